Context: an optimization exercise on an open-source flow, tuned for small area, a short achievable clock period and few clock cycles. The choices shown serve that exercise and are no tape-out recipe. Only simulation tests tie the RTL to the original design; equivalence was not proved. Runs are listed by start time; runs that overlapped did not see each other's results, and the first one shown may already differ from the original design. The series may have gaps, and a smaller design here may also do less where the tests do not look. Power and IR drop assume default switching activity.

**design/flow/run.sh**
```bash
#!/bin/bash
# synth_recipe.tcl (not shown) runs the flow's synth.tcl, then flattens the netlist and writes it again
# the make line also repeats each setting of config.mk as NAME=value (left out here)
make -C /OpenROAD-flow-scripts/flow DESIGN_CONFIG=/design/flow/config.mk WORK_HOME=/design/flow/orfs CLKGATE_MAP_FILE= SYNTH_SCRIPT=/design/flow/synth_recipe.tcl finish
```
**design/flow/config.mk**
```make
export PLATFORM = sky130hd
export DESIGN_NAME = gomes_cursor
export DESIGN_NICKNAME = gomes_cursor
export VERILOG_FILES = /design/flow/design.v
export SDC_FILE = /design/flow/constraint.sdc
export NUM_CORES = 4
export LEC_CHECK = 0
export CAP_MARGIN = 20
export CORE_MARGIN = 2
export CORE_UTILIZATION = 40
export PLACE_DENSITY = 0.6
export SLEW_MARGIN = 20
```
**design/flow/constraint.sdc**
```tcl
create_clock -name core_clock -period 5.0 [get_ports {clk}]
set_input_delay 1.0000 -clock core_clock [delete_from_list [all_inputs] [get_ports {clk}]]
set_output_delay 1.0000 -clock core_clock [all_outputs]
set_load 0.01 [all_outputs]
```
**design/flow/design.v**
```verilog
module gomes_cursor (
    input  wire        clk,
    input  wire        rst,         
    input  wire        cmd_valid,
    output wire        cmd_ready,
    input  wire [7:0]  cmd_code,
    input  wire [63:0] cmd_a,       
    input  wire [3:0]  cmd_w,       
    input  wire [79:0] cmd_in,      
    input  wire [3:0]  cmd_avail,   
    output reg         rsp_valid,
    output reg  [3:0]  rsp_err,
    output reg  [79:0] rsp_data,
    output reg  [3:0]  rsp_len,
    output reg  [1:0]  rsp_vstat
);
    localparam [3:0] E_OK           = 4'd0;
    localparam [3:0] E_TRUNCATED    = 4'd2;
    localparam [3:0] E_VARINT_OVF   = 4'd4;
    localparam [3:0] E_PRECONDITION = 4'd6;
    localparam [3:0] E_BAD_COMMAND  = 4'd9;
    reg strict;
    assign cmd_ready = 1'b1;
    function [3:0] therm_count(input [9:0] t);
        begin
            therm_count[3] = t[7];
            therm_count[2] = t[3] & ~t[7];
            therm_count[1] = (t[1] & ~t[3]) | (t[5] & ~t[7]) | t[9];
            therm_count[0] = (t[0] & ~t[1]) | (t[2] & ~t[3]) | (t[4] & ~t[5]) |
                             (t[6] & ~t[7]) | (t[8] & ~t[9]);
        end
    endfunction
    function [7:0] tag_char(input [5:0] g);
        tag_char = (g == 6'd0) ? 8'h20 : {1'b0, g[5], 1'b0, g[4:0]};
    endfunction
    wire c_zze  = (cmd_code == 8'h01);
    wire c_zzd  = (cmd_code == 8'h02);
    wire c_vwr  = (cmd_code == 8'h03);
    wire c_vrd  = (cmd_code == 8'h04);
    wire c_nwr  = (cmd_code == 8'h05);
    wire c_u8   = (cmd_code == 8'h06);
    wire c_u16  = (cmd_code == 8'h07);
    wire c_u32  = (cmd_code == 8'h08);
    wire c_f64  = (cmd_code == 8'h09);
    wire c_tagp = (cmd_code == 8'h10);
    wire c_tagu = (cmd_code == 8'h11);
    wire c_cfgw = (cmd_code == 8'h41);
    wire c_cfgr = (cmd_code == 8'h42);
    wire c_stat = (cmd_code == 8'h43);
    wire c_brst = (cmd_code == 8'h4F);
    wire c_bad  = ~(c_zze | c_zzd | c_vwr | c_vrd | c_nwr | c_u8 | c_u16 | c_u32 |
                    c_f64 | c_tagp | c_tagu | c_cfgw | c_cfgr | c_stat | c_brst);
    wire [9:0] av;
    genvar gi;
    generate
        for (gi = 0; gi < 10; gi = gi + 1) begin : g_av
            assign av[gi] = (cmd_avail > gi);
        end
    endgenerate
    wire [63:0] u  = {cmd_a[62:0], 1'b0} ^ {64{cmd_a[63]}};    
    wire [63:0] zd = {1'b0, cmd_a[63:1]} ^ {64{cmd_a[0]}};     
    wire [9:0] nz;
    wire [9:0] vw_cont;    
    generate
        for (gi = 0; gi < 9; gi = gi + 1) begin : g_nz
            assign nz[gi] = |u[7*gi +: 7];
        end
    endgenerate
    assign nz[9] = u[63];
    assign vw_cont[9] = 1'b0;
    generate
        for (gi = 8; gi >= 0; gi = gi - 1) begin : g_cont
            assign vw_cont[gi] = nz[gi+1] | vw_cont[gi+1];
        end
    endgenerate
    wire [79:0] vw_data;
    generate
        for (gi = 0; gi < 9; gi = gi + 1) begin : g_vwd
            assign vw_data[8*gi +: 8] = {vw_cont[gi], u[7*gi +: 7]};
        end
    endgenerate
    assign vw_data[79:72] = {7'd0, u[63]};
    wire [3:0] vw_len = therm_count({vw_cont[8:0], 1'b1});
    wire [9:0] rc;         
    assign rc[0] = 1'b1;
    generate
        for (gi = 1; gi < 10; gi = gi + 1) begin : g_rc
            assign rc[gi] = rc[gi-1] & cmd_in[8*gi - 1];
        end
    endgenerate
    wire       b9_big = |cmd_in[78:73];                  
    wire [9:0] reach  = rc & av;                          
    wire [9:0] inc    = reach & {~b9_big, 9'h1FF};        
    wire       vr_short = |(rc & ~av);
    wire       vr_guard = reach[9] & (cmd_in[79] | b9_big);
    wire [3:0] vr_len   = therm_count(reach);
    wire       vr_err   = strict & (vr_short | vr_guard);
    wire [63:0] vr_acc;
    generate
        for (gi = 0; gi < 9; gi = gi + 1) begin : g_vra
            assign vr_acc[7*gi +: 7] = cmd_in[8*gi +: 7] & {7{inc[gi]}};
        end
    endgenerate
    assign vr_acc[63] = cmd_in[72] & inc[9];
    wire w1 = (cmd_w == 4'd1);
    wire w2 = (cmd_w == 4'd2);
    wire w4 = (cmd_w == 4'd4);
    wire w8 = (cmd_w == 4'd8);
    wire nw_ok = w1 | w2 | w4 | w8;
    function [63:0] bswap(input [63:0] s, input n1, input n2, input n4, input n8);
        integer j;
        begin
            bswap = 64'd0;
            for (j = 0; j < 8; j = j + 1) begin
                if (j < 1) bswap[8*j +: 8] = bswap[8*j +: 8] | ({8{n1}} & s[8*(0-j) +: 8]);
                if (j < 2) bswap[8*j +: 8] = bswap[8*j +: 8] | ({8{n2}} & s[8*(1-j) +: 8]);
                if (j < 4) bswap[8*j +: 8] = bswap[8*j +: 8] | ({8{n4}} & s[8*(3-j) +: 8]);
                bswap[8*j +: 8] = bswap[8*j +: 8] | ({8{n8}} & s[8*(7-j) +: 8]);
            end
        end
    endfunction
    wire rd_ok1 = c_u8  & av[0];
    wire rd_ok2 = c_u16 & av[1];
    wire rd_ok4 = c_u32 & av[3];
    wire rd_ok8 = c_f64 & av[7];
    wire rd_ok  = rd_ok1 | rd_ok2 | rd_ok4 | rd_ok8;
    wire rd_trunc = (c_u8 | c_u16 | c_u32 | c_f64) & ~rd_ok;
    wire [63:0] sw_data = bswap(cmd_a, c_nwr & w1, c_nwr & w2, c_nwr & w4, c_nwr & w8) |
                          bswap(cmd_in[63:0], rd_ok1, rd_ok2, rd_ok4, rd_ok8);
    wire [3:0] lab_on = {cmd_w > 4'd3, cmd_w > 4'd2, cmd_w > 4'd1, cmd_w > 4'd0};
    wire [23:0] tp_data;
    generate
        for (gi = 0; gi < 4; gi = gi + 1) begin : g_tp
            assign tp_data[23-6*gi -: 6] = {cmd_a[8*gi+6], cmd_a[8*gi +: 5]} & {6{lab_on[gi]}};
        end
    endgenerate
    wire [31:0] tu_data = {tag_char(cmd_a[5:0]),   tag_char(cmd_a[11:6]),
                           tag_char(cmd_a[17:12]), tag_char(cmd_a[23:18])};
    wire [79:0] n_data =
          ({80{c_zze}}  & {16'd0, u})
        | ({80{c_zzd}}  & {16'd0, zd})
        | ({80{c_vwr}}  & vw_data)
        | ({80{c_vrd & ~vr_err}} & {16'd0, vr_acc})
        | {16'd0, sw_data}
        | ({80{c_nwr & ~nw_ok}} & {76'd0, cmd_w})
        | ({80{c_tagp}} & {56'd0, tp_data})
        | ({80{c_tagu}} & {48'd0, tu_data})
        | {79'd0, c_cfgr & strict}
        | ({80{c_bad}}  & {72'd0, cmd_code});
    wire [3:0] n_err =
          ({4{c_nwr & ~nw_ok}} & E_PRECONDITION)
        | ({4{rd_trunc | (c_vrd & strict & vr_short)}} & E_TRUNCATED)
        | ({4{c_vrd & strict & vr_guard}} & E_VARINT_OVF)
        | ({4{c_bad}} & E_BAD_COMMAND);
    wire [3:0] n_len =
          ({4{c_vwr}} & vw_len)
        | ({4{c_vrd & ~vr_err}} & vr_len)
        | ({4{c_nwr & nw_ok}} & cmd_w)
        | ({4{rd_ok1}} & 4'd1)
        | ({4{rd_ok2}} & 4'd2)
        | ({4{rd_ok4}} & 4'd4)
        | ({4{rd_ok8}} & 4'd8);
    wire [1:0] n_vstat = {2{c_vrd & ~strict}} & {vr_guard, vr_short};
    always @(posedge clk) begin
        rsp_valid <= cmd_valid & ~rst;
        rsp_err   <= n_err;
        rsp_data  <= n_data;
        rsp_len   <= n_len;
        rsp_vstat <= n_vstat;
        if (rst)
            strict <= 1'b0;
        else if (cmd_valid & c_cfgw)
            strict <= cmd_a[0];
        else if (cmd_valid & c_brst)
            strict <= 1'b0;
    end
endmodule
```
==> flow_metrics.py, run 1 <==
metrics = {
    "clocking": {
        "cts_hold_buffers": 0,
        "cts_buffers": 9,
        "post-cts-setup-buffer-count": 0,
        "cts_tree": "built",
        "insertion_delay_ps": 380,
        "cts_buffer_depth": 2,
        "cts_resized": 0,
        "h-tree-depth": 3,
        "cts_root_buffer": "clkbuf_16",
        "cts.sinks": 83,
        "clk_pin_slew_ps": 70,
    },
    "worst_setup_path": {
        "critPathLaunchType": "input port",
        "timing_worst_setup_path_type": "input port to flip-flop",
        "r2r_start": "strict",
        "cp.arrival_ps": 4580,
        "required_ps": 5240,
        "reg2reg_slack_ps": 2770,
        "worst-r2r-cell-count": 4,
        "end_kind": "flip-flop",
        "r2r-end": "rsp_data[5]",
        "cp_max_fo": 15,
    },
    "placement": {
        "gp_congestion": 1.05,
        "preCtsSetupSlack_ps": 492,
        "port_buffers": 246,
        "place_inst": 1651,
        "dpl_cell_area_mm2": 0.0119,
        "dpl.hpwl_mm": 41.8,
    },
    "power_and_ir_drop": {
        "power.density_mw_per_mm2": 179,
        "p_sw_uw": 832,
        "p_seq_share_pct": 31.1,
        "internal_power_mw": 1.34,
        "power_frac_comb_pct": 35.8,
        "p_total_mw": 2.17,
        "switching_share_pct": 38.3,
        "pwr-share-clk_pct": 33.1,
        "p_leak_nw": 4.67,
        "peakVddDrop_uv": 134,
    },
    "synth": {
        "synth.area.mux_share_pct": 7.90,
        "synth_flop_cell": "dfxtp_1",
        "synth_cells": 1182,
        "netlist_area_mm2": 0.00909,
        "synth_area_leader_cell": "dfxtp_1",
        "yosys-top-cells-area": "dfxtp_1, xnor2_1, a22oi_1, xor2_1, mux2i_1",
        "yosys.area.top_type_share_pct": 18.3,
        "yosys.area_share.simple_pct": 20.8,
        "yosysUniqueCellTypes": 82,
        "synth-compound-area-share_pct": 32.2,
        "synthAdderAreaFrac_pct": 0.138,
        "yosysWarnings": 1,
        "avgSynthCellArea_um2": 7.69,
        "yosys-top-cells-count": "dfxtp_1, a22oi_1, clkbuf_1",
        "yosys_register_bits": 83,
        "synthArstFlopShare_pct": 0,
        "synth-edff-count": 0,
        "synth-xor-area-share_pct": 13.2,
        "yosysMostFrequentCell": "dfxtp_1",
        "ys_seq_area_share_pct": 18.3,
        "synth_comb_area_leader": "compound AO/OA/AOI/OAI gates",
    },
    "hold_path": {
        "min_from": "strict",
        "worstHoldPathCells": 2,
        "hold_end": "strict",
        "hp-class": "flip-flop to flip-flop",
    },
    "run_status": {
        "outcome": "finished clean",
    },
    "die": {
        "core_area_mm2": 0.0225,
        "io_pins": 255,
        "die_x_um": 155,
        "initial_core_util_pct": 40.4,
        "fp.dieArea_mm2": 0.0240,
        "fp-row-count": 55,
        "dieHeight_um": 155,
    },
    "layout": {
        "design_area_mm2": 0.0122,
        "drive_gt1_share_pct": 9.84,
        "n_fill_cell": 2132,
        "nets": 1541,
        "syn_to_final_growth_pct": 33.8,
        "finish.cell_count_without_fillers": 1669,
    },
    "drt": {
        "wl_per_cell_um": 34.0,
        "drc_errors": 0,
        "ant_nets": 0,
        "routed_wl_mm": 56.7,
        "drtIter0Drc": 1878,
        "dr.pass1.iters": 6,
        "vias_per_cell": 7.10,
        "num_vias": 11846,
    },
    "sta": {
        "maxSlewViolCount": 0,
        "finalHoldViolCount": 0,
        "tns_ps": 0,
        "period_share_pct": 86.8,
        "min_period_ps": 4340,
        "setup_viol": 0,
        "rsz0062_at_grt": "no",
        "worst_pin_slew_ps": 956,
        "clock_skew_ps": 7.91,
        "finalWorstSetupSlack_ps": 661,
        "fmax_mhz": 230,
        "relSlewSlack_pct": 35.7,
    },
    "global_route": {
        "first_global_vias": 11267,
        "grt_pass1_wl_mm": 80.0,
        "grt_antenna_before_repair": 2,
        "grtUsageMet2_pct": 65.5,
        "met1_usage_pct": 58.8,
        "busiest_layer": "met2",
        "grt_overflow_total": 0,
        "grt_use_total_pct": 46.1,
        "grt_max_degree": 53,
        "use_met3_pct": 17.2,
    },
    "job": {
        "drv_cap": 0,
    },
}
==> power groups by stage <==
stage	registers [mW]	logic (mW)	clock network, mW
global route	0.675	0.798	0.747
global placement	0.690	0.740	0
floorplan	0.695	0.369	0
finish	0.675	0.778	0.720
CTS	0.675	0.744	0.723
detailed placement	0.690	0.741	0
==> logic make-up (layout without fill, tap and decap cells) <==
family,after synthesis,in the layout
buffers and inverters,152,346
AOI/OAI and AO/OA,395,395
and+or+nand+nor,346,346
DFF,83,83
adders and majority gates,1,1
other,2,10
muxes,66,66
xor gates and xnor gates,137,137
==> registers in the layout, indices dropped and copies added (netlist names) <==
register	count
rsp_vstat	2
rsp_len	4
rsp_err	3
rsp_valid	1
rsp_data	72
strict	1
==> layer usage <==
metal | wire, µm | vias up
met5 | 26 | -
met4 | 4050 | 4
met3 | 8440 | 249
met2 | 22600 | 1119
met1 | 21700 | 5591
li1 | - | 4883
==> metrics by stage <==
| step | hold slack [ps] | utilization [%] |
|---|---|---|
| 2_1_floorplan | 613 | - |
| 3_5_place_dp | 656 | 52.7 |
| 4_1_cts | 664 | 54.0 |
| 5_1_grt | 679 | 54.0 |
| 3_3_place_gp | 647 | 52.7 |
| 6_report | 676 | 54.1 |
==> layout by cell type, fill, tap and decap left out, types with 27 or more instances in the layout <==
cell,synthesis,final
nand4_1,27,27
buf_4,12,73
nand3_1,34,34
a21oi_1,27,27
a21o_1,51,51
dfxtp_1,83,83
mux2i_1,47,47
a22oi_1,81,81
xnor2_1,76,76
nand2_1,76,76
clkdlybuf4s50_1,0,242
nor2_1,66,66
xor2_1,61,61
o21ai_0,56,56
==> worst max-delay path, cell delays in order <==
cell and delay, ps:
clkdlybuf4s50_1 650, or4_1 660, or3_1 530, nor2_1 120, a2111oi_0 780, o311ai_0 250, or4_1 590
==> cell type report <==
cell class	count	area [µm²]	area share [%]
sequential	83	1660	13.7
clock inverter	7	71.3	0.586
tap	285	357	2.93
clock buffer	9	225	1.85
multi-input combinational	953	6780	55.8
inverter	11	41.3	0.339
antenna	2	5.00	0.0411
timing repair buffer	319	3020	24.8
==> how the worst max path moves through the flow <==
| stage | startpoint | to | slack (ps) | cells after the start |
|---|---|---|---|---|
| after floorplan | cmd_a[0] | rsp_data[29] | 1840 | 10 |
| after global placement | cmd_code[6] | rsp_data[7] | 520 | 7 |
| after detailed placement | cmd_code[6] | rsp_data[7] | 490 | 7 |
| after CTS | cmd_code[6] | rsp_data[7] | 870 | 7 |
| after global routing | cmd_code[6] | rsp_data[7] | 560 | 7 |
| final | cmd_code[6] | rsp_data[7] | 660 | 7 |
Testbench counts, summed over its fixed seeds: cycles 4,808.
==> run 2, diff against run 1 <==
--- a/design/flow/design.v
+++ b/design/flow/design.v
@@ -10,7 +10,7 @@
     input  wire [3:0]  cmd_avail,   
     output reg         rsp_valid,
     output reg  [3:0]  rsp_err,
-    output reg  [79:0] rsp_data,
+    output wire [79:0] rsp_data,
     output reg  [3:0]  rsp_len,
     output reg  [1:0]  rsp_vstat
 );
@@ -57,16 +57,18 @@
             assign av[gi] = (cmd_avail > gi);
         end
     endgenerate
-    wire [63:0] u  = {cmd_a[62:0], 1'b0} ^ {64{cmd_a[63]}};    
-    wire [63:0] zd = {1'b0, cmd_a[63:1]} ^ {64{cmd_a[0]}};     
-    wire [9:0] nz;
+    wire [63:0] ze_raw = {cmd_a[62:0], 1'b0};
+    wire [63:0] zd_raw = {1'b0, cmd_a[63:1]};
+    wire        ze_s   = cmd_a[63];
+    wire        zd_s   = cmd_a[0];
+    wire [9:0] nz;         
     wire [9:0] vw_cont;    
     generate
         for (gi = 0; gi < 9; gi = gi + 1) begin : g_nz
-            assign nz[gi] = |u[7*gi +: 7];
+            assign nz[gi] = ze_s ? ~&ze_raw[7*gi +: 7] : |ze_raw[7*gi +: 7];
         end
     endgenerate
-    assign nz[9] = u[63];
+    assign nz[9] = cmd_a[62] ^ cmd_a[63];
     assign vw_cont[9] = 1'b0;
     generate
         for (gi = 8; gi >= 0; gi = gi - 1) begin : g_cont
@@ -75,11 +77,12 @@
     endgenerate
     wire [79:0] vw_data;
     generate
-        for (gi = 0; gi < 9; gi = gi + 1) begin : g_vwd
-            assign vw_data[8*gi +: 8] = {vw_cont[gi], u[7*gi +: 7]};
+        for (gi = 0; gi < 8; gi = gi + 1) begin : g_vwd
+            assign vw_data[8*gi +: 8] = {vw_cont[gi], ze_raw[7*gi +: 7]};
         end
     endgenerate
-    assign vw_data[79:72] = {7'd0, u[63]};
+    assign vw_data[71:64] = {nz[9], ze_raw[62:56] ^ {7{ze_s}}};
+    assign vw_data[79:72] = {7'd0, nz[9]};
     wire [3:0] vw_len = therm_count({vw_cont[8:0], 1'b1});
     wire [9:0] rc;         
     assign rc[0] = 1'b1;
@@ -137,8 +140,8 @@
     wire [31:0] tu_data = {tag_char(cmd_a[5:0]),   tag_char(cmd_a[11:6]),
                            tag_char(cmd_a[17:12]), tag_char(cmd_a[23:18])};
     wire [79:0] n_data =
-          ({80{c_zze}}  & {16'd0, u})
-        | ({80{c_zzd}}  & {16'd0, zd})
+          ({80{c_zze}}  & {16'd0, ze_raw})
+        | ({80{c_zzd}}  & {16'd0, zd_raw})
         | ({80{c_vwr}}  & vw_data)
         | ({80{c_vrd & ~vr_err}} & {16'd0, vr_acc})
         | {16'd0, sw_data}
@@ -161,10 +164,25 @@
         | ({4{rd_ok4}} & 4'd4)
         | ({4{rd_ok8}} & 4'd8);
     wire [1:0] n_vstat = {2{c_vrd & ~strict}} & {vr_guard, vr_short};
+    wire n_pz  = (c_zze & ze_s) | (c_zzd & zd_s);
+    wire n_pzv = n_pz | (c_vwr & ze_s);
+    reg [79:0] data_q;
+    reg        pz_q, pzv_q;
+    generate
+        for (gi = 0; gi < 64; gi = gi + 1) begin : g_out
+            if (gi % 8 == 7)
+                assign rsp_data[gi] = data_q[gi] ^ pz_q;
+            else
+                assign rsp_data[gi] = data_q[gi] ^ pzv_q;
+        end
+    endgenerate
+    assign rsp_data[79:64] = data_q[79:64];
     always @(posedge clk) begin
         rsp_valid <= cmd_valid & ~rst;
         rsp_err   <= n_err;
-        rsp_data  <= n_data;
+        data_q    <= n_data;
+        pz_q      <= n_pz;
+        pzv_q     <= n_pzv;
         rsp_len   <= n_len;
         rsp_vstat <= n_vstat;
         if (rst)
--- a/design/flow/config.mk
+++ b/design/flow/config.mk
@@ -5,6 +5,7 @@
 export SDC_FILE = /design/flow/constraint.sdc
 export NUM_CORES = 4
 export LEC_CHECK = 0
+export ABC_AREA = 1
 export CAP_MARGIN = 20
 export CORE_MARGIN = 2
 export CORE_UTILIZATION = 40
==> flow_metrics.py, run 2 <==
metrics = {
    "placement": {
        "dpl.hpwl_mm": 37.3,
        "dpl_cell_area_mm2": 0.0104,
        "port_buffers": 246,
        "preCtsSetupSlack_ps": 1200,
        "place_inst": 1768,
        "gp_congestion": 1.17,
    },
    "clocking": {
        "cts_resized": 0,
        "cts_root_buffer": "clkbuf_16",
        "insertion_delay_ps": 360,
        "post-cts-setup-buffer-count": 0,
        "h-tree-depth": 3,
        "cts_hold_buffers": 0,
        "clk_pin_slew_ps": 70,
        "cts_tree": "built",
        "cts.sinks": 85,
        "cts_buffer_depth": 2,
        "cts_buffers": 9,
    },
    "global_route": {
        "grt_use_total_pct": 46.3,
        "grt_pass1_wl_mm": 69.0,
        "grt_antenna_before_repair": 0,
        "first_global_vias": 10365,
        "grt_max_degree": 65,
        "grt_overflow_total": 0,
    },
    "worst_setup_path": {
        "r2r_start": "strict",
        "cp_max_fo": 17,
        "timing_worst_setup_path_type": "input port to flip-flop",
        "cp_slowest_cell": "o21ai_0",
        "cp.arrival_ps": 4060,
        "end_kind": "flip-flop",
        "cpPeakStageDelay_ps": 680,
        "required_ps": 5240,
        "startpoint": "cmd_a[63]",
        "cp_cell_sequence": "clkdlybuf4s50_1 > buf_4 > clkinv_2 > nand4_1 > o21ai_0 > nand4_2 > nor2_2 > inv_1 > a21oi_1 > nand2_1",
        "critPathLaunchType": "input port",
    },
    "synth": {
        "yosys_register_bits": 85,
        "synth_flop_cell": "dfxtp_1",
        "synthArstFlopShare_pct": 0,
        "synth_area_leader_cell": "dfxtp_1",
        "yosys-top-cells-count": "nand2_1, inv_1, nor2_1",
        "avgSynthCellArea_um2": 6.01,
        "yosys-top-cells-area": "dfxtp_1, nand2_1, inv_1, o22ai_1, nand3_1",
        "ys_seq_area_share_pct": 21.7,
        "synth_cells": 1307,
        "yosysMostFrequentCell": "nand2_1",
        "yosysUniqueCellTypes": 46,
        "netlist_area_mm2": 0.00786,
        "synth-edff-count": 0,
        "yosys.area.top_type_share_pct": 21.7,
        "yosysWarnings": 1,
    },
    "power_and_ir_drop": {
        "peakVddDrop_uv": 167,
        "p_total_mw": 1.87,
        "p_leak_nw": 5.02,
        "power.density_mw_per_mm2": 175,
    },
    "drt": {
        "ant_nets": 0,
        "routed_wl_mm": 48.9,
        "num_vias": 11171,
        "vias_per_cell": 6.26,
        "dr.pass1.iters": 10,
        "drc_errors": 0,
        "wl_per_cell_um": 27.4,
        "drtIter0Drc": 2141,
    },
    "hold_path": {
        "min_from": "strict",
        "hp-class": "flip-flop to flip-flop",
    },
    "layout": {
        "syn_to_final_growth_pct": 36.1,
        "top_regs": "data_q (72), rsp_len (4), rsp_err (3)",
        "finish.cell_count_without_fillers": 1785,
        "layout_commonest_cell": "nand2_1",
        "drive_gt1_share_pct": 5.40,
        "largest_reg_flops": 72,
        "nets": 1677,
        "design_area_mm2": 0.0107,
        "n_fill_cell": 1971,
        "regMostFlops": "data_q",
        "utilization_pct": 55.3,
        "final_cell_mix": "nand2_1, clkdlybuf4s50_1, inv_1",
    },
    "sta": {
        "finalHoldViolCount": 0,
        "rsz0062_at_grt": "no",
        "maxSlewViolCount": 0,
        "relSlewSlack_pct": 16.0,
        "hold_ws_ps": 588,
        "setup_viol": 0,
        "min_period_ps": 3830,
        "tns_ps": 0,
        "finalWorstSetupSlack_ps": 1170,
        "fmax_mhz": 261,
        "worst_pin_slew_ps": 1250,
        "period_share_pct": 76.6,
        "clock_skew_ps": 8.52,
    },
    "die": {
        "core_area_mm2": 0.0193,
        "initial_core_util_pct": 40.6,
        "fp-row-count": 51,
        "fp.dieArea_mm2": 0.0208,
        "io_pins": 255,
        "die_x_um": 144,
        "dieHeight_um": 144,
    },
    "run_status": {
        "outcome": "finished clean",
    },
    "job": {
        "drv_cap": 0,
    },
}
-- run 2: changes by cell type in the layout (fill, tap and decap cells not counted), moves of 18 or more --
| cell | before | now |
|---|---|---|
| a221o_1 | 21 | 0 |
| a21oi_1 | 27 | 57 |
| inv_1 | 9 | 162 |
| xnor2_1 | 76 | 1 |
| o21ai_0 | 56 | 38 |
| o22ai_1 | 24 | 95 |
| a21o_1 | 51 | 0 |
| a22oi_1 | 81 | 3 |
| nand2_1 | 76 | 301 |
| nor2_1 | 66 | 150 |
| buf_4 | 73 | 16 |
| mux2i_1 | 47 | 0 |
| nand3_1 | 34 | 116 |
-- run 2: critical path, delay by kind of cell --
kind / cells / cell delay [ps]
compound gates: 2 / 1100
buf+inv: 4 / 980
simple gates: 4 / 960
-- run 2: path summary, 6_finish.rpt --
check / slack [ps] / end / cells past startpoint
worst max-delay path: 1170 / data_q[31] / 10
worst min-delay path: 590 / rsp_err[2] / 2
worst max register to register: 3480 / data_q[0] / 6
worst min register to register: 590 / rsp_err[2] / 2
-- run 2: report_power, final --
group          switching [mW]  internal [mW]  total, mW
Combinational           0.276          0.178      0.453
Sequential            0.00695          0.687      0.694
Clock                   0.323          0.403      0.725
Total                   0.605           1.27       1.87
-- run 2: layout make-up --
| class | instances | area (µm²) | area share, % |
|---|---|---|---|
| multi-input combinational | 978 | 5080 | 47.6 |
| timing repair buffer | 263 | 2600 | 24.3 |
| sequential | 85 | 1700 | 15.9 |
| inverter | 177 | 666 | 6.23 |
| tap | 265 | 332 | 3.10 |
| clock buffer | 11 | 243 | 2.27 |
| clock inverter | 5 | 60.1 | 0.562 |
| antenna | 1 | 2.50 | 0.0234 |
-- run 2: cells by family (layout without fill, tap and decap cells) --
family	after synthesis	in the layout	synth area share, %
compound gates	260	260	20.5
buf+inv	250	456	14.0
flops	85	85	21.7
other cells	2	9	0.0956
simple gates	645	645	36.4
xor+xnor	65	65	7.25
-- run 2: per-layer routing --
layer	track usage [%]	share of wire, %	vias up
met2	66.2	40	1079
li1	-	-	4760
met4	26.7	7.5	0
met1	58.8	36	5066
met5	0	0	-
met3	18.5	16	266
Testbench counts for the RTL of run 2, summed over its fixed seeds: cycles 4,808.
==> run 3, diff against run 2 <==
==> design/flow/flow/run.sh (new file) <==
#!/bin/bash
# Standard ORFS layout, with the port buffers made of plain buffers (buf_1)
# instead of the delay cells buffer_ports picks by default, and sizing free to
# change a cell's footprint.
set -euo pipefail
bash standard.sh \
  BUFFER_PORTS_ARGS="-buffer_cell sky130_fd_sc_hd__buf_1" \
  MATCH_CELL_FOOTPRINT=0 \
  finish > flow_standard.log 2>&1
==> design/flow/standard.sh (new file) <==
#!/bin/bash
# synth_recipe.tcl (not shown) runs the flow's synth.tcl, then flattens the netlist and writes it again
# the make line also repeats each setting of config.mk as NAME=value (left out here)
make -C /OpenROAD-flow-scripts/flow DESIGN_CONFIG=/design/flow/config.mk WORK_HOME=/design/flow/orfs CLKGATE_MAP_FILE= SYNTH_SCRIPT=/design/flow/synth_recipe.tcl "${@:-finish}"
--- a/design/flow/config.mk
+++ b/design/flow/config.mk
@@ -10,4 +10,5 @@
 export CORE_MARGIN = 2
 export CORE_UTILIZATION = 40
 export PLACE_DENSITY = 0.6
+export SETUP_SLACK_MARGIN = 2.0
 export SLEW_MARGIN = 20
removed: design/flow/run.sh
==> flow_metrics.py, run 3 <==
metrics = {
    "layout": {
        "regMostFlops": "data_q",
        "final_cell_mix": "nand2_1, buf_1, inv_1",
        "largest_reg_flops": 72,
        "syn_to_final_growth_pct": 17.7,
        "layout_commonest_cell": "nand2_1",
        "nets": 1679,
        "antenna_cells": 0,
        "drive_gt1_share_pct": 5.92,
        "top_regs": "data_q (72), rsp_len (4), rsp_err (3)",
    },
    "sta": {
        "finalHoldViolCount": 0,
        "period_share_pct": 59.7,
        "min_period_ps": 2990,
        "worst_pin_slew_ps": 1240,
        "setup_viol": 0,
        "relSlewSlack_pct": 16.9,
        "hold_ws_ps": 582,
        "fmax_mhz": 335,
        "rsz0062_at_grt": "yes",
        "maxSlewViolCount": 0,
        "clock_skew_ps": 10.9,
        "tns_ps": 0,
    },
    "clocking": {
        "clk_pin_slew_ps": 70,
        "insertion_delay_ps": 360,
        "h-tree-depth": 3,
        "cts_root_buffer": "clkbuf_16",
        "cts_tree": "built",
        "cts_buffer_depth": 2,
        "cts_buffers": 9,
        "cts.sinks": 85,
    },
    "synth": {
        "synth_flop_cell": "dfxtp_1",
        "avgSynthCellArea_um2": 6.01,
        "synthArstFlopShare_pct": 0,
        "synth_area_leader_cell": "dfxtp_1",
        "yosysWarnings": 1,
        "netlist_area_mm2": 0.00786,
        "synth_cells": 1307,
        "yosys-top-cells-area": "dfxtp_1, nand2_1, inv_1, o22ai_1, nand3_1",
        "yosysUniqueCellTypes": 46,
        "yosysMostFrequentCell": "nand2_1",
        "ys_seq_area_share_pct": 21.7,
        "yosys.area.top_type_share_pct": 21.7,
        "synth-edff-count": 0,
        "yosys_register_bits": 85,
        "yosys-top-cells-count": "nand2_1, inv_1, nor2_1",
    },
    "global_route": {
        "first_global_vias": 9938,
        "grtUsageMet2_pct": 65.9,
        "grt_max_degree": 65,
        "grt_overflow_total": 0,
        "busiest_layer": "met2",
        "grt_antenna_before_repair": 0,
        "grt_pass1_wl_mm": 67.1,
        "grt_use_total_pct": 45.3,
        "met1_usage_pct": 58.0,
        "use_met3_pct": 15.4,
    },
    "worst_setup_path": {
        "end_kind": "flip-flop",
        "cp.arrival_ps": 3220,
        "cp_cell_sequence": "buf_1 > inv_1 > nand3_1 > nor2_4 > inv_2 > nand3_1 > nor2_1 > nand3_2 > nor2_1 > nor2_1 > nand2_1",
        "critPathLaunchType": "input port",
        "required_ps": 5240,
        "r2r_start": "strict",
        "cp_max_fo": 17,
        "timing_worst_setup_path_type": "input port to flip-flop",
        "reg2reg_slack_ps": 3450,
        "path_common_cell": "nor2_1",
        "cp_slowest_cell": "nor2_4",
        "startpoint": "cmd_code[5]",
        "cpPeakStageDelay_ps": 410,
        "worst-r2r-cell-count": 5,
    },
    "hold_path": {
        "hp-class": "flip-flop to flip-flop",
        "worstHoldPathCells": 2,
        "min_from": "strict",
    },
    "drt": {
        "ant_nets": 0,
        "drc_errors": 0,
        "vias_per_cell": 6.30,
        "drtIter0Drc": 1889,
        "dr.pass1.iters": 6,
        "wl_per_cell_um": 27.7,
        "routed_wl_mm": 49.4,
        "num_vias": 11246,
    },
    "die": {
        "fp.dieArea_mm2": 0.0208,
        "dieHeight_um": 144,
        "die_x_um": 144,
        "initial_core_util_pct": 40.6,
        "fp-row-count": 51,
        "core_area_mm2": 0.0193,
        "io_pins": 255,
    },
    "placement": {
        "gp_congestion": 1.14,
        "port_buffers": 246,
        "dpl.hpwl_mm": 37.1,
    },
    "run_status": {
        "outcome": "finished clean",
    },
    "power_and_ir_drop": {
        "peakVddDrop_uv": 158,
        "power.density_mw_per_mm2": 202,
        "p_leak_nw": 4.41,
    },
    "job": {
        "drv_cap": 0,
    },
}
run 3: cell counts after synthesis:
No cell type changed its count.
run 3: where the power goes:
| group | leakage (nW) | total, mW | internal (mW) | switching (mW) |
|---|---|---|---|---|
| registers | 0.689 | 0.693 | 0.687 | 0.00581 |
| logic | 3.56 | 0.359 | 0.0771 | 0.282 |
| clock network | 0.165 | 0.814 | 0.487 | 0.326 |
run 3: worst max-delay path: cells and delay by family:
kind | cells | cell delay, ps
buf+inv | 3 | 590
simple gates | 8 | 1610
run 3: metrics by stage:
step	cells	util [%]	worst slack, ps	instance area (µm²)	power, mW
2_1_floorplan	1313	-	2670	7880	0.848
3_3_place_gp	1760	45.4	1490	8780	1.04
3_5_place_dp	1760	45.4	1470	8780	1.04
4_1_cts	1776	47.3	1840	9140	1.84
5_1_grt	1785	47.8	1970	9250	1.89
6_report	1785	47.8	2020	9250	1.87
run 3: cells by family (layout without fill, tap and decap cells):
| group | after synthesis | count (layout) | share of synthesized area (%) |
|---|---|---|---|
| XOR/XNOR | 65 | 65 | 7.25 |
| buffers and inverters | 250 | 456 | 14.0 |
| AO/OA/AOI/OAI | 260 | 260 | 20.5 |
| flip-flops | 85 | 85 | 21.7 |
| other | 2 | 8 | 0.0956 |
| AND/OR/NAND/NOR | 645 | 646 | 36.4 |
run 3: worst paths after layout:
path | end
min reg2reg | rsp_err[2]
min | rsp_err[2]
max | data_q[1]
max reg2reg | rsp_len[1]
run 3: area by class of cell:
type | count | area [µm²]
clock inverters | 6 | 113
clock buffers | 9 | 225
flip-flops and latches | 85 | 1700
multi-input cells | 979 | 5130
fillers | 2184 | 10100
well taps | 265 | 332
inverters | 177 | 682
repair buffers | 262 | 1050
repair inverters | 2 | 15.0
run 3: metal layers:
layer | vias to the layer above | share of wire [%] | wire length, µm
met5 | - | 0 | 0
li1 | 4748 | - | -
met4 | 0 | 7.4 | 3650
met1 | 5192 | 38 | 18600
met2 | 1051 | 40 | 20000
met3 | 255 | 15 | 7180
run 3: what timing repair did:
action | 4_1_cts | 5_1_grt
hold buffers | 0 | 0
gates resized for setup | 6 | 12
gates cloned | 1 | 2
setup buffers | 0 | 6
endpoints found under the setup margin | 31 | 34
pin swaps | 0 | 3
endpoints found under the hold margin | 0 | 0
==> run 4, diff against run 3 <==
--- a/design/flow/design.v
+++ b/design/flow/design.v
@@ -61,34 +61,41 @@
     wire [63:0] zd_raw = {1'b0, cmd_a[63:1]};
     wire        ze_s   = cmd_a[63];
     wire        zd_s   = cmd_a[0];
-    wire [9:0] nz;         
-    wire [9:0] vw_cont;    
-    generate
-        for (gi = 0; gi < 9; gi = gi + 1) begin : g_nz
-            assign nz[gi] = ze_s ? ~&ze_raw[7*gi +: 7] : |ze_raw[7*gi +: 7];
-        end
-    endgenerate
-    assign nz[9] = cmd_a[62] ^ cmd_a[63];
+    wire [9:1] gz, go;     
+    generate
+        for (gi = 1; gi < 9; gi = gi + 1) begin : g_grp
+            assign gz[gi] = ~|cmd_a[7*gi+5 : 7*gi-1];
+            assign go[gi] =  &cmd_a[7*gi+5 : 7*gi-1];
+        end
+    endgenerate
+    assign gz[9] = ~cmd_a[62];
+    assign go[9] =  cmd_a[62];
+    wire [9:0] vw_cont;
+    generate
+        for (gi = 0; gi < 9; gi = gi + 1) begin : g_cont
+            assign vw_cont[gi] = ~((~ze_s & (&gz[9:gi+1])) | (ze_s & (&go[9:gi+1])));
+        end
+    endgenerate
     assign vw_cont[9] = 1'b0;
-    generate
-        for (gi = 8; gi >= 0; gi = gi - 1) begin : g_cont
-            assign vw_cont[gi] = nz[gi+1] | vw_cont[gi+1];
-        end
-    endgenerate
+    wire u63 = cmd_a[62] ^ cmd_a[63];
     wire [79:0] vw_data;
     generate
         for (gi = 0; gi < 8; gi = gi + 1) begin : g_vwd
             assign vw_data[8*gi +: 8] = {vw_cont[gi], ze_raw[7*gi +: 7]};
         end
     endgenerate
-    assign vw_data[71:64] = {nz[9], ze_raw[62:56] ^ {7{ze_s}}};
-    assign vw_data[79:72] = {7'd0, nz[9]};
+    assign vw_data[71:64] = {u63, ze_raw[62:56] ^ {7{ze_s}}};
+    assign vw_data[79:72] = {7'd0, u63};
     wire [3:0] vw_len = therm_count({vw_cont[8:0], 1'b1});
-    wire [9:0] rc;         
-    assign rc[0] = 1'b1;
-    generate
-        for (gi = 1; gi < 10; gi = gi + 1) begin : g_rc
-            assign rc[gi] = rc[gi-1] & cmd_in[8*gi - 1];
+    wire [9:0] cb;
+    wire [9:0] rc;
+    generate
+        for (gi = 0; gi < 10; gi = gi + 1) begin : g_rc
+            assign cb[gi] = cmd_in[8*gi + 7];
+            if (gi == 0)
+                assign rc[gi] = 1'b1;
+            else
+                assign rc[gi] = &cb[gi-1:0];
         end
     endgenerate
     wire       b9_big = |cmd_in[78:73];                  
--- a/design/flow/config.mk
+++ b/design/flow/config.mk
@@ -10,5 +10,5 @@
 export CORE_MARGIN = 2
 export CORE_UTILIZATION = 40
 export PLACE_DENSITY = 0.6
-export SETUP_SLACK_MARGIN = 2.0
+export SETUP_SLACK_MARGIN = 2.3
 export SLEW_MARGIN = 20
==> flow_metrics.py, run 4 <==
metrics = {
    "synth": {
        "synthArstFlopShare_pct": 0,
        "yosys.area.top_type_share_pct": 21.4,
        "yosysWarnings": 1,
        "yosysMostFrequentCell": "nand2_1",
        "synth_area_leader_cell": "dfxtp_1",
        "yosys-top-cells-area": "dfxtp_1, nand2_1, nor2_1, nand3_1, o22ai_1",
        "netlist_area_mm2": 0.00797,
        "avgSynthCellArea_um2": 5.78,
        "yosysUniqueCellTypes": 37,
        "synth_flop_cell": "dfxtp_1",
        "synth_cells": 1378,
        "ys_seq_area_share_pct": 21.4,
        "yosys-top-cells-count": "nand2_1, nor2_1, nand3_1",
        "yosys_register_bits": 85,
        "synth-edff-count": 0,
    },
    "global_route": {
        "first_global_vias": 10743,
        "grt_use_total_pct": 44.2,
        "grt_pass1_wl_mm": 69.1,
        "grt_max_degree": 65,
        "grt_antenna_before_repair": 3,
        "grt_overflow_total": 0,
    },
    "layout": {
        "largest_reg_flops": 72,
        "layout_commonest_cell": "nand2_1",
        "n_fill_cell": 2236,
        "top_regs": "data_q (72), rsp_len (4), rsp_err (3)",
        "drive_gt1_share_pct": 6.00,
        "syn_to_final_growth_pct": 20.4,
        "regMostFlops": "data_q",
        "final_cell_mix": "nand2_1, buf_1, nor2_1",
        "nets": 1759,
    },
    "die": {
        "fp-row-count": 51,
        "io_pins": 255,
        "core_area_mm2": 0.0195,
        "fp.dieArea_mm2": 0.0211,
        "dieHeight_um": 145,
        "initial_core_util_pct": 40.8,
        "die_x_um": 145,
    },
    "worst_setup_path": {
        "critPathLaunchType": "input port",
        "end_kind": "flip-flop",
        "r2r-end": "rsp_len[3]",
        "cp.arrival_ps": 3000,
        "timing_worst_setup_path_type": "input port to flip-flop",
        "r2r_start": "strict",
        "cp_max_fo": 5,
        "endpoint": "rsp_len[3]",
        "required_ps": 5200,
        "startpoint": "cmd_a[62]",
        "worst-r2r-cell-count": 5,
        "reg2reg_slack_ps": 3540,
    },
    "drt": {
        "ant_nets": 0,
        "num_vias": 11668,
        "vias_per_cell": 6.25,
        "wl_per_cell_um": 26.7,
        "drtIter0Drc": 1721,
        "dr.pass1.iters": 9,
        "routed_wl_mm": 49.9,
        "drc_errors": 0,
    },
    "job": {
        "drv_cap": 0,
    },
    "sta": {
        "fmax_mhz": 357,
        "clock_skew_ps": 6.59,
        "finalHoldViolCount": 0,
        "worst_pin_slew_ps": 1030,
        "relSlewSlack_pct": 30.8,
        "tns_ps": 0,
        "rsz0062_at_grt": "yes",
        "period_share_pct": 56.1,
        "setup_viol": 0,
        "maxSlewViolCount": 0,
        "finalWorstSetupSlack_ps": 2200,
        "min_period_ps": 2800,
    },
    "placement": {
        "dpl.hpwl_mm": 36.8,
        "preCtsSetupSlack_ps": 1360,
        "gp_congestion": 1.10,
        "port_buffers": 246,
    },
    "clocking": {
        "insertion_delay_ps": 370,
        "cts_hold_buffers": 0,
        "cts_buffers": 9,
        "cts_root_buffer": "clkbuf_16",
        "clk_pin_slew_ps": 80,
        "h-tree-depth": 3,
        "cts_tree": "built",
        "cts_buffer_depth": 2,
        "cts.sinks": 85,
    },
    "power_and_ir_drop": {
        "peakVddDrop_uv": 165,
        "p_leak_nw": 4.65,
        "power.density_mw_per_mm2": 183,
    },
    "run_status": {
        "outcome": "finished clean",
    },
    "hold_path": {
        "hp-class": "flip-flop to flip-flop",
    },
}
-- run 4: area by class of cell --
type	count	area (µm²)	share of cell area, %
Multi-Input combinational cell	1090	5530	57.7
Sequential cell	85	1700	17.8
Timing Repair Buffer	272	1200	12.5
Inverter	138	536	5.58
Tap cell	265	332	3.46
Clock buffer	10	229	2.39
Clock inverter	6	55.1	0.574
Antenna cell	1	2.50	0.0261
-- run 4: worst min-delay path by stage --
| stage | from | end | cells past startpoint |
|---|---|---|---|
| CTS | strict | strict | 2 |
| finish | strict | strict | 2 |
| floorplan | strict | strict | 2 |
| global route | strict | strict | 2 |
| detailed placement | strict | strict | 2 |
| global placement | strict | strict | 2 |
-- run 4: where the power goes --
part	switching [mW]	total, mW	internal [mW]
Combinational	0.291	0.368	0.0774
Clock	0.350	0.698	0.348
Sequential	0.00490	0.692	0.687
Total	0.646	1.76	1.11
-- run 4: timing repair --
item                                    4_1_cts  5_1_grt
setup buffers                                 5       11
gates resized for setup                      21       38
pin swaps                                     1        4
endpoints found under the setup margin      121       78
hold endpoints to repair                      0        0
cloned                                        0        3
-- run 4: metrics by stage --
stage / cells / utilization (%) / hold slack [ps] / power [mW] / cell area (µm²)
finish: 1867 / 49.1 / 516 / 1.76 / 9590
CTS: 1852 / 47.6 / 517 / 1.72 / 9300
detailed placement: 1831 / 45.5 / 506 / 1.04 / 8880
global placement: 1831 / 45.5 / 506 / 1.05 / 8880
global route: 1866 / 49.1 / 548 / 1.79 / 9590
floorplan: 1384 / - / 461 / 0.844 / 7990
-- run 4: cell families (layout without fill, tap and decap cells) --
group           after synthesis  after routing  share of synthesized area (%)
flops                        85             85                           21.4
buf+inv                     211            426                           11.9
compound gates              211            211                           16.6
simple gates                804            806                           42.9
xor+xnor                     65             65                           7.15
other cells                   2              9                         0.0943
-- run 4: per-layer routing --
layer  wire, µm  vias up  global-route usage, %
li1           -     5005                      -
met1      18000     5339                   53.7
met2      20600     1048                   65.5
met3       7130      274                   14.5
met4       4170        2                   31.3
met5         19        -                      0
-- run 4: critical path, stage by stage --
cell	delay, ps
buf_1	300
inv_1	260
nor2_2	250
nand3_1	200
o21ai_2	270
nor2_1	150
a211oi_4	330
nand2_1	250
Testbench counts for the RTL of run 4, summed over its fixed seeds: cycles 4,808.
==> run 5, diff against run 4 <==
--- a/design/flow/design.v
+++ b/design/flow/design.v
@@ -135,8 +135,9 @@
     wire rd_ok8 = c_f64 & av[7];
     wire rd_ok  = rd_ok1 | rd_ok2 | rd_ok4 | rd_ok8;
     wire rd_trunc = (c_u8 | c_u16 | c_u32 | c_f64) & ~rd_ok;
-    wire [63:0] sw_data = bswap(cmd_a, c_nwr & w1, c_nwr & w2, c_nwr & w4, c_nwr & w8) |
-                          bswap(cmd_in[63:0], rd_ok1, rd_ok2, rd_ok4, rd_ok8);
+    wire [63:0] sw_src  = (cmd_code[3] | cmd_code[1]) ? cmd_in[63:0] : cmd_a;
+    wire [63:0] sw_data = bswap(sw_src, (c_nwr & w1) | rd_ok1, (c_nwr & w2) | rd_ok2,
+                                        (c_nwr & w4) | rd_ok4, (c_nwr & w8) | rd_ok8);
     wire [3:0] lab_on = {cmd_w > 4'd3, cmd_w > 4'd2, cmd_w > 4'd1, cmd_w > 4'd0};
     wire [23:0] tp_data;
     generate
==> flow_metrics.py, run 5 <==
metrics = {
    "synth": {
        "synth-xor-area-share_pct": 7.35,
        "synth-edff-count": 0,
        "ys_seq_area_share_pct": 21.6,
        "yosysMostFrequentCell": "nand2_1",
        "yosysUniqueCellTypes": 40,
        "yosysWarnings": 1,
        "synth-compound-area-share_pct": 16.5,
        "synth_comb_area_leader": "simple AND/OR/NAND/NOR gates",
        "synth.area.mux_share_pct": 2.13,
        "yosys-top-cells-count": "nand2_1, nor2_1, nand3_1",
        "yosys_register_bits": 85,
        "yosys.area.top_type_share_pct": 21.6,
        "yosys.area_share.simple_pct": 39.6,
        "synth_area_leader_cell": "dfxtp_1",
        "netlist_area_mm2": 0.00786,
        "avgSynthCellArea_um2": 5.82,
        "synth_flop_cell": "dfxtp_1",
        "synthAdderAreaFrac_pct": 0,
        "synthArstFlopShare_pct": 0,
        "yosys-top-cells-area": "dfxtp_1, nand2_1, nand3_1, nor2_1, xor2_1",
        "synth_cells": 1351,
    },
    "power_and_ir_drop": {
        "p_sw_uw": 684,
        "switching_share_pct": 37.4,
        "power.density_mw_per_mm2": 194,
        "pwr-share-clk_pct": 39.8,
        "p_leak_nw": 4.55,
        "power_frac_comb_pct": 22.3,
        "internal_power_mw": 1.14,
        "peakVddDrop_uv": 159,
        "p_seq_share_pct": 37.9,
    },
    "layout": {
        "largest_reg_flops": 72,
        "n_fill_cell": 2216,
        "layout_commonest_cell": "nand2_1",
        "top_regs": "data_q (72), rsp_len (4), rsp_err (3)",
        "nets": 1732,
        "final_cell_mix": "nand2_1, buf_1, nor2_1",
        "syn_to_final_growth_pct": 20.1,
        "design_area_mm2": 0.00944,
        "regMostFlops": "data_q",
        "drive_gt1_share_pct": 5.59,
    },
    "drt": {
        "ant_nets": 0,
        "num_vias": 10868,
        "wl_per_cell_um": 24.2,
        "drtIter0Drc": 1640,
        "drc_errors": 0,
        "routed_wl_mm": 44.6,
        "vias_per_cell": 5.91,
        "dr.pass1.iters": 6,
    },
    "placement": {
        "dpl.hpwl_mm": 34.5,
        "dpl_cell_area_mm2": 0.00883,
        "preCtsSetupSlack_ps": 1470,
        "gp_congestion": 1.04,
        "port_buffers": 246,
    },
    "worst_setup_path": {
        "required_ps": 5270,
        "cp_slowest_cell": "nand2_1",
        "path_common_cell": "nand2_1",
        "cp.arrival_ps": 2940,
        "timing_worst_setup_path_type": "input port to flip-flop",
        "reg2reg_slack_ps": 3550,
        "cpPeakStageDelay_ps": 430,
        "end_kind": "flip-flop",
        "worst-r2r-cell-count": 6,
        "cp_max_fo": 14,
        "r2r-end": "data_q[55]",
        "cp_cell_sequence": "clkbuf_4 > inv_1 > nand2_1 > nor2_2 > nand2_1 > inv_1 > a21oi_1 > nand3_1 > nor2_1 > nand2_1",
        "r2r_start": "strict",
        "critPathLaunchType": "input port",
    },
    "hold_path": {
        "hp-class": "flip-flop to flip-flop",
        "min_from": "strict",
        "hold_end": "rsp_err[1]",
        "worstHoldPathCells": 2,
    },
    "die": {
        "dieHeight_um": 144,
        "die_x_um": 144,
        "io_pins": 255,
        "fp-row-count": 51,
        "core_area_mm2": 0.0194,
        "fp.dieArea_mm2": 0.0208,
        "initial_core_util_pct": 40.5,
    },
    "sta": {
        "tns_ps": 0,
        "relSlewSlack_pct": 34.1,
        "clock_skew_ps": 8.62,
        "fmax_mhz": 375,
        "min_period_ps": 2660,
        "period_share_pct": 53.3,
        "maxSlewViolCount": 0,
        "finalHoldViolCount": 0,
        "worst_pin_slew_ps": 984,
        "setup_viol": 0,
        "rsz0062_at_grt": "yes",
        "finalWorstSetupSlack_ps": 2340,
    },
    "global_route": {
        "grt_pass1_wl_mm": 63.5,
        "grt_antenna_before_repair": 0,
        "grt_overflow_total": 0,
        "grt_max_degree": 46,
        "grt_use_total_pct": 42.0,
        "first_global_vias": 9928,
    },
    "clocking": {
        "cts_buffer_depth": 2,
        "cts.sinks": 85,
        "clk_pin_slew_ps": 80,
        "insertion_delay_ps": 370,
        "cts_tree": "built",
        "cts_buffers": 9,
        "cts_root_buffer": "clkbuf_16",
        "h-tree-depth": 3,
    },
    "run_status": {
        "outcome": "finished clean",
    },
    "job": {
        "drv_cap": 0,
    },
}
-- run 5: changes by cell type after synthesis, sizes merged, moves of 7 or more --
cell     change
a211oi      -16
a21oi       +54
buf          +8
inv          +9
mux2i       +10
nand2       -29
nand3        +7
nand3b       +9
nand4       -13
nor2        -35
nor3         -9
o2111ai      -8
o21ai       +19
o22ai       -35
-- run 5: per-layer routing --
layer  track usage [%]  part of all wire (%)  vias to the layer above
met3              10.7                    13                      173
met2              63.0                    42                      813
met4              23.0                   6.0                        0
met5                 0                     0                        -
li1                  -                     -                     4865
met1              55.2                    39                     5017
-- run 5: what timing repair did --
| action | 4_1_cts | 5_1_grt |
|---|---|---|
| hold buffers | 0 | 0 |
| gates resized for setup | 17 | 30 |
| pin swaps | 3 | 1 |
| endpoints found under the hold margin | 0 | 0 |
| gates cloned | 2 | 0 |
| endpoints found under the setup margin | 125 | 56 |
| setup buffers | 11 | 3 |
-- run 5: critical path, delay by kind of cell --
| kind | cells | cell delay, ps |
|---|---|---|
| buffers and inverters | 3 | 680 |
| and+or+nand+nor | 6 | 920 |
| AOI/OAI and AO/OA | 1 | 320 |
-- run 5: through the flow --
stage | utilization, % | power (mW) | cells | hold WS, ps
2_1_floorplan | - | 0.883 | 1357 | 483
3_3_place_gp | 45.5 | 1.09 | 1807 | 564
3_5_place_dp | 45.5 | 1.08 | 1807 | 563
4_1_cts | 48.1 | 1.81 | 1836 | 584
5_1_grt | 48.7 | 1.87 | 1839 | 630
6_report | 48.7 | 1.83 | 1840 | 575
-- run 5: power by group through the flow --
stage | clock network (mW) | logic, mW | registers (mW)
2_1_floorplan | 0 | 0.176 | 0.707
3_3_place_gp | 0 | 0.378 | 0.710
3_5_place_dp | 0 | 0.372 | 0.710
4_1_cts | 0.731 | 0.382 | 0.693
5_1_grt | 0.752 | 0.424 | 0.693
6_report | 0.727 | 0.407 | 0.693
-- run 5: worst max path at each step --
stage	startpoint	to	slack (ps)
3_5_place_dp	cmd_code[1]	data_q[4]	1470
5_1_grt	cmd_code[5]	data_q[19]	2230
4_1_cts	cmd_code[3]	data_q[40]	2300
2_1_floorplan	cmd_code[3]	data_q[0]	2740
6_report	cmd_code[1]	data_q[14]	2340
3_3_place_gp	cmd_code[1]	data_q[8]	1530
-- run 5: logic make-up (layout without fill, tap and decap cells) --
group                  count (synthesis)  count (layout)
multiplexers                          16              16
other                                  2               9
XOR/XNOR                              66              66
buffers and inverters                222             438
flip-flops                            85              85
AO/OA/AOI/OAI                        229             229
AND/OR/NAND/NOR                      731             732
-- run 5: area by class of cell --
type / instances / area [µm²] / share of cell area (%)
Multi-Input combinational cell: 1051 / 5260 / 55.7
Timing Repair Buffer: 275 / 1280 / 13.5
Sequential cell: 85 / 1710 / 18.1
Timing Repair inverter: 1 / 7.51 / 0.0795
Clock buffer: 9 / 225 / 2.39
Clock inverter: 7 / 76.3 / 0.808
Antenna cell: 1 / 2.50 / 0.0265
Tap cell: 265 / 332 / 3.51
Inverter: 146 / 559 / 5.92
Testbench counts for the RTL of run 5, summed over its fixed seeds: cycles 4,808.
==> run 6, diff against run 5 <==
==> design/flow/flow/run.sh (replaced) <==
#!/bin/bash
# Standard ORFS layout, with the port buffers made of plain buffers (buf_1)
# instead of the delay cells buffer_ports picks by default, and sizing free to
# change a cell's footprint, without gate cloning.
set -euo pipefail
bash standard.sh \
  BUFFER_PORTS_ARGS="-buffer_cell sky130_fd_sc_hd__buf_1" \
  MATCH_CELL_FOOTPRINT=0 \
  SKIP_GATE_CLONING=1 \
  finish > flow_standard.log 2>&1
--- a/design/flow/config.mk
+++ b/design/flow/config.mk
@@ -8,7 +8,7 @@
 export ABC_AREA = 1
 export CAP_MARGIN = 20
 export CORE_MARGIN = 2
-export CORE_UTILIZATION = 40
-export PLACE_DENSITY = 0.6
-export SETUP_SLACK_MARGIN = 2.3
+export CORE_UTILIZATION = 50
+export PLACE_DENSITY = 0.7
+export SETUP_SLACK_MARGIN = 2.5
 export SLEW_MARGIN = 20
==> flow_metrics.py, run 6 <==
metrics = {
    "sta": {
        "relSlewSlack_pct": 49.2,
        "worst_pin_slew_ps": 754,
        "fmax_mhz": 391,
        "rsz0062_at_grt": "yes",
        "setup_viol": 0,
        "min_period_ps": 2560,
        "period_share_pct": 51.2,
        "finalHoldViolCount": 0,
        "clock_skew_ps": 8.60,
        "maxSlewViolCount": 0,
        "tns_ps": 0,
    },
    "worst_setup_path": {
        "cp_max_fo": 13,
        "cp_cell_sequence": "clkbuf_4 > nor2_4 > buf_4 > nor2_1 > a21oi_1 > nand2_1 > nand3_1 > nor2_1 > nand3_1",
        "cpPeakStageDelay_ps": 560,
        "reg2reg_slack_ps": 3620,
        "timing_worst_setup_path_type": "input port to flip-flop",
        "r2r-end": "data_q[16]",
        "critPathLaunchType": "input port",
        "end_kind": "flip-flop",
        "r2r_start": "strict",
        "worst-r2r-cell-count": 6,
        "cp_slowest_cell": "a21oi_1",
        "required_ps": 5300,
        "cp.arrival_ps": 2860,
    },
    "synth": {
        "synth-edff-count": 0,
        "synth-compound-area-share_pct": 16.5,
        "yosys.area.top_type_share_pct": 21.6,
        "yosysUniqueCellTypes": 40,
        "yosys-top-cells-area": "dfxtp_1, nand2_1, nand3_1, nor2_1, xor2_1",
        "synthAdderAreaFrac_pct": 0,
        "avgSynthCellArea_um2": 5.82,
        "netlist_area_mm2": 0.00786,
        "synth.area.mux_share_pct": 2.13,
        "synth_comb_area_leader": "simple AND/OR/NAND/NOR gates",
        "synth-xor-area-share_pct": 7.35,
        "yosys-top-cells-count": "nand2_1, nor2_1, nand3_1",
        "synth_area_leader_cell": "dfxtp_1",
        "yosys.area_share.simple_pct": 39.6,
        "synthArstFlopShare_pct": 0,
        "yosysWarnings": 1,
        "synth_cells": 1351,
        "synth_flop_cell": "dfxtp_1",
        "yosys_register_bits": 85,
        "ys_seq_area_share_pct": 21.6,
        "yosysMostFrequentCell": "nand2_1",
    },
    "layout": {
        "layout_commonest_cell": "nand2_1",
        "top_regs": "data_q (72), rsp_len (4), rsp_err (3)",
        "finish.cell_count_without_fillers": 1802,
        "design_area_mm2": 0.00975,
        "utilization_pct": 63.9,
        "final_cell_mix": "nand2_1, buf_1, nor2_1",
        "drive_gt1_share_pct": 8.30,
        "nets": 1749,
        "syn_to_final_growth_pct": 24.0,
        "regMostFlops": "data_q",
        "largest_reg_flops": 72,
    },
    "clocking": {
        "cts_buffer_depth": 2,
        "h-tree-depth": 3,
        "clk_pin_slew_ps": 70,
        "cts_buffers": 9,
        "cts_root_buffer": "clkbuf_16",
        "cts_hold_buffers": 0,
        "cts_tree": "built",
        "cts.sinks": 85,
        "insertion_delay_ps": 360,
    },
    "hold_path": {
        "hp-class": "flip-flop to flip-flop",
        "min_from": "strict",
        "worstHoldPathCells": 2,
        "hold_end": "rsp_err[2]",
    },
    "global_route": {
        "grt_pass1_wl_mm": 59.3,
        "grt_antenna_before_repair": 1,
        "grt_use_total_pct": 47.7,
        "grt_overflow_total": 0,
        "grt_max_degree": 51,
        "first_global_vias": 9999,
    },
    "placement": {
        "dpl.hpwl_mm": 30.8,
        "port_buffers": 246,
        "place_inst": 1747,
        "dpl_cell_area_mm2": 0.00872,
        "gp_congestion": 1.08,
    },
    "drt": {
        "drc_errors": 0,
        "wl_per_cell_um": 23.3,
        "ant_nets": 0,
        "num_vias": 11307,
        "vias_per_cell": 6.27,
        "routed_wl_mm": 42.0,
        "drtIter0Drc": 2270,
        "dr.pass1.iters": 20,
    },
    "power_and_ir_drop": {
        "p_sw_uw": 635,
        "power.density_mw_per_mm2": 198,
        "power_frac_comb_pct": 21.2,
        "p_seq_share_pct": 35.9,
        "p_leak_nw": 4.72,
        "switching_share_pct": 32.9,
        "peakVddDrop_uv": 168,
        "pwr-share-clk_pct": 42.9,
        "internal_power_mw": 1.30,
    },
    "run_status": {
        "outcome": "finished clean",
    },
    "job": {
        "drv_cap": 0,
    },
    "die": {
        "fp-row-count": 45,
        "core_area_mm2": 0.0153,
        "dieHeight_um": 129,
        "die_x_um": 129,
        "fp.dieArea_mm2": 0.0167,
        "io_pins": 255,
        "initial_core_util_pct": 51.5,
    },
}
## run 6: worst max path at each step
stage,from,to
final,cmd_code[1],data_q[6]
after global routing,cmd_code[1],data_q[2]
after CTS,cmd_code[3],data_q[0]
after detailed placement,cmd_code[1],data_q[19]
after global placement,cmd_code[3],data_q[4]
after floorplan,cmd_code[3],data_q[0]
## run 6: power groups by stage
stage | combinational (mW) | clock (mW) | sequential (mW)
2_1_floorplan | 0.176 | 0 | 0.707
3_3_place_gp | 0.358 | 0 | 0.710
3_5_place_dp | 0.356 | 0 | 0.710
4_1_cts | 0.369 | 0.818 | 0.693
5_1_grt | 0.422 | 0.842 | 0.693
6_report | 0.409 | 0.827 | 0.693
## run 6: worst max-delay path, delay by kind of cell
kind            cells  cell delay, ps
simple gates        6             910
buf+inv             2             390
compound gates      1             560
## run 6: what timing repair did
item,CTS,global route
gates resized for setup,46,42
setup buffers,22,17
pin swaps,4,4
gates cloned,0,0
setup endpoints to repair,126,70
## run 6: layer usage
| layer | routed length, µm | vias up | track usage [%] |
|---|---|---|---|
| li1 | - | 4889 | - |
| met1 | 15100 | 4973 | 62.3 |
| met2 | 17000 | 1147 | 70.7 |
| met3 | 6640 | 294 | 14.2 |
| met4 | 3150 | 4 | 24.4 |
| met5 | 99 | - | 5.59 |
## run 6: per-stage QoR
stage	setup slack (ps)	power [mW]	hold slack, ps
6_report	2440	1.93	546
5_1_grt	2460	1.96	585
4_1_cts	2480	1.88	540
3_5_place_dp	1460	1.07	527
3_3_place_gp	1480	1.07	527
2_1_floorplan	2740	0.883	483
## run 6: final cells by class
type / count / area (µm²)
antenna: 1 / 2.50
clock buffer: 10 / 239
clock inverter: 5 / 108
fill: 1480 / 5510
inverter: 146 / 563
multi-input combinational: 1050 / 5380
sequential: 85 / 1710
tap: 211 / 264
timing repair buffer: 294 / 1490
## run 6: logic make-up (layout without fill, tap and decap cells)
group,after synthesis,after routing
compound gates,229,229
mux,16,16
flops,85,85
buf+inv,222,455
simple gates,731,731
xor+xnor,66,66
other cells,2,9
==> run 7, diff against run 6 <==
--- a/design/flow/design.v
+++ b/design/flow/design.v
@@ -33,23 +33,34 @@
     function [7:0] tag_char(input [5:0] g);
         tag_char = (g == 6'd0) ? 8'h20 : {1'b0, g[5], 1'b0, g[4:0]};
     endfunction
-    wire c_zze  = (cmd_code == 8'h01);
-    wire c_zzd  = (cmd_code == 8'h02);
-    wire c_vwr  = (cmd_code == 8'h03);
-    wire c_vrd  = (cmd_code == 8'h04);
-    wire c_nwr  = (cmd_code == 8'h05);
-    wire c_u8   = (cmd_code == 8'h06);
-    wire c_u16  = (cmd_code == 8'h07);
-    wire c_u32  = (cmd_code == 8'h08);
-    wire c_f64  = (cmd_code == 8'h09);
-    wire c_tagp = (cmd_code == 8'h10);
-    wire c_tagu = (cmd_code == 8'h11);
-    wire c_cfgw = (cmd_code == 8'h41);
-    wire c_cfgr = (cmd_code == 8'h42);
-    wire c_stat = (cmd_code == 8'h43);
-    wire c_brst = (cmd_code == 8'h4F);
-    wire c_bad  = ~(c_zze | c_zzd | c_vwr | c_vrd | c_nwr | c_u8 | c_u16 | c_u32 |
-                    c_f64 | c_tagp | c_tagu | c_cfgw | c_cfgr | c_stat | c_brst);
+    wire [3:0]  hi = cmd_code[7:4];
+    wire [3:0]  lo = cmd_code[3:0];
+    wire        h0 = (hi == 4'h0), h1 = (hi == 4'h1), h4 = (hi == 4'h4);
+    wire [15:0] l;
+    genvar gl;
+    generate
+        for (gl = 0; gl < 16; gl = gl + 1) begin : g_lo
+            assign l[gl] = (lo == gl);
+        end
+    endgenerate
+    wire c_zze  = h0 & l[1];
+    wire c_zzd  = h0 & l[2];
+    wire c_vwr  = h0 & l[3];
+    wire c_vrd  = h0 & l[4];
+    wire c_nwr  = h0 & l[5];
+    wire c_u8   = h0 & l[6];
+    wire c_u16  = h0 & l[7];
+    wire c_u32  = h0 & l[8];
+    wire c_f64  = h0 & l[9];
+    wire c_tagp = h1 & l[0];
+    wire c_tagu = h1 & l[1];
+    wire c_cfgw = h4 & l[1];
+    wire c_cfgr = h4 & l[2];
+    wire c_stat = h4 & l[3];
+    wire c_brst = h4 & l[15];
+    wire c_bad  = ~((h0 & ((~lo[3] & (|lo[2:0])) | (lo[3] & ~lo[2] & ~lo[1]))) |
+                    (h1 & ~|lo[3:1]) |
+                    (h4 & (((~lo[3] & ~lo[2]) & (|lo[1:0])) | (&lo))));
     wire [9:0] av;
     genvar gi;
     generate
@@ -105,13 +116,14 @@
     wire       vr_guard = reach[9] & (cmd_in[79] | b9_big);
     wire [3:0] vr_len   = therm_count(reach);
     wire       vr_err   = strict & (vr_short | vr_guard);
+    wire [9:0]  vr_keep = inc & {10{c_vrd & ~vr_err}};
     wire [63:0] vr_acc;
     generate
         for (gi = 0; gi < 9; gi = gi + 1) begin : g_vra
-            assign vr_acc[7*gi +: 7] = cmd_in[8*gi +: 7] & {7{inc[gi]}};
-        end
-    endgenerate
-    assign vr_acc[63] = cmd_in[72] & inc[9];
+            assign vr_acc[7*gi +: 7] = cmd_in[8*gi +: 7] & {7{vr_keep[gi]}};
+        end
+    endgenerate
+    assign vr_acc[63] = cmd_in[72] & vr_keep[9];
     wire w1 = (cmd_w == 4'd1);
     wire w2 = (cmd_w == 4'd2);
     wire w4 = (cmd_w == 4'd4);
@@ -151,7 +163,7 @@
           ({80{c_zze}}  & {16'd0, ze_raw})
         | ({80{c_zzd}}  & {16'd0, zd_raw})
         | ({80{c_vwr}}  & vw_data)
-        | ({80{c_vrd & ~vr_err}} & {16'd0, vr_acc})
+        | {16'd0, vr_acc}
         | {16'd0, sw_data}
         | ({80{c_nwr & ~nw_ok}} & {76'd0, cmd_w})
         | ({80{c_tagp}} & {56'd0, tp_data})
==> flow_metrics.py, run 7 <==
metrics = {
    "power_and_ir_drop": {
        "pwr-share-clk_pct": 39.2,
        "p_leak_nw": 4.35,
        "p_sw_uw": 626,
        "switching_share_pct": 34.6,
        "power_frac_comb_pct": 22.4,
        "p_seq_share_pct": 38.4,
        "internal_power_mw": 1.18,
        "p_total_mw": 1.81,
        "peakVddDrop_uv": 173,
        "power.density_mw_per_mm2": 189,
    },
    "placement": {
        "dpl_cell_area_mm2": 0.00873,
        "preCtsSetupSlack_ps": 1410,
        "gp_congestion": 1.07,
        "dpl.hpwl_mm": 31.5,
        "port_buffers": 246,
    },
    "synth": {
        "synthArstFlopShare_pct": 0,
        "yosys-top-cells-count": "nand2_1, nor2_1, nand3_1",
        "yosys.area.top_type_share_pct": 21.6,
        "synth_flop_cell": "dfxtp_1",
        "yosysMostFrequentCell": "nand2_1",
        "synth_area_leader_cell": "dfxtp_1",
        "yosysUniqueCellTypes": 41,
        "ys_seq_area_share_pct": 21.6,
        "avgSynthCellArea_um2": 5.93,
        "yosys-top-cells-area": "dfxtp_1, nand2_1, nand3_1, nor2_1, xor2_1",
        "yosysWarnings": 1,
        "synth_cells": 1332,
        "yosys_register_bits": 85,
        "synth-edff-count": 0,
        "netlist_area_mm2": 0.00789,
    },
    "sta": {
        "finalWorstSetupSlack_ps": 2460,
        "relSlewSlack_pct": 32.1,
        "worst_pin_slew_ps": 1010,
        "finalHoldViolCount": 0,
        "tns_ps": 0,
        "min_period_ps": 2540,
        "clock_skew_ps": 13.6,
        "period_share_pct": 50.9,
        "rsz0062_at_grt": "yes",
        "setup_viol": 0,
        "maxSlewViolCount": 0,
        "fmax_mhz": 393,
    },
    "drt": {
        "dr.pass1.iters": 10,
        "ant_nets": 0,
        "drc_errors": 0,
        "wl_per_cell_um": 23.9,
        "routed_wl_mm": 42.3,
        "vias_per_cell": 6.32,
        "drtIter0Drc": 2391,
        "num_vias": 11213,
    },
    "layout": {
        "final_cell_mix": "nand2_1, buf_1, nor2_1",
        "drive_gt1_share_pct": 8.58,
        "nets": 1719,
        "syn_to_final_growth_pct": 21.0,
        "regMostFlops": "data_q",
        "top_regs": "data_q (72), rsp_len (4), rsp_err (3)",
        "largest_reg_flops": 72,
        "utilization_pct": 62.3,
        "layout_commonest_cell": "nand2_1",
        "design_area_mm2": 0.00955,
    },
    "worst_setup_path": {
        "timing_worst_setup_path_type": "input port to flip-flop",
        "critPathLaunchType": "input port",
        "cp.arrival_ps": 2760,
        "end_kind": "flip-flop",
        "cp_max_fo": 6,
        "required_ps": 5220,
        "worst-r2r-cell-count": 5,
    },
    "die": {
        "fp.dieArea_mm2": 0.0168,
        "io_pins": 255,
        "initial_core_util_pct": 51.5,
        "fp-row-count": 45,
        "dieHeight_um": 130,
        "core_area_mm2": 0.0153,
        "die_x_um": 130,
    },
    "hold_path": {
        "hp-class": "flip-flop to flip-flop",
        "worstHoldPathCells": 2,
    },
    "run_status": {
        "outcome": "finished clean",
    },
    "clocking": {
        "cts_root_buffer": "clkbuf_16",
        "cts_hold_buffers": 0,
        "h-tree-depth": 3,
        "cts.sinks": 85,
        "insertion_delay_ps": 360,
        "cts_buffer_depth": 2,
        "clk_pin_slew_ps": 80,
        "cts_buffers": 9,
        "cts_tree": "built",
    },
    "global_route": {
        "grt_overflow_total": 0,
        "grt_pass1_wl_mm": 59.8,
        "grt_antenna_before_repair": 1,
        "grt_use_total_pct": 48.4,
        "grt_max_degree": 38,
        "first_global_vias": 9760,
    },
    "job": {
        "drv_cap": 0,
    },
}
## run 7: cell count changes after synthesis, sizes merged, moves of 9 or more
cell,change
o21ai,+31
o22ai,-9
mux2i,-10
o211ai,+16
nand2,+22
nand3,-30
a21oi,-11
nand4,+10
nor2,-27
## run 7: what timing repair did
action | CTS | global route
hold endpoints to repair | 0 | 0
pin swaps | 4 | 5
setup buffers | 12 | 16
gates resized for setup | 29 | 22
endpoints found under the setup margin | 126 | 55
## run 7: cell families after synthesis
| kind of cell | share of synthesized area [%] |
|---|---|
| compound gates | 18.2 |
| xor+xnor | 7.21 |
| buf+inv | 12.4 |
| flops | 21.6 |
| mux | 2.00 |
| other cells | 0.0952 |
| simple gates | 38.5 |
## run 7: cell type report
type / count / area, µm²
antenna: 2 / 5.00
sequential: 85 / 1710
inverter: 141 / 546
clock buffer: 11 / 233
fill: 1593 / 5770
clock inverter: 5 / 61.3
tap: 211 / 264
timing repair buffer: 284 / 1370
multi-input combinational: 1035 / 5360
## run 7: power by group through the flow
| stage | clock network [mW] | logic [mW] | registers (mW) |
|---|---|---|---|
| 6_report | 0.709 | 0.405 | 0.694 |
| 5_1_grt | 0.728 | 0.415 | 0.695 |
| 4_1_cts | 0.697 | 0.368 | 0.694 |
| 3_5_place_dp | 0 | 0.358 | 0.710 |
| 3_3_place_gp | 0 | 0.360 | 0.710 |
| 2_1_floorplan | 0 | 0.176 | 0.707 |
## run 7: per-layer routing
layer	wire [µm]	vias up	part of all wire (%)	GRT usage [%]
li1	-	4819	-	-
met1	14800	4872	35	61.1
met2	16800	1203	40	70.3
met3	6880	319	16	15.9
met4	3800	0	9.0	31.6
met5	0	-	0	0
## run 7: final timing paths
check,from,endpoint,slack [ps]
max,cmd_a[30],rsp_len[2],2460
min,strict,strict,550
max reg2reg,strict,data_q[53],3560
min reg2reg,strict,strict,550
## run 7: critical path, stage by stage
cell and delay [ps]:
buf_1 490, nand3_1 310, nor3_1 380, nand3_1 160
nand2_1 170, nor2_1 80, nand2_1 70, nand3_1 100
## run 7: per-stage QoR
step | hold WS [ps] | cells
finish | 549 | 1774
global route | 578 | 1772
CTS | 541 | 1756
floorplan | 455 | 1338
global placement | 537 | 1728
detailed placement | 531 | 1728
Testbench counts for the RTL of run 7, summed over its fixed seeds: cycles 4,808.

[what the ideal ports hide]
How much do the figures lean on ideal ports? The routed layouts below were timed once more, with nothing changed but the port constraints.
Step 1 (the two cells are an assumption about what drives the block):
set clk [get_ports {clk}]
set_driving_cell -lib_cell sky130_fd_sc_hd__clkbuf_16 $clk
set_driving_cell -lib_cell sky130_fd_sc_hd__buf_2 [delete_from_list [all_inputs] $clk]
Step 2 moves the port delays by t, midway between the first and last clock arrival at a register: inputs arrive t later, outputs are due t later. That takes back most of the time a late clock gives input paths.
Slacks: ideal ports / drivers / drivers and shift; pairs: ideal ports / drivers.
run	shift t [ns]	setup WS [ns]	worst setup path after step 2	cell pins on the clock port's net
run 1	0.418	0.661 / 0.686 / 0.268	input to register	1
run 2	0.413	1.171 / 1.199 / 0.786	input to register	1
run 3	0.409	2.015 / 2.043 / 1.634	input to register	1
run 4	0.415	2.197 / 2.225 / 1.810	input to register	1
run 5	0.421	2.336 / 2.367 / 1.946	input to register	1
run 6	0.405	2.442 / 2.460 / 2.054	input to register	1
run 7	0.400	2.457 / 2.473 / 2.073	input to register	1
After both steps setup and hold are still met in every run listed. The setup slack of run 1, which loses most, moves by +0.025 ns with the drivers and by -0.393 ns with both steps.
